This is an optimization exercise on Yosys and OpenROAD, whose aim is a short achievable clock period and few clock cycles per item, not a production implementation. RTL that was checked went through simulation tests only; none was proved equivalent to the original. Order is by start time. A run may have started before the one above it ended, and the first run may already hold edits. Some runs may be left out. An edit can pass the tests and still lose a function that they never use. The RTL of run 1 was laid out without a check of its function.

[design/flow/config.mk]
export PLATFORM = sky130hd
export DESIGN_NAME = huff_codegen
export DESIGN_NICKNAME = huff_codegen
export VERILOG_FILES = /design/flow/design.v
export SDC_FILE = /design/flow/constraint.sdc
export NUM_CORES = 4
export LEC_CHECK = 0
export CAP_MARGIN = 20
export CORE_MARGIN = 2
export CORE_UTILIZATION = 40
export SLEW_MARGIN = 20
[design/flow/constraint.sdc]
create_clock -name core_clock -period 6.0 [get_ports {clk}]
set_input_delay 1.2000 -clock core_clock [delete_from_list [all_inputs] [get_ports {clk}]]
set_output_delay 1.2000 -clock core_clock [all_outputs]
set_load 0.01 [all_outputs]
[design/flow/design.v]
module huff_codegen (
    input  wire        clk,
    input  wire        rst,
    input  wire        in_valid,
    output wire        in_ready,
    input  wire [15:0] in_freq,
    output reg         out_valid,
    output reg  [4:0]  out_sym,
    output reg  [4:0]  out_len,
    output reg  [30:0] out_code,
    output reg         out_err
);
    localparam NSYM = 32;
    localparam NIQ  = 16;     
    localparam FW   = 21;     
    integer i;
    reg rdy;
    always @(posedge clk) rdy <= rdy | rst;
    assign in_ready = rdy;
    reg        iv;
    reg [15:0] ifq;
    reg [4:0]  ld_cnt;        
    reg [4:0]  in_cnt;        
    always @(posedge clk) begin
        ifq <= in_freq;
        if (rst) begin
            iv     <= 1'b0;
            in_cnt <= 5'd0;
        end else begin
            iv <= in_valid & rdy;
            if (in_valid & rdy) in_cnt <= in_cnt + 5'd1;
        end
        ld_cnt <= in_cnt;
    end
    reg [15:0] sw [0:NSYM-1];
    reg [4:0]  ss [0:NSYM-1];
    reg        sv [0:NSYM-1];
    reg [NSYM-1:0] spres;     
    reg [5:0]  scnt;          
    wire       inz  = (ifq != 16'd0);
    wire       ins  = iv & inz;
    wire       last = iv & (ld_cnt == 5'd31);
    reg [15:0] nw [0:NSYM-1];
    reg [4:0]  ns [0:NSYM-1];
    reg        nv [0:NSYM-1];
    reg [NSYM-1:0] gt;
    reg [NSYM-1:0] npres;
    always @(*) begin
        for (i = 0; i < NSYM; i = i + 1)
            gt[i] = !sv[i] || (sw[i] > ifq);
        for (i = 0; i < NSYM; i = i + 1) begin
            if (ins && gt[i]) begin
                if (i > 0 && gt[i-1]) begin
                    nw[i] = sw[i-1]; ns[i] = ss[i-1]; nv[i] = sv[i-1];
                end else begin
                    nw[i] = ifq; ns[i] = ld_cnt; nv[i] = 1'b1;
                end
            end else begin
                nw[i] = sw[i]; ns[i] = ss[i]; nv[i] = sv[i];
            end
        end
        npres = spres;
        npres[ld_cnt] = inz;
    end
    wire [5:0] ncnt = scnt + {5'd0, ins};
    always @(posedge clk) begin
        for (i = 0; i < NSYM; i = i + 1) begin
            sw[i] <= nw[i];
            ss[i] <= ns[i];
        end
        if (iv) spres <= npres;
        if (rst || last) begin
            for (i = 0; i < NSYM; i = i + 1) sv[i] <= 1'b0;
            scnt <= 6'd0;
        end else begin
            for (i = 0; i < NSYM; i = i + 1) sv[i] <= nv[i];
            scnt <= ncnt;
        end
    end
    reg [15:0] lw [0:NSYM-1];   
    reg [4:0]  ls [0:NSYM-1];
    reg        lv [0:NSYM+1];
    reg [FW-1:0] qw [0:NIQ-1];  
    reg [4:0]    qi [0:NIQ-1];
    reg [NIQ:0]  qv;            
    reg [4:0]  mrem;            
    reg        mact;            
    reg [4:0]  nid;             
    wire [FW-1:0] l0 = {5'd0, lw[0]};
    wire [FW-1:0] l1 = {5'd0, lw[1]};
    wire [FW-1:0] q0 = qw[0];
    wire [FW-1:0] q1 = qw[1];
    wire le_l0q0 = lv[0] && (!qv[0] || l0 <= q0);
    wire le_l1q0 = lv[1] && (!qv[0] || l1 <= q0);
    wire le_l0q1 = lv[0] && (!qv[1] || l0 <= q1);
    wire pick_ll = le_l0q0 && le_l1q0;
    wire pick_lq = le_l0q0 && !le_l1q0;
    wire pick_ql = !le_l0q0 && le_l0q1;
    wire pick_qq = !le_l0q0 && !le_l0q1;
    wire [FW-1:0] s_ll = l0 + l1;
    wire [FW-1:0] s_lq = l0 + q0;
    wire [FW-1:0] s_qq = q0 + q1;
    wire [FW-1:0] msum = pick_ll ? s_ll : pick_qq ? s_qq : s_lq;
    wire [5:0] ida = le_l0q0 ? {1'b0, ls[0]} : {1'b1, qi[0]};
    wire [5:0] idb = pick_ll ? {1'b0, ls[1]} : pick_lq ? {1'b1, qi[0]} :
                     pick_ql ? {1'b0, ls[0]} : {1'b1, qi[1]};
    reg [FW-1:0] nqw [0:NIQ-1];
    reg [4:0]    nqi [0:NIQ-1];
    reg [NIQ-1:0] nqv;
    always @(*) begin
        for (i = 0; i < NIQ; i = i + 1) begin
            if (pick_ll) begin
                nqw[i] = qv[i] ? qw[i] : msum;
                nqi[i] = qv[i] ? qi[i] : nid;
                nqv[i] = qv[i] | (i == 0 ? 1'b1 : qv[i-1]);
            end else if (pick_qq) begin
                nqw[i] = (i + 2 < NIQ && qv[i+2]) ? qw[(i+2)%NIQ] : msum;
                nqi[i] = (i + 2 < NIQ && qv[i+2]) ? qi[(i+2)%NIQ] : nid;
                nqv[i] = qv[i+1];
            end else begin
                nqw[i] = (i + 1 < NIQ && qv[i+1]) ? qw[(i+1)%NIQ] : msum;
                nqi[i] = (i + 1 < NIQ && qv[i+1]) ? qi[(i+1)%NIQ] : nid;
                nqv[i] = qv[i];
            end
        end
    end
    wire [5:0] nleaf = scnt + {5'd0, ins};    
    always @(posedge clk) begin
        if (last) begin
            for (i = 0; i < NSYM; i = i + 1) begin
                lw[i] <= nw[i];
                ls[i] <= ns[i];
                lv[i] <= nv[i];
            end
            qv   <= {(NIQ+1){1'b0}};
            nid  <= 5'd0;
        end else if (mact) begin
            for (i = 0; i < NSYM; i = i + 1) begin
                if (pick_ll) begin
                    lw[i] <= lw[(i+2)%NSYM]; ls[i] <= ls[(i+2)%NSYM]; lv[i] <= lv[i+2];
                end else if (!pick_qq) begin
                    lw[i] <= lw[(i+1)%NSYM]; ls[i] <= ls[(i+1)%NSYM]; lv[i] <= lv[i+1];
                end
            end
            for (i = 0; i < NIQ; i = i + 1) begin
                qw[i] <= nqw[i];
                qi[i] <= nqi[i];
            end
            qv[NIQ-1:0] <= nqv;
            nid <= nid + 5'd1;
        end
        lv[NSYM]   <= 1'b0;
        lv[NSYM+1] <= 1'b0;
        qv[NIQ]    <= 1'b0;
        if (rst) begin
            mact <= 1'b0;
        end else if (last) begin
            mact <= (nleaf >= 6'd2);
            mrem <= nleaf[4:0] - 5'd2;
        end else if (mact) begin
            mrem <= mrem - 5'd1;
            if (mrem == 5'd0) mact <= 1'b0;
        end
    end
    reg       dv;
    reg [5:0] da, db;
    reg [4:0] dn;
    reg       dlast;
    always @(posedge clk) begin
        if (rst) begin
            dv    <= 1'b0;
            dlast <= 1'b0;
        end else begin
            dv    <= mact;
            dlast <= mact && (mrem == 5'd0);
        end
        da <= ida;
        db <= idb;
        dn <= nid;
    end
    reg [5:0]  cg [0:NSYM-1];   
    reg [4:0]  cl [0:NSYM-1];
    reg [30:0] cc [0:NSYM-1];
    reg        cerr;
    reg        cpend;           
    reg [4:0]  ul [0:NSYM-1];   
    reg [30:0] uc [0:NSYM-1];
    reg [5:0]  ug [0:NSYM-1];
    always @(*) begin
        for (i = 0; i < NSYM; i = i + 1) begin
            ul[i] = cl[i];
            uc[i] = cc[i];
            ug[i] = cg[i];
            if (dv && (cg[i] == da || cg[i] == db)) begin
                ul[i] = cl[i] + 5'd1;
                uc[i] = cc[i] | ({30'd0, cg[i] == db} << cl[i]);
                ug[i] = {1'b1, dn};
            end
        end
    end
    reg  fin0;                
    wire fin = dlast | fin0;
    always @(posedge clk) begin
        if (rst) fin0 <= 1'b0;
        else     fin0 <= last && (nleaf < 6'd2);
    end
    reg [4:0]  ol [0:NSYM-1];
    reg [30:0] oc [0:NSYM-1];
    reg        oerr;
    reg [5:0]  ocnt;            
    wire       obusy = (ocnt != 6'd0);
    wire       ready = fin | cpend;
    wire       take  = ready & !obusy;
    always @(posedge clk) begin
        if (last) begin
            for (i = 0; i < NSYM; i = i + 1) begin
                cg[i] <= {1'b0, i[4:0]};
                cl[i] <= {4'd0, npres[i] & (nleaf == 6'd1)};
                cc[i] <= 31'd0;
            end
            cerr <= (nleaf == 6'd0);
        end else begin
            for (i = 0; i < NSYM; i = i + 1) begin
                cg[i] <= ug[i];
                cl[i] <= ul[i];
                cc[i] <= uc[i];
            end
        end
        if (rst) cpend <= 1'b0;
        else     cpend <= ready & obusy;
    end
    always @(posedge clk) begin
        if (take) begin
            for (i = 0; i < NSYM; i = i + 1) begin
                ol[i] <= ul[i];
                oc[i] <= uc[i];
            end
            oerr <= cerr;
        end else begin
            for (i = 0; i < NSYM - 1; i = i + 1) begin
                ol[i] <= ol[i+1];
                oc[i] <= oc[i+1];
            end
        end
        if (rst) begin
            ocnt      <= 6'd0;
            out_valid <= 1'b0;
        end else begin
            out_valid <= take | obusy;
            if (take)       ocnt <= 6'd31;
            else if (obusy) ocnt <= ocnt - 6'd1;
        end
        out_sym  <= take ? 5'd0 : out_sym + 5'd1;
        out_len  <= take ? ul[0] : ol[1];
        out_code <= take ? uc[0] : oc[1];
        out_err  <= take ? cerr : oerr;
    end
endmodule
[design/flow/run.sh]
#!/bin/bash
# synth_recipe.tcl (not shown) runs the flow's synth.tcl, then flattens the netlist and writes it again
# the make line also repeats each setting of config.mk as NAME=value (left out here)
make -C /OpenROAD-flow-scripts/flow DESIGN_CONFIG=/design/flow/config.mk WORK_HOME=/design/flow/orfs CLKGATE_MAP_FILE= SYNTH_SCRIPT=/design/flow/synth_recipe.tcl finish
==> flow_summary.yaml, run 1 <==
global_routing:
  grt_pass1_vias: 152000
  track_usage_pct: 24.0
  globalRouteMet1Util_pct: 33.2
  globalRouteMet2Util_pct: 39.3
  grt_start_max_net_pins: 245
  gr-usage-met3_pct: 2.84
  grt_pass1_wl_um: 951000
  total_congestion_overflow: 0
  top_usage_layer: "met2"
  initial_antenna_violation_count: 33
cts:
  clock-root-buffer: "sky130_fd_sc_hd__clkbuf_16"
  postCtsHoldBufs: 0
  clock-sinks: 4448
  cts_htree_levels: 5
  clk_pin_slew_worst_paths_ns: 0.07
  cts_inserted_buffers: 468
  clock_tree_from_tritoncts: "done"
  insertion_delay_ns: 1.06
  cts.path.max_buffers: 4
setup_path:
  timing.critical_path.mode_cell: "sky130_fd_sc_hd__buf_4"
  setup.worst_path.class: "reg2reg"
  r2r-start: "lw[0][14]"
  worst_setup_path_start_kind: "flop"
  r2r_setup_slack_ns: 0.21
  worst_setup_path_startpoint: "lw[0][14]"
  worstPathBufferInverterCount: 5
  cp.arrival_ns: 6.51
  timing.critical_path.required_ns: 6.71
  cp_max_fo: 15
  timing.critical_path.slowest_stage_cell: "sky130_fd_sc_hd__edfxtp_1"
  cp-end-kind: "flop"
  kind_of_cell_adding_the_most_delay_to_the_critical_path: "compound AO/OA/AOI/OAI gates"
  path_cells: "buf_4, ha_1, nand3_1, nor4_1, a21bo_2, o211ai_1, a31oi_4, buf_4, buf_4, o21ai_0, ha_1, nor2_1, a311o_1, o21ai_0, nor2_1, xnor2_2, buf_6, nand2b_2, buf_12, o211ai_1, and3_1"
  critPathMaxStageDelay_ns: 0.42
floorplan:
  placeableCoreArea_sq_mm: 0.491
  rows: 257
  die_area_sq_mm: 0.499
  io_pins: 63
  chipWidth_um: 706
  die_span_y_um: 706
  effective_utilization_at_floorplan_pct: 40.2
run_status:
  run_status: "timing/DRC/antenna clean"
sta:
  finalSetupViolCount: 0
  tightest_slew_ns: 1.12
  timing.final.max_slew_violations: 0
  fin_skew_ns: 0.122
  post-route-worst-setup-slack_ns: 0.205
  grt_setup_unrepaired: "true"
  final.period_utilization_pct: 96.6
  maxClockFrequency_ghz: 0.173
  fin_crit_ns: 5.79
  timing.max_slew.rel_slack_pct: 24.6
  hold_viol: 0
cells_and_area:
  final_nets: 21700
  drive_gt1_share_pct: 6.57
  n_fill_cell: 47200
  synthToLayoutAreaGrowth_pct: 11.7
  layout.cells.non_filler: 27900
placed_design:
  place.gp.congestion: 0.882
  dp_worst_setup_slack_ns: 0.180
  portBuffers: 62
  post-dp-hpwl_um: 413000
  placedCellCount: 27000
yosys:
  yosysUniqueCellTypes: 91
  instance_count_of_the_mapped_netlist: 21700
  synthDominantCellAreaShare_pct: 33.0
  synthesis.nets: 22400
  syn-cell-area_sq_mm: 0.197
  synthFlopType: "sky130_fd_sc_hd__dfxtp_1"
  synth.ff_latch_count: 4448
  post-synth-top-area-cell: "sky130_fd_sc_hd__dfxtp_1"
  post-synth-top-count-cell: "sky130_fd_sc_hd__nand2_1"
  netlist_top_cells_area: "sky130_fd_sc_hd__dfxtp_1 (33%), sky130_fd_sc_hd__edfxtp_1 (18%), sky130_fd_sc_hd__nand2_1 (6.3%)"
  synth_sequential_area_ratio_pct: 51.2
  synth.cells.most_frequent: "sky130_fd_sc_hd__nand2_1 (3321), sky130_fd_sc_hd__dfxtp_1 (3253), sky130_fd_sc_hd__nor2_1 (2333)"
  yosys_warnings: 25
  synth_edf_count: 1195
  syn_area_per_cell_sq_um: 9.08
  async_flop_share_pct: 0
detailed_routing:
  detailedRoute.firstIterationViolations: 16300
  drt-wirelength-per-cell_um: 22.5
  via_total_after_detailed_routing: 160000
  routed_wl_um: 628000
  drc: 0
  ant_nets: 0
  detailedRoute.firstPassIterationCount: 9
  route.detailed.vias_per_inst: 5.72
worst_hold_path:
  hp-start: "in_cnt[4]"
  min-delay-path-class: "reg2reg"
flow_run:
  cap_viol_max_count: 0
[area by class of cell]
type                    instances  area [sq um]  share of cell area [%]
multi-input cells           15400         89400                    40.6
inverters                     267          1010                   0.459
flip-flops and latches       4448        101000                    45.9
diodes                         12          30.0                  0.0136
well taps                    6475          8100                    3.68
clock inverters               201          2460                    1.12
clock buffers                 683         13700                    6.23
repair buffers                463          4550                    2.07
[through the flow]
stage | area [sq um] | hold WS, ns | setup TNS (ns) | utilization (%)
floorplan | 197000 | 0.329 | -12.45 | -
global placement | 204000 | 0.352 | 0 | 41.6
detailed placement | 204000 | 0.356 | 0 | 41.6
CTS | 220000 | 0.368 | 0 | 44.9
global route | 220000 | 0.380 | -0.0566 | 44.9
finish | 220000 | 0.368 | 0 | 44.9
[flip-flops by register name, indices dropped and copies added, names as in the netlist, 32 cells and up]
name,flops
ol,155
cg,192
sw,512
spres,32
lv,32
qw,336
ls,160
cc,992
qi,80
cl,160
sv,32
lw,512
ss,160
oc,961
[worst register-to-register path, cell delays in order, from the launching register on]
cell	delay [ns]
sky130_fd_sc_hd__edfxtp_1	0.42
sky130_fd_sc_hd__buf_4	0.19
sky130_fd_sc_hd__ha_1	0.30
sky130_fd_sc_hd__nand3_1	0.11
sky130_fd_sc_hd__nor4_1	0.40
sky130_fd_sc_hd__a21bo_2	0.29
sky130_fd_sc_hd__o211ai_1	0.32
sky130_fd_sc_hd__a31oi_4	0.34
sky130_fd_sc_hd__buf_4	0.24
sky130_fd_sc_hd__buf_4	0.13
sky130_fd_sc_hd__o21ai_0	0.33
sky130_fd_sc_hd__ha_1	0.38
sky130_fd_sc_hd__nor2_1	0.08
sky130_fd_sc_hd__a311o_1	0.37
sky130_fd_sc_hd__o21ai_0	0.29
sky130_fd_sc_hd__nor2_1	0.13
sky130_fd_sc_hd__xnor2_2	0.23
sky130_fd_sc_hd__buf_6	0.21
sky130_fd_sc_hd__nand2b_2	0.22
sky130_fd_sc_hd__buf_12	0.16
sky130_fd_sc_hd__o211ai_1	0.08
sky130_fd_sc_hd__and3_1	0.24
[repair_timing]
action	in CTS	in global routing
resized for setup	0	10
setup buffers	0	2
endpoints found under the setup margin	0	49
[layer usage]
metal	routed length (um)	share of wire, %
met5	27	0.0043
met4	20500	3.3
met3	39100	6.2
met2	292000	47
met1	276000	44
[path summary, 6_finish.rpt]
kind | to | depth (start not counted)
worst max register to register | qw[11][18] | 21
worst max-delay path | qw[11][18] | 21
worst min register to register | ld_cnt[4] | 0
worst min-delay path | ld_cnt[4] | 0
[cell usage in the layout (no fill, tap or decap), types with 95 or more instances in the layout]
master                      count
sky130_fd_sc_hd__a211oi_1     133
sky130_fd_sc_hd__a21o_1       325
sky130_fd_sc_hd__a21oi_1     2122
sky130_fd_sc_hd__a221oi_1     290
sky130_fd_sc_hd__a31oi_1      223
sky130_fd_sc_hd__and2_1       116
sky130_fd_sc_hd__and3_1       295
sky130_fd_sc_hd__buf_4        327
sky130_fd_sc_hd__clkbuf_1     110
sky130_fd_sc_hd__clkbuf_16    483
sky130_fd_sc_hd__clkinv_2     100
sky130_fd_sc_hd__dfxtp_1     3197
sky130_fd_sc_hd__edfxtp_1    1195
sky130_fd_sc_hd__ha_1         637
sky130_fd_sc_hd__inv_1        232
sky130_fd_sc_hd__mux2i_1      893
sky130_fd_sc_hd__nand2_1     3318
sky130_fd_sc_hd__nand2b_1      95
sky130_fd_sc_hd__nand3_1      501
sky130_fd_sc_hd__nand4_1      165
sky130_fd_sc_hd__nor2_1      2326
sky130_fd_sc_hd__nor2b_1      132
sky130_fd_sc_hd__nor3_1       219
sky130_fd_sc_hd__o211ai_1     129
sky130_fd_sc_hd__o21a_1       298
sky130_fd_sc_hd__o21ai_0     1675
sky130_fd_sc_hd__o22ai_1       95
sky130_fd_sc_hd__o31ai_1      176
sky130_fd_sc_hd__xnor2_1      318
sky130_fd_sc_hd__xor2_1       245
[cell families (layout without fill, tap and decap cells)]
logic type               count (synthesis)  in the layout  synth area share (%)
AND/OR/NAND/NOR                       7324           7324                  15.6
AO/OA/AOI/OAI                         5905           5906                  17.9
flip-flops                            4448           4448                  51.2
buffers and inverters                 1883           1614                  3.78
multiplexers                           961            961                  4.93
adder cells (fa/ha/maj)                642            642                  4.08
XOR/XNOR                               567            567                  2.52
other                                    0             12                     0
Power of run 1 is not shown: the default activity estimate is doubtful for this run.
==> inputs of run 2 (changes only) <==
==> design/flow/design.v (replaced) <==
module huff_codegen (
    input  wire        clk,
    input  wire        rst,
    input  wire        in_valid,
    output wire        in_ready,
    input  wire [15:0] in_freq,
    output reg         out_valid,
    output reg  [4:0]  out_sym,
    output reg  [4:0]  out_len,
    output reg  [30:0] out_code,
    output reg         out_err
);
    localparam NSYM = 32;
    localparam NIQ  = 16;     
    localparam FW   = 21;     
    integer i1, i2, i3, i4, i5, i6, i7, i8, i9, i10;
    function automatic le21(input [20:0] a, input [20:0] b);
        reg [31:0] g, l;
        integer k, d;
        begin
            g = 32'd0; l = 32'd0;
            for (k = 0; k < 21; k = k + 1) begin
                g[k] = a[k] & ~b[k];
                l[k] = ~a[k] & b[k];
            end
            for (d = 1; d < 32; d = d * 2)
                for (k = 0; k + d < 32; k = k + 2 * d) begin
                    g[k] = g[k + d] | (~l[k + d] & g[k]);
                    l[k] = l[k + d] | (~g[k + d] & l[k]);
                end
            le21 = ~g[0];
        end
    endfunction
    function automatic [20:0] add21(input [20:0] a, input [20:0] b);
        reg [20:0] g, p, p0;
        integer k, d;
        begin
            g = a & b; p = a ^ b; p0 = p;
            for (d = 1; d < 21; d = d * 2)
                for (k = 20; k >= d; k = k - 1) begin
                    g[k] = g[k] | (p[k] & g[k - d]);
                    p[k] = p[k] & p[k - d];
                end
            add21 = p0 ^ {g[19:0], 1'b0};
        end
    endfunction
    reg rdy;
    always @(posedge clk) rdy <= rdy | rst;
    assign in_ready = rdy;
    reg        iv;
    reg [15:0] ifq;
    reg [4:0]  ld_cnt;        
    reg [4:0]  in_cnt;        
    always @(posedge clk) begin
        ifq <= in_freq;
        if (rst) begin
            iv     <= 1'b0;
            in_cnt <= 5'd0;
        end else begin
            iv <= in_valid & rdy;
            if (in_valid & rdy) in_cnt <= in_cnt + 5'd1;
        end
        ld_cnt <= in_cnt;
    end
    reg [15:0] sw [0:NSYM-1];
    reg [4:0]  ss [0:NSYM-1];
    reg        sv [0:NSYM-1];
    reg [NSYM-1:0] spres;     
    reg [5:0]  scnt;          
    wire       inz  = (ifq != 16'd0);
    wire       ins  = iv & inz;
    wire       last = iv & (ld_cnt == 5'd31);
    reg [15:0] nw [0:NSYM-1];
    reg [4:0]  ns [0:NSYM-1];
    reg        nv [0:NSYM-1];
    reg [NSYM-1:0] gt;
    reg [NSYM-1:0] npres;
    always @(*) begin
        for (i3 = 0; i3 < NSYM; i3 = i3 + 1)
            gt[i3] = !sv[i3] || !le21({5'd0, sw[i3]}, {5'd0, ifq});
        for (i3 = 0; i3 < NSYM; i3 = i3 + 1) begin
            if (ins && gt[i3]) begin
                if (i3 > 0 && gt[i3-1]) begin
                    nw[i3] = sw[i3-1]; ns[i3] = ss[i3-1]; nv[i3] = sv[i3-1];
                end else begin
                    nw[i3] = ifq; ns[i3] = ld_cnt; nv[i3] = 1'b1;
                end
            end else begin
                nw[i3] = sw[i3]; ns[i3] = ss[i3]; nv[i3] = sv[i3];
            end
        end
        npres = spres;
        npres[ld_cnt] = inz;
    end
    wire [5:0] ncnt = scnt + {5'd0, ins};
    always @(posedge clk) begin
        for (i4 = 0; i4 < NSYM; i4 = i4 + 1) begin
            sw[i4] <= nw[i4];
            ss[i4] <= ns[i4];
        end
        if (iv) spres <= npres;
        if (rst || last) begin
            for (i4 = 0; i4 < NSYM; i4 = i4 + 1) sv[i4] <= 1'b0;
            scnt <= 6'd0;
        end else begin
            for (i4 = 0; i4 < NSYM; i4 = i4 + 1) sv[i4] <= nv[i4];
            scnt <= ncnt;
        end
    end
    reg [15:0]   lw [0:NSYM-1];   
    reg [4:0]    ls [0:NSYM-1];
    reg [5:0]    lcnt;            
    reg [FW-1:0] qw [0:NIQ-1];    
    reg [NIQ+1:0] qv;             
    reg [4:0]    qhd;             
    reg [4:0]    mrem;            
    reg          mact;            
    reg [4:0]    nid;             
    wire          lv0 = (lcnt != 6'd0);
    wire          lv1 = (lcnt[5:1] != 5'd0);
    wire [FW-1:0] l0 = {5'd0, lw[0]};
    wire [FW-1:0] l1 = {5'd0, lw[1]};
    wire [FW-1:0] q0 = qw[0];
    wire [FW-1:0] q1 = qw[1];
    wire le_l0q0 = lv0 && (!qv[0] || le21(l0, q0));
    wire le_l1q0 = lv1 && (!qv[0] || le21(l1, q0));
    wire le_l0q1 = lv0 && (!qv[1] || le21(l0, q1));
    wire pick_ll = le_l0q0 && le_l1q0;
    wire pick_lq = le_l0q0 && !le_l1q0;
    wire pick_ql = !le_l0q0 && le_l0q1;
    wire pick_qq = !le_l0q0 && !le_l0q1;
    wire [FW-1:0] s_ll = add21(l0, l1);
    wire [FW-1:0] s_lq = add21(l0, q0);
    wire [FW-1:0] s_qq = add21(q0, q1);
    wire [FW-1:0] msum = pick_ll ? s_ll : pick_qq ? s_qq : s_lq;
    wire [4:0] qhd1 = qhd + 5'd1;
    wire [5:0] ida = le_l0q0 ? {1'b0, ls[0]} : {1'b1, qhd};
    wire [5:0] idb = pick_ll ? {1'b0, ls[1]} : pick_lq ? {1'b1, qhd} :
                     pick_ql ? {1'b0, ls[0]} : {1'b1, qhd1};
    wire [5:0] nleaf = scnt + {5'd0, ins};    
    always @(posedge clk) begin
        if (last) begin
            for (i5 = 0; i5 < NSYM; i5 = i5 + 1) begin
                lw[i5] <= nw[i5];
                ls[i5] <= ns[i5];
            end
            lcnt <= nleaf;
            qv   <= {(NIQ+2){1'b0}};
            qhd  <= 5'd0;
            nid  <= 5'd0;
        end else begin
            for (i5 = 0; i5 < NSYM; i5 = i5 + 1) begin
                if (pick_ll) begin
                    lw[i5] <= lw[(i5+2)%NSYM]; ls[i5] <= ls[(i5+2)%NSYM];
                end else if (!pick_qq) begin
                    lw[i5] <= lw[(i5+1)%NSYM]; ls[i5] <= ls[(i5+1)%NSYM];
                end
            end
            lcnt <= lcnt - (pick_ll ? 6'd2 : pick_qq ? 6'd0 : 6'd1);
            for (i5 = 0; i5 < NIQ; i5 = i5 + 1) begin
                if (pick_ll)
                    qw[i5] <= qv[i5]   ? qw[i5]   : msum;
                else if (pick_qq)
                    qw[i5] <= qv[i5+2] ? qw[(i5+2)%NIQ] : msum;
                else
                    qw[i5] <= qv[i5+1] ? qw[(i5+1)%NIQ] : msum;
            end
            for (i5 = 0; i5 < NIQ; i5 = i5 + 1) begin
                if (pick_ll)
                    qv[i5] <= (i5 == 0) ? 1'b1 : qv[i5-1];
                else if (pick_qq)
                    qv[i5] <= qv[i5+1];
            end
            qhd <= pick_ll ? qhd : pick_qq ? qhd + 5'd2 : qhd1;
            nid <= nid + 5'd1;
        end
        qv[NIQ]   <= 1'b0;
        qv[NIQ+1] <= 1'b0;
        if (rst) begin
            mact <= 1'b0;
        end else if (last) begin
            mact <= (nleaf >= 6'd2);
            mrem <= nleaf[4:0] - 5'd2;
        end else if (mact) begin
            mrem <= mrem - 5'd1;
            if (mrem == 5'd0) mact <= 1'b0;
        end
    end
    reg       dv;
    reg [5:0] da, db;
    reg [4:0] dn;
    reg       dlast;
    always @(posedge clk) begin
        if (rst) begin
            dv    <= 1'b0;
            dlast <= 1'b0;
        end else begin
            dv    <= mact;
            dlast <= mact && (mrem == 5'd0);
        end
        da <= ida;
        db <= idb;
        dn <= nid;
    end
    reg [5:0]  cg [0:NSYM-1];   
    reg [4:0]  cl [0:NSYM-1];
    reg [30:0] cc [0:NSYM-1];
    reg        cerr;
    reg        cpend;           
    reg [4:0]  ul [0:NSYM-1];   
    reg [30:0] uc [0:NSYM-1];
    reg [5:0]  ug [0:NSYM-1];
    always @(*) begin
        for (i7 = 0; i7 < NSYM; i7 = i7 + 1) begin
            ul[i7] = cl[i7];
            uc[i7] = cc[i7];
            ug[i7] = cg[i7];
            if (dv && (cg[i7] == da || cg[i7] == db)) begin
                ul[i7] = cl[i7] + 5'd1;
                uc[i7] = cc[i7] | ({30'd0, cg[i7] == db} << cl[i7]);
                ug[i7] = {1'b1, dn};
            end
        end
    end
    reg  fin0;                
    wire fin = dlast | fin0;
    always @(posedge clk) begin
        if (rst) fin0 <= 1'b0;
        else     fin0 <= last && (nleaf < 6'd2);
    end
    reg [4:0]  ol [0:NSYM-1];
    reg [30:0] oc [0:NSYM-1];
    reg        oerr;
    reg [5:0]  ocnt;            
    wire       obusy = (ocnt != 6'd0);
    wire       ready = fin | cpend;
    wire       take  = ready & !obusy;
    always @(posedge clk) begin
        if (last) begin
            for (i9 = 0; i9 < NSYM; i9 = i9 + 1) begin
                cg[i9] <= {1'b0, i9[4:0]};
                cl[i9] <= {4'd0, npres[i9] & (nleaf == 6'd1)};
                cc[i9] <= 31'd0;
            end
            cerr <= (nleaf == 6'd0);
        end else begin
            for (i9 = 0; i9 < NSYM; i9 = i9 + 1) begin
                cg[i9] <= ug[i9];
                cl[i9] <= ul[i9];
                cc[i9] <= uc[i9];
            end
        end
        if (rst) cpend <= 1'b0;
        else     cpend <= ready & obusy;
    end
    always @(posedge clk) begin
        if (take) begin
            for (i10 = 0; i10 < NSYM; i10 = i10 + 1) begin
                ol[i10] <= ul[i10];
                oc[i10] <= uc[i10];
            end
            oerr <= cerr;
        end else begin
            for (i10 = 0; i10 < NSYM - 1; i10 = i10 + 1) begin
                ol[i10] <= ol[i10+1];
                oc[i10] <= oc[i10+1];
            end
        end
        if (rst) begin
            ocnt      <= 6'd0;
            out_valid <= 1'b0;
        end else begin
            out_valid <= take | obusy;
            if (take)       ocnt <= 6'd31;
            else if (obusy) ocnt <= ocnt - 6'd1;
        end
        out_sym  <= take ? 5'd0 : out_sym + 5'd1;
        out_len  <= take ? ul[0] : ol[1];
        out_code <= take ? uc[0] : oc[1];
        out_err  <= take ? cerr : oerr;
    end
endmodule
--- a/design/flow/config.mk
+++ b/design/flow/config.mk
@@ -8,4 +8,6 @@
 export CAP_MARGIN = 20
 export CORE_MARGIN = 2
 export CORE_UTILIZATION = 40
+export SETUP_SLACK_MARGIN = 3.0
 export SLEW_MARGIN = 20
+export TNS_END_PERCENT = 5
==> flow_summary.yaml, run 2 <==
run_status:
  run_status: "timing/DRC/antenna clean"
cts:
  insertion_delay_ns: 1.06
  clk_pin_slew_worst_paths_ns: 0.06
  clock-root-buffer: "sky130_fd_sc_hd__clkbuf_16"
  cts.path.max_buffers: 4
  cts_inserted_buffers: 457
  clock-sinks: 4347
  postCtsHoldBufs: 0
  clock_tree_from_tritoncts: "done"
  cts_htree_levels: 5
cells_and_area:
  layout_commonest_cell: "sky130_fd_sc_hd__dfxtp_1"
  final_nets: 21700
  layout_common_cells: "sky130_fd_sc_hd__dfxtp_1 (3209), sky130_fd_sc_hd__nand2_1 (3148), sky130_fd_sc_hd__nor2_1 (2417)"
  largestRegisters: "cc: 992 flops, oc: 961 flops"
  max_ffs_per_register: 992
  synthToLayoutAreaGrowth_pct: 19.7
  max_flop_register: "cc"
  drive_gt1_share_pct: 13.2
setup_path:
  setup.worst_path.class: "reg2reg"
  cp.arrival_ns: 4.62
  worst_setup_path_startpoint: "qw[0][13]"
  worst_setup_path_start_kind: "flop"
  reg2reg_depth: 14
  crit-reg2reg-capture: "lw[30][15]"
  crit_path_end: "lw[30][15]"
  r2r_setup_slack_ns: 2.23
  cp-end-kind: "flop"
  cp_max_fo: 15
  r2r-start: "qw[0][13]"
  timing.critical_path.required_ns: 6.86
yosys:
  synthDominantCellAreaShare_pct: 34.1
  syn-cell-area_sq_mm: 0.192
  syn_area_per_cell_sq_um: 8.87
  synthFlopType: "sky130_fd_sc_hd__dfxtp_1"
  instance_count_of_the_mapped_netlist: 21600
  netlist_top_cells_area: "sky130_fd_sc_hd__dfxtp_1 (34%), sky130_fd_sc_hd__edfxtp_1 (17%), sky130_fd_sc_hd__nand2_1 (6.4%)"
  synth_edf_count: 1083
  post-synth-top-count-cell: "sky130_fd_sc_hd__nand2_1"
  yosys_warnings: 19
  post-synth-top-area-cell: "sky130_fd_sc_hd__dfxtp_1"
  synth.cells.most_frequent: "sky130_fd_sc_hd__nand2_1 (3287), sky130_fd_sc_hd__dfxtp_1 (3264), sky130_fd_sc_hd__nor2_1 (2446)"
  synth_sequential_area_ratio_pct: 51.0
  synthesis.nets: 21800
  synth.ff_latch_count: 4347
  async_flop_share_pct: 0
  yosysUniqueCellTypes: 107
detailed_routing:
  routed_wl_um: 675000
  drt-wirelength-per-cell_um: 23.8
  route.detailed.vias_per_inst: 5.82
  detailedRoute.firstIterationViolations: 19700
  detailedRoute.firstPassIterationCount: 8
  via_total_after_detailed_routing: 165000
  ant_nets: 0
  drc: 0
floorplan:
  effective_utilization_at_floorplan_pct: 40.1
  rows: 254
  chipWidth_um: 696
  placeableCoreArea_sq_mm: 0.478
  die_area_sq_mm: 0.485
  io_pins: 63
  die_span_y_um: 696
global_routing:
  grt_pass1_wl_um: 946000
  grt_pass1_vias: 152000
  track_usage_pct: 24.9
  grt_start_max_net_pins: 241
  initial_antenna_violation_count: 36
  total_congestion_overflow: 0
flow_run:
  cap_viol_max_count: 0
placed_design:
  place.gp.congestion: 0.885
  post-dp-hpwl_um: 382000
  portBuffers: 62
sta:
  finalSetupViolCount: 0
  final.period_utilization_pct: 62.8
  hold_viol: 0
  fin_crit_ns: 3.77
  timing.final.max_slew_violations: 0
  grt_setup_unrepaired: "true"
  tightest_slew_ns: 1.39
  setup_total_negative_slack_ns: 0
  fin_skew_ns: 0.0777
  maxClockFrequency_ghz: 0.265
  timing.max_slew.rel_slack_pct: 7.27
worst_hold_path:
  min-delay-path-class: "reg2reg"
  hp-start: "in_cnt[4]"
run 2: cell types whose count changed in the layout (fill, tap and decap cells not counted), sizes merged, moves of 99 or more:
| cell | delta |
|---|---|
| a21o | -159 |
| a221oi | -167 |
| buf | +493 |
| clkbuf | +103 |
| edfxtp | -112 |
| ha | -509 |
| inv | +99 |
| maj3 | +211 |
| mux2 | +121 |
| mux2i | -206 |
| nand2b | +160 |
| nor2 | +118 |
| o21ai | +136 |
| o221ai | +131 |
run 2: layout make-up:
type	instances	area [sq um]
Antenna cell	27	67.6
Clock buffer	686	13500
Clock inverter	170	1780
Fill cell	44600	248000
Inverter	374	1600
Multi-Input combinational cell	15300	91200
Sequential cell	4347	98000
Tap cell	6400	8010
Timing Repair Buffer	1085	15300
Timing Repair inverter	8	141
run 2: stage by stage:
step | hold slack (ns) | setup WS [ns] | util, % | cells | area [sq um]
floorplan | 0.349 | 0.465 | - | 21600 | 192000
global placement | 0.349 | 1.31 | 41.3 | 26800 | 198000
detailed placement | 0.352 | 1.15 | 41.3 | 26800 | 198000
CTS | 0.360 | 2.34 | 46.1 | 28000 | 220000
global route | 0.373 | 2.24 | 48.0 | 28400 | 230000
finish | 0.361 | 2.23 | 48.0 | 28400 | 230000
run 2: critical path, stage by stage, from the launching register on:
cell	delay (ns)
sky130_fd_sc_hd__edfxtp_1	0.54
sky130_fd_sc_hd__ha_2	0.28
sky130_fd_sc_hd__inv_2	0.04
sky130_fd_sc_hd__a221oi_2	0.28
sky130_fd_sc_hd__o31ai_2	0.12
sky130_fd_sc_hd__a311oi_2	0.35
sky130_fd_sc_hd__a21oi_4	0.11
sky130_fd_sc_hd__a21o_4	0.23
sky130_fd_sc_hd__nor2_4	0.13
sky130_fd_sc_hd__buf_12	0.16
sky130_fd_sc_hd__buf_12	0.16
sky130_fd_sc_hd__clkinv_16	0.11
sky130_fd_sc_hd__buf_4	0.22
sky130_fd_sc_hd__o211ai_1	0.60
sky130_fd_sc_hd__o21a_1	0.23
run 2: per-layer routing:
| metal | vias up | global-route usage (%) | part of all wire [%] |
|---|---|---|---|
| met1 | 80100 | 33.3 | 41 |
| met3 | 1710 | 3.62 | 8.7 |
| met4 | 10 | 10.1 | 5.2 |
| met2 | 7838 | 40.3 | 45 |
| met5 | - | 0 | 0.010 |
| li1 | 75700 | - | - |
run 2: logic make-up after synthesis:
family | after synthesis | synth area share, %
DFF | 4347 | 51.0
and+or+nand+nor | 7606 | 17.0
muxes | 871 | 4.69
AOI/OAI and AO/OA | 5842 | 18.3
buffers and inverters | 2015 | 4.26
adders and majority gates | 346 | 2.00
xor gates and xnor gates | 597 | 2.73
run 2: how the worst min path moves through the flow:
stage	slack, ns	depth (start not counted)	endpoint
after floorplan	0.35	0	dn[4]
after global placement	0.35	0	dn[4]
after detailed placement	0.35	0	dn[4]
after CTS	0.36	0	ld_cnt[4]
after global routing	0.37	0	ld_cnt[4]
final	0.36	0	ld_cnt[4]
run 2: repair_timing:
item,CTS,global route
setup endpoints to repair,4630,4103
pin swaps,98,285
endpoints found under the hold margin,0,0
resized for setup,693,924
setup buffers,195,263
cloned,114,152
Testbench counts for the RTL of run 2, summed over its fixed seeds: cycles 6,664, tables 192.
Power of run 2 is not shown: the default activity estimate is doubtful for this run.
==> inputs of run 3 (changes only) <==
==> design/flow/design.v (replaced) <==
module huff_codegen (
    input  wire        clk,
    input  wire        rst,
    input  wire        in_valid,
    output wire        in_ready,
    input  wire [15:0] in_freq,
    output reg         out_valid,
    output reg  [4:0]  out_sym,
    output reg  [4:0]  out_len,
    output reg  [30:0] out_code,
    output reg         out_err
);
    localparam NSYM = 32;
    localparam NIQ  = 16;     
    localparam FW   = 21;     
    integer i1, i2, i3, i4, i5, i6, i7, i8, i9, i10;
    function automatic le21(input [20:0] a, input [20:0] b);
        reg [31:0] g, l;
        integer k, d;
        begin
            g = 32'd0; l = 32'd0;
            for (k = 0; k < 21; k = k + 1) begin
                g[k] = a[k] & ~b[k];
                l[k] = ~a[k] & b[k];
            end
            for (d = 1; d < 32; d = d * 2)
                for (k = 0; k + d < 32; k = k + 2 * d) begin
                    g[k] = g[k + d] | (~l[k + d] & g[k]);
                    l[k] = l[k + d] | (~g[k + d] & l[k]);
                end
            le21 = ~g[0];
        end
    endfunction
    function automatic [20:0] add21(input [20:0] a, input [20:0] b);
        reg [20:0] g, p, p0;
        integer k, d;
        begin
            g = a & b; p = a ^ b; p0 = p;
            for (d = 1; d < 21; d = d * 2)
                for (k = 20; k >= d; k = k - 1) begin
                    g[k] = g[k] | (p[k] & g[k - d]);
                    p[k] = p[k] & p[k - d];
                end
            add21 = p0 ^ {g[19:0], 1'b0};
        end
    endfunction
    function automatic le3(input [20:0] x, input [20:0] a, input [20:0] b);
        reg [22:0] aa, bb, nx, sv, cv;
        reg [31:0] g, p;
        integer k, d;
        begin
            aa = {2'b00, a}; bb = {2'b00, b}; nx = ~{2'b00, x};
            sv = aa ^ bb ^ nx;
            cv = {((aa & bb) | (aa & nx) | (bb & nx)), 1'b1} ;
            g = 32'd0; p = 32'hffffffff;    
            for (k = 0; k < 23; k = k + 1) begin
                g[k] = sv[k] & cv[k];
                p[k] = sv[k] | cv[k];
            end
            for (d = 1; d < 32; d = d * 2)
                for (k = 0; k + d < 32; k = k + 2 * d) begin
                    g[k] = g[k + d] | (p[k + d] & g[k]);
                    p[k] = p[k + d] & p[k];
                end
            le3 = g[0];
        end
    endfunction
    reg rdy;
    always @(posedge clk) rdy <= rdy | rst;
    assign in_ready = rdy;
    reg        iv;            
    reg [15:0] ifq;
    reg        inz;           
    reg [4:0]  ld_cnt;        
    reg [4:0]  in_cnt;        
    reg [NSYM-1:0] rgt;       
    reg        rpv;           
    reg [NSYM-1:0] ith;       
    reg        clr;           
    reg [15:0] sw [0:NSYM-1];
    reg [4:0]  ss [0:NSYM-1];
    reg        sv [0:NSYM-1];
    reg [5:0]  scnt;          
    wire       ins  = iv & inz;
    wire       last = iv & (ld_cnt == 5'd31);
    reg [NSYM-1:0] cgt;       
    always @(*) begin         
        for (i3 = 0; i3 < NSYM; i3 = i3 + 1)
            cgt[i3] = !sv[i3] || !le21({5'd0, sw[i3]}, {5'd0, in_freq});
    end
    wire       cpv = !le21({5'd0, ifq}, {5'd0, in_freq});
    always @(posedge clk) begin
        ifq    <= in_freq;
        inz    <= (in_freq != 16'd0);
        ld_cnt <= in_cnt;
        rgt    <= cgt;
        rpv    <= cpv;
        if (rst) begin
            iv     <= 1'b0;
            in_cnt <= 5'd0;
        end else begin
            iv <= in_valid & rdy;
            if (in_valid & rdy) in_cnt <= in_cnt + 5'd1;
        end
    end
    reg [15:0] nw [0:NSYM-1];
    reg [4:0]  ns [0:NSYM-1];
    reg        nv [0:NSYM-1];
    reg [NSYM-1:0] gt;        
    always @(*) begin
        for (i3 = 0; i3 < NSYM; i3 = i3 + 1) begin
            if (clr)
                gt[i3] = 1'b1;
            else if (!ith[i3])
                gt[i3] = rgt[i3];
            else if (i3 == 0 || !ith[(i3+NSYM-1)%NSYM])
                gt[i3] = rpv;
            else
                gt[i3] = rgt[(i3+NSYM-1)%NSYM];
        end
        for (i3 = 0; i3 < NSYM; i3 = i3 + 1) begin
            if (ins && gt[i3]) begin
                if (i3 > 0 && gt[(i3+NSYM-1)%NSYM]) begin
                    nw[i3] = sw[i3-1]; ns[i3] = ss[i3-1]; nv[i3] = sv[i3-1];
                end else begin
                    nw[i3] = ifq; ns[i3] = ld_cnt; nv[i3] = 1'b1;
                end
            end else begin
                nw[i3] = sw[i3]; ns[i3] = ss[i3]; nv[i3] = sv[i3];
            end
        end
    end
    wire [5:0] ncnt = scnt + {5'd0, ins};
    always @(posedge clk) begin
        for (i4 = 0; i4 < NSYM; i4 = i4 + 1) begin
            sw[i4] <= nw[i4];
            ss[i4] <= ns[i4];
        end
        ith <= ins ? gt : {NSYM{1'b0}};
        if (rst || last) begin
            for (i4 = 0; i4 < NSYM; i4 = i4 + 1) sv[i4] <= 1'b0;
            scnt <= 6'd0;
            clr  <= 1'b1;
        end else begin
            for (i4 = 0; i4 < NSYM; i4 = i4 + 1) sv[i4] <= nv[i4];
            scnt <= ncnt;
            clr  <= 1'b0;
        end
    end
    reg [15:0]   lw [0:NSYM-1];   
    reg [4:0]    ls [0:NSYM-1];
    reg [NSYM-1:0] lth;           
    reg [FW-1:0] qw [0:NIQ-1];    
    reg [NIQ-1:0] qth;            
    reg [4:0]    qhd;             
    reg [4:0]    mrem;            
    reg          mact;            
    reg [4:0]    nid;             
    reg          r_ll_a, r_ll_b, r_ll_c;
    reg          r_lq_a, r_lq_b, r_lq_c;
    reg          r_qq_a, r_qq_b, r_qq_c;
    reg          o_ll, o_qq;      
    wire c_l0q0 = o_ll ? r_ll_a : o_qq ? r_qq_a : r_lq_a;
    wire c_l1q0 = o_ll ? r_ll_b : o_qq ? r_qq_b : r_lq_b;
    wire c_l0q1 = o_ll ? r_ll_c : o_qq ? r_qq_c : r_lq_c;
    wire pick_ll = c_l0q0 && c_l1q0;
    wire pick_lq = c_l0q0 && !c_l1q0;
    wire pick_ql = !c_l0q0 && c_l0q1;
    wire pick_qq = !c_l0q0 && !c_l0q1;
    wire [FW-1:0] lx0 = {5'd0, lw[0]};
    wire [FW-1:0] lx1 = {5'd0, lw[1]};
    wire [FW-1:0] lx2 = {5'd0, lw[2]};
    wire [FW-1:0] lx3 = {5'd0, lw[3]};
    wire [FW-1:0] s_ll = add21(lx0, lx1);
    wire [FW-1:0] s_lq = add21(lx0, qw[0]);
    wire [FW-1:0] s_qq = add21(qw[0], qw[1]);
    wire [FW-1:0] msum = pick_ll ? s_ll : pick_qq ? s_qq : s_lq;
    wire [4:0] qhd1 = qhd + 5'd1;
    wire [5:0] ida = c_l0q0 ? {1'b0, ls[0]} : {1'b1, qhd};
    wire [5:0] idb = pick_ll ? {1'b0, ls[1]} : pick_lq ? {1'b1, qhd} :
                     pick_ql ? {1'b0, ls[0]} : {1'b1, qhd1};
    wire e20 = le21(lx2, qw[0]);
    wire e30 = le21(lx3, qw[0]);
    wire e21 = le21(lx2, qw[1]);
    wire e11 = le21(lx1, qw[1]);
    wire e12 = le21(lx1, qw[2]);
    wire e02 = le21(lx0, qw[2]);
    wire e03 = le21(lx0, qw[3]);
    wire s2ll = le3(lx2, lx0, lx1);
    wire s3ll = le3(lx3, lx0, lx1);
    wire s1lq = le3(lx1, lx0, qw[0]);
    wire s2lq = le3(lx2, lx0, qw[0]);
    wire s0qq = le3(lx0, qw[0], qw[1]);
    wire s1qq = le3(lx1, qw[0], qw[1]);
    wire n_ll_a = lth[2] && (qth[0] ? e20 : s2ll);
    wire n_ll_b = lth[3] && (qth[0] ? e30 : s3ll);
    wire n_ll_c = lth[2] && (qth[1] ? e21 : qth[0] ? s2ll : 1'b1);
    wire n_lq_a = lth[1] && (qth[1] ? e11 : s1lq);
    wire n_lq_b = lth[2] && (qth[1] ? e21 : s2lq);
    wire n_lq_c = lth[1] && (qth[2] ? e12 : qth[1] ? s1lq : 1'b1);
    wire n_qq_a = lth[0] && (qth[2] ? e02 : s0qq);
    wire n_qq_b = lth[1] && (qth[2] ? e12 : s1qq);
    wire n_qq_c = lth[0] && (qth[3] ? e03 : qth[2] ? s0qq : 1'b1);
    wire [5:0] nleaf = scnt + {5'd0, ins};    
    reg  [NSYM-1:0] nlth;
    always @(*) begin
        for (i1 = 0; i1 < NSYM; i1 = i1 + 1)
            nlth[i1] = (nleaf > i1);
    end
    always @(posedge clk) begin
        if (last) begin
            for (i2 = 0; i2 < NSYM; i2 = i2 + 1) begin
                lw[i2] <= nw[i2];
                ls[i2] <= ns[i2];
            end
            lth    <= nlth;
            qth    <= {NIQ{1'b0}};
            qhd    <= 5'd0;
            nid    <= 5'd0;
            r_ll_a <= nlth[0]; r_ll_b <= nlth[1]; r_ll_c <= nlth[0];
            r_lq_a <= nlth[0]; r_lq_b <= nlth[1]; r_lq_c <= nlth[0];
            r_qq_a <= nlth[0]; r_qq_b <= nlth[1]; r_qq_c <= nlth[0];
        end else begin
            for (i2 = 0; i2 < NSYM; i2 = i2 + 1) begin
                if (pick_ll) begin
                    lw[i2] <= lw[(i2+2)%NSYM]; ls[i2] <= ls[(i2+2)%NSYM];
                end else if (!pick_qq) begin
                    lw[i2] <= lw[(i2+1)%NSYM]; ls[i2] <= ls[(i2+1)%NSYM];
                end
            end
            if (pick_ll)       lth <= {2'b00, lth[NSYM-1:2]};
            else if (!pick_qq) lth <= {1'b0, lth[NSYM-1:1]};
            for (i2 = 0; i2 < NIQ; i2 = i2 + 1) begin
                if (pick_ll)
                    qw[i2] <= qth[i2] ? qw[i2] : msum;
                else if (pick_qq)
                    qw[i2] <= (i2 + 2 < NIQ && qth[(i2+2)%NIQ]) ? qw[(i2+2)%NIQ] : msum;
                else
                    qw[i2] <= (i2 + 1 < NIQ && qth[(i2+1)%NIQ]) ? qw[(i2+1)%NIQ] : msum;
            end
            if (pick_ll) begin
                qth <= {qth[NIQ-2:0], 1'b1};
            end else if (pick_qq) begin
                qth <= {1'b0, qth[NIQ-1:1]};
                qhd <= qhd + 5'd2;
            end else begin
                qhd <= qhd1;
            end
            nid <= nid + 5'd1;
            r_ll_a <= n_ll_a; r_ll_b <= n_ll_b; r_ll_c <= n_ll_c;
            r_lq_a <= n_lq_a; r_lq_b <= n_lq_b; r_lq_c <= n_lq_c;
            r_qq_a <= n_qq_a; r_qq_b <= n_qq_b; r_qq_c <= n_qq_c;
        end
        if (last) begin
            o_ll <= 1'b1;
            o_qq <= 1'b0;
        end else begin
            o_ll <= pick_ll;
            o_qq <= pick_qq;
        end
        if (rst) begin
            mact <= 1'b0;
        end else if (last) begin
            mact <= (nleaf >= 6'd2);
            mrem <= nleaf[4:0] - 5'd2;
        end else if (mact) begin
            mrem <= mrem - 5'd1;
            if (mrem == 5'd0) mact <= 1'b0;
        end
    end
    reg       lastd, lastdd;    
    reg       one1;             
    reg       zero0, zero0d;    
    reg [4:0] sym1;             
    reg       dv;
    reg [5:0] da, db;
    reg [4:0] dn;
    reg       dlast, mlast;
    always @(posedge clk) begin
        if (rst) begin
            lastd  <= 1'b0;
            lastdd <= 1'b0;
            one1   <= 1'b0;
            zero0  <= 1'b0;
            zero0d <= 1'b0;
            dv     <= 1'b0;
            dlast  <= 1'b0;
            mlast  <= 1'b0;
        end else begin
            lastd  <= last;
            lastdd <= lastd;
            one1   <= last && (nleaf == 6'd1);
            zero0  <= last && (nleaf == 6'd0);
            zero0d <= zero0;
            dv     <= mact | one1;
            dlast  <= (mact && (mrem == 5'd0)) | one1;
            mlast  <= dlast;
        end
        sym1 <= ns[0];
        da <= one1 ? {1'b0, sym1} : ida;
        db <= one1 ? 6'h3f : idb;
        dn <= nid;
    end
    reg [5:0]  cg [0:NSYM-1];   
    reg [NSYM-1:0] ma, mb;      
    reg [4:0]  cl [0:NSYM-1];
    reg [30:0] cc [0:NSYM-1];
    reg        cerr;
    reg        fin;             
    reg        cpend;           
    always @(posedge clk) begin
        for (i9 = 0; i9 < NSYM; i9 = i9 + 1) begin
            ma[i9] <= dv && (cg[i9] == da);
            mb[i9] <= dv && (cg[i9] == db);
            if (lastd)
                cg[i9] <= {1'b0, i9[4:0]};
            else if (dv && (cg[i9] == da || cg[i9] == db))
                cg[i9] <= {1'b1, dn};
        end
        for (i9 = 0; i9 < NSYM; i9 = i9 + 1) begin
            if (lastdd) begin
                cl[i9] <= 5'd0;
                cc[i9] <= 31'd0;
            end else if (ma[i9] || mb[i9]) begin
                cl[i9] <= cl[i9] + 5'd1;
                cc[i9] <= cc[i9] | ({30'd0, mb[i9]} << cl[i9]);
            end
        end
        if (lastdd) cerr <= zero0d;
    end
    reg [4:0]  ol [0:NSYM-1];
    reg [30:0] oc [0:NSYM-1];
    reg        oerr;
    reg [5:0]  ocnt;            
    reg        take;
    wire       obusy = (ocnt != 6'd0);
    wire       ready = fin | cpend;
    wire       fin_n   = mlast | zero0d;
    wire       cpend_n = ready & obusy;
    always @(posedge clk) begin
        if (rst) begin
            fin   <= 1'b0;
            cpend <= 1'b0;
            take  <= 1'b0;
        end else begin
            fin   <= fin_n;
            cpend <= cpend_n;
            take  <= (fin_n | cpend_n) && !take && (ocnt <= 6'd1);
        end
    end
    always @(posedge clk) begin
        if (take) begin
            for (i10 = 0; i10 < NSYM; i10 = i10 + 1) begin
                ol[i10] <= cl[i10];
                oc[i10] <= cc[i10];
            end
            oerr <= cerr;
        end else begin
            for (i10 = 0; i10 < NSYM - 1; i10 = i10 + 1) begin
                ol[i10] <= ol[i10+1];
                oc[i10] <= oc[i10+1];
            end
        end
        if (rst) begin
            ocnt      <= 6'd0;
            out_valid <= 1'b0;
        end else begin
            out_valid <= take | obusy;
            if (take)       ocnt <= 6'd31;
            else if (obusy) ocnt <= ocnt - 6'd1;
        end
        out_sym  <= take ? 5'd0 : out_sym + 5'd1;
        out_len  <= take ? cl[0] : ol[1];
        out_code <= take ? cc[0] : oc[1];
        out_err  <= take ? cerr : oerr;
    end
endmodule
==> design/flow/flow/run.sh (new file) <==
#!/bin/bash
# Layout flow: the standard ORFS flow, unchanged, except that the port
# buffers are plain buffers (sky130_fd_sc_hd__buf_4) instead of the delay
# buffer that buffer_ports picks by default. Every port still gets a buffer.
cp standard.sh standard.sh.log
cp config.mk config.mk.log
export BUFFER_PORTS_ARGS="-buffer_cell sky130_fd_sc_hd__buf_4"
bash standard.sh > standard.log 2>&1
status=$?
tail -50 standard.log
exit $status
==> design/flow/standard.sh (new file) <==
#!/bin/bash
# synth_recipe.tcl (not shown) runs the flow's synth.tcl, then flattens the netlist and writes it again
# the make line also repeats each setting of config.mk as NAME=value (left out here)
make -C /OpenROAD-flow-scripts/flow DESIGN_CONFIG=/design/flow/config.mk WORK_HOME=/design/flow/orfs CLKGATE_MAP_FILE= SYNTH_SCRIPT=/design/flow/synth_recipe.tcl "${@:-finish}"
==> design/flow/config.mk (replaced) <==
export PLATFORM = sky130hd
export DESIGN_NAME = huff_codegen
export DESIGN_NICKNAME = huff_codegen
export VERILOG_FILES = /design/flow/design.v
export SDC_FILE = /design/flow/constraint.sdc
export NUM_CORES = 4
export LEC_CHECK = 0
export ABC_CLOCK_PERIOD_IN_PS = 1500
export CAP_MARGIN = 20
export CORE_MARGIN = 2
export CORE_UTILIZATION = 40
export SETUP_SLACK_MARGIN = 3.4
export SLEW_MARGIN = 20
export TNS_END_PERCENT = 20
removed: design/flow/run.sh
==> flow_summary.yaml, run 3 <==
run_status:
  run_status: "timing/DRC/antenna clean"
sta:
  timing.max_slew.rel_slack_pct: 9.64
  setup_total_negative_slack_ns: 0
  grt_setup_unrepaired: "true"
  fin_skew_ns: 0.116
  hold_viol: 0
  post-route-worst-setup-slack_ns: 2.37
  timing.final.max_slew_violations: 0
  fin_crit_ns: 3.63
  finalSetupViolCount: 0
  maxClockFrequency_ghz: 0.276
  tightest_slew_ns: 1.35
  final.period_utilization_pct: 60.5
yosys:
  syn_area_per_cell_sq_um: 9.55
  syn-cell-area_sq_mm: 0.194
  synthFlopType: "sky130_fd_sc_hd__dfxtp_1"
  synthDominantCellAreaShare_pct: 35.1
  synthesis.nets: 20600
  synth.ff_latch_count: 4490
  async_flop_share_pct: 0
  synth.cells.most_frequent: "sky130_fd_sc_hd__dfxtp_1 (3407), sky130_fd_sc_hd__nand2_1 (2709), sky130_fd_sc_hd__nor2_1 (2551)"
  instance_count_of_the_mapped_netlist: 20400
  synth_edf_count: 1083
  synth_sequential_area_ratio_pct: 51.8
  yosys_warnings: 15
  netlist_top_cells_area: "sky130_fd_sc_hd__dfxtp_1 (35%), sky130_fd_sc_hd__edfxtp_1 (17%), sky130_fd_sc_hd__mux2_2 (6.7%)"
  post-synth-top-area-cell: "sky130_fd_sc_hd__dfxtp_1"
  post-synth-top-count-cell: "sky130_fd_sc_hd__dfxtp_1"
  yosysUniqueCellTypes: 90
placed_design:
  detailed_place.area_sq_mm: 0.201
  portBuffers: 62
  placedCellCount: 25700
  place.gp.congestion: 0.918
  post-dp-hpwl_um: 391000
  dp_worst_setup_slack_ns: 1.02
floorplan:
  die_area_sq_mm: 0.492
  io_pins: 63
  placeableCoreArea_sq_mm: 0.485
  rows: 256
  chipWidth_um: 701
  effective_utilization_at_floorplan_pct: 40.1
  die_span_y_um: 701
global_routing:
  grt_pass1_vias: 142000
  total_congestion_overflow: 0
  initial_antenna_violation_count: 27
  track_usage_pct: 23.6
  grt_pass1_wl_um: 907000
  grt_start_max_net_pins: 215
worst_hold_path:
  min-delay-path-class: "reg2reg"
flow_run:
  cap_viol_max_count: 0
cts:
  cts_htree_levels: 5
  clock-root-buffer: "sky130_fd_sc_hd__clkbuf_16"
  clock_tree_from_tritoncts: "done"
  clock-sinks: 4490
  clk_pin_slew_worst_paths_ns: 0.06
  insertion_delay_ns: 1.07
  cts_inserted_buffers: 465
  cts.path.max_buffers: 4
setup_path:
  cp.arrival_ns: 4.44
  timing.critical_path.required_ns: 6.81
  r2r_setup_slack_ns: 2.37
  cp_max_fo: 6
  setup.worst_path.class: "reg2reg"
  cp-end-kind: "flop"
  worst_setup_path_start_kind: "flop"
detailed_routing:
  ant_nets: 0
  route.detailed.vias_per_inst: 5.75
  drc: 0
  via_total_after_detailed_routing: 157000
  routed_wl_um: 660000
  detailedRoute.firstPassIterationCount: 9
  drt-wirelength-per-cell_um: 24.2
  detailedRoute.firstIterationViolations: 19100
cells_and_area:
  layout_commonest_cell: "sky130_fd_sc_hd__dfxtp_1"
  final_nets: 20700
  layout.cells.non_filler: 27300
  layout_common_cells: "sky130_fd_sc_hd__dfxtp_1 (3348), sky130_fd_sc_hd__nand2_1 (2596), sky130_fd_sc_hd__nor2_1 (2481)"
  design_area_sq_mm: 0.233
  drive_gt1_share_pct: 19.6
  max_flop_register: "cc"
  max_ffs_per_register: 992
  largestRegisters: "cc: 992 flops, oc: 961 flops"
  synthToLayoutAreaGrowth_pct: 20.0
## run 3: cell type report
class | count | area, sq um
flip-flops and latches | 4490 | 101000
inverters | 318 | 1340
well taps | 6450 | 8070
multi-input cells | 14100 | 94200
clock inverters | 229 | 2990
repair inverters | 2 | 22.5
fillers | 44200 | 252000
clock buffers | 650 | 13600
repair buffers | 1029 | 12400
diodes | 2 | 5.00
## run 3: metrics by stage
step                      utilization (%)  hold slack (ns)
after global placement               41.4            0.348
final                                48.1            0.363
after detailed placement             41.4            0.350
after CTS                            45.6            0.350
after global routing                 48.1            0.377
after floorplan                         -            0.349
## run 3: critical path: stages, from the launching register on
cell                       delay (ns)
sky130_fd_sc_hd__edfxtp_1        0.43
sky130_fd_sc_hd__buf_6           0.13
sky130_fd_sc_hd__ha_4            0.13
sky130_fd_sc_hd__inv_2           0.04
sky130_fd_sc_hd__fa_2            0.43
sky130_fd_sc_hd__o21bai_4        0.18
sky130_fd_sc_hd__a21oi_4         0.09
sky130_fd_sc_hd__o21ai_4         0.22
sky130_fd_sc_hd__nand3_2         0.10
sky130_fd_sc_hd__a31o_4          0.27
sky130_fd_sc_hd__a21o_4          0.23
sky130_fd_sc_hd__mux2i_4         0.28
sky130_fd_sc_hd__buf_4           0.19
sky130_fd_sc_hd__nand3_4         0.12
sky130_fd_sc_hd__mux2_4          0.30
sky130_fd_sc_hd__a221o_1         0.31
## run 3: cell families after synthesis
logic type	synth area share, %
adder cells (fa/ha/maj)	3.12
AND/OR/NAND/NOR	13.7
multiplexers	11.3
AO/OA/AOI/OAI	14.1
buffers and inverters	3.47
flip-flops	51.8
XOR/XNOR	2.52
## run 3: what timing repair did
item | 4_1_cts | 5_1_grt
hold buffers | 0 | 0
endpoints found under the setup margin | 2465 | 2691
pin swaps | 125 | 468
hold endpoints to repair | 0 | 0
cloned | 28 | 144
setup buffers | 166 | 338
resized for setup | 419 | 1484
## run 3: worst paths after layout
path / cells past startpoint / end / from
min: 0 / ld_cnt[2] / in_cnt[2]
max: 15 / qw[1][16] / lw[0][0]
min reg2reg: 0 / ld_cnt[2] / in_cnt[2]
max reg2reg: 15 / qw[1][16] / lw[0][0]
## run 3: layer usage
layer,wire length [um],vias up,global-route usage (%)
met5,82,-,0
met4,25300,12,6.64
met3,68100,1344,4.42
met2,275000,7696,34.4
met1,291000,76000,35.2
li1,-,71800,-
Testbench counts for the RTL of run 3, summed over its fixed seeds: cycles 6,680, tables 192.
Power of run 3 is not shown: the default activity estimate is doubtful for this run.
==> inputs of run 4 (changes only) <==
--- a/design/flow/design.v
+++ b/design/flow/design.v
@@ -13,7 +13,7 @@
     localparam NSYM = 32;
     localparam NIQ  = 16;     
     localparam FW   = 21;     
-    integer i1, i2, i3, i4, i5, i6, i7, i8, i9, i10;
+    integer i11, i1, i2, i3, i4, i5, i6, i7, i8, i9, i10;
     function automatic le21(input [20:0] a, input [20:0] b);
         reg [31:0] g, l;
         integer k, d;
@@ -65,6 +65,43 @@
             le3 = g[0];
         end
     endfunction
+    function automatic [2:0] lep(input [20:0] x, input [20:0] y);
+        begin
+            lep = {!le21({11'd0, y[20:11]}, {11'd0, x[20:11]}),
+                   x[20:11] == y[20:11],
+                   le21({10'd0, x[10:0]}, {10'd0, y[10:0]})};
+        end
+    endfunction
+    function automatic [2:0] le3p(input [20:0] x, input [20:0] a, input [20:0] b);
+        reg [22:0] aa, bb, nx, sv, cv;
+        reg [15:0] gl, pl, gh, ph;
+        integer k, d;
+        begin
+            aa = {2'b00, a}; bb = {2'b00, b}; nx = ~{2'b00, x};
+            sv = aa ^ bb ^ nx;
+            cv = {((aa & bb) | (aa & nx) | (bb & nx)), 1'b1};
+            gl = 16'd0; pl = 16'hffff; gh = 16'd0; ph = 16'hffff;
+            for (k = 0; k < 11; k = k + 1) begin
+                gl[k] = sv[k] & cv[k];
+                pl[k] = sv[k] | cv[k];
+            end
+            for (k = 11; k < 23; k = k + 1) begin
+                gh[k - 11] = sv[k] & cv[k];
+                ph[k - 11] = sv[k] | cv[k];
+            end
+            for (d = 1; d < 16; d = d * 2)
+                for (k = 0; k + d < 16; k = k + 2 * d) begin
+                    gl[k] = gl[k + d] | (pl[k + d] & gl[k]);
+                    pl[k] = pl[k + d] & pl[k];
+                    gh[k] = gh[k + d] | (ph[k + d] & gh[k]);
+                    ph[k] = ph[k + d] & ph[k];
+                end
+            le3p = {gh[0], ph[0], gl[0]};
+        end
+    endfunction
+    function automatic le3c(input [2:0] p);
+        le3c = p[2] | (p[1] & p[0]);
+    endfunction
     reg rdy;
     always @(posedge clk) rdy <= rdy | rst;
     assign in_ready = rdy;
@@ -73,8 +110,8 @@
     reg        inz;           
     reg [4:0]  ld_cnt;        
     reg [4:0]  in_cnt;        
-    reg [NSYM-1:0] rgt;       
-    reg        rpv;           
+    reg [NSYM-1:0] rgh, reh, rgl;   
+    reg [2:0]  rpp;           
     reg [NSYM-1:0] ith;       
     reg        clr;           
     reg [15:0] sw [0:NSYM-1];
@@ -83,18 +120,27 @@
     reg [5:0]  scnt;          
     wire       ins  = iv & inz;
     wire       last = iv & (ld_cnt == 5'd31);
-    reg [NSYM-1:0] cgt;       
-    always @(*) begin         
-        for (i3 = 0; i3 < NSYM; i3 = i3 + 1)
-            cgt[i3] = !sv[i3] || !le21({5'd0, sw[i3]}, {5'd0, in_freq});
+    reg [NSYM-1:0] cgh, ceh, cgl;   
+    always @(*) begin               
+        for (i3 = 0; i3 < NSYM; i3 = i3 + 1) begin
+            cgh[i3] = !sv[i3] || !le21({13'd0, sw[i3][15:8]}, {13'd0, in_freq[15:8]});
+            ceh[i3] = (sw[i3][15:8] == in_freq[15:8]);
+            cgl[i3] = !le21({13'd0, sw[i3][7:0]}, {13'd0, in_freq[7:0]});
+        end
     end
-    wire       cpv = !le21({5'd0, ifq}, {5'd0, in_freq});
+    wire [2:0] cpp = {!le21({13'd0, ifq[15:8]}, {13'd0, in_freq[15:8]}),
+                      ifq[15:8] == in_freq[15:8],
+                      !le21({13'd0, ifq[7:0]}, {13'd0, in_freq[7:0]})};
+    wire [NSYM-1:0] rgt = rgh | (reh & rgl);
+    wire       rpv = rpp[2] | (rpp[1] & rpp[0]);
     always @(posedge clk) begin
         ifq    <= in_freq;
         inz    <= (in_freq != 16'd0);
         ld_cnt <= in_cnt;
-        rgt    <= cgt;
-        rpv    <= cpv;
+        rgh    <= cgh;
+        reh    <= ceh;
+        rgl    <= cgl;
+        rpp    <= cpp;
         if (rst) begin
             iv     <= 1'b0;
             in_cnt <= 5'd0;
@@ -156,13 +202,37 @@
     reg [4:0]    mrem;            
     reg          mact;            
     reg [4:0]    nid;             
-    reg          r_ll_a, r_ll_b, r_ll_c;
-    reg          r_lq_a, r_lq_b, r_lq_c;
-    reg          r_qq_a, r_qq_b, r_qq_c;
+    reg [2:0]    t_ll_a, t_ll_b, t_ll_c;
+    reg [2:0]    t_lq_a, t_lq_b, t_lq_c;
+    reg [2:0]    t_qq_a, t_qq_b, t_qq_c;
+    reg [1:0]    ivl;             
+    reg          cinit;           
     reg          o_ll, o_qq;      
-    wire c_l0q0 = o_ll ? r_ll_a : o_qq ? r_qq_a : r_lq_a;
-    wire c_l1q0 = o_ll ? r_ll_b : o_qq ? r_qq_b : r_lq_b;
-    wire c_l0q1 = o_ll ? r_ll_c : o_qq ? r_qq_c : r_lq_c;
+    wire c_l0q0 = cinit ? ivl[0] : o_ll ? le3c(t_ll_a) : o_qq ? le3c(t_qq_a) : le3c(t_lq_a);
+    wire c_l1q0 = cinit ? ivl[1] : o_ll ? le3c(t_ll_b) : o_qq ? le3c(t_qq_b) : le3c(t_lq_b);
+    wire c_l0q1 = cinit ? ivl[0] : o_ll ? le3c(t_ll_c) : o_qq ? le3c(t_qq_c) : le3c(t_lq_c);
+    wire [2:0] e20 = lep(lx2, qw[0]);
+    wire [2:0] e30 = lep(lx3, qw[0]);
+    wire [2:0] e21 = lep(lx2, qw[1]);
+    wire [2:0] e11 = lep(lx1, qw[1]);
+    wire [2:0] e12 = lep(lx1, qw[2]);
+    wire [2:0] e02 = lep(lx0, qw[2]);
+    wire [2:0] e03 = lep(lx0, qw[3]);
+    wire [2:0] s2ll = le3p(lx2, lx0, lx1);
+    wire [2:0] s3ll = le3p(lx3, lx0, lx1);
+    wire [2:0] s1lq = le3p(lx1, lx0, qw[0]);
+    wire [2:0] s2lq = le3p(lx2, lx0, qw[0]);
+    wire [2:0] s0qq = le3p(lx0, qw[0], qw[1]);
+    wire [2:0] s1qq = le3p(lx1, qw[0], qw[1]);
+    wire [2:0] n_ll_a = !lth[2] ? 3'b000 : qth[0] ? e20 : s2ll;
+    wire [2:0] n_ll_b = !lth[3] ? 3'b000 : qth[0] ? e30 : s3ll;
+    wire [2:0] n_ll_c = !lth[2] ? 3'b000 : qth[1] ? e21 : qth[0] ? s2ll : 3'b100;
+    wire [2:0] n_lq_a = !lth[1] ? 3'b000 : qth[1] ? e11 : s1lq;
+    wire [2:0] n_lq_b = !lth[2] ? 3'b000 : qth[1] ? e21 : s2lq;
+    wire [2:0] n_lq_c = !lth[1] ? 3'b000 : qth[2] ? e12 : qth[1] ? s1lq : 3'b100;
+    wire [2:0] n_qq_a = !lth[0] ? 3'b000 : qth[2] ? e02 : s0qq;
+    wire [2:0] n_qq_b = !lth[1] ? 3'b000 : qth[2] ? e12 : s1qq;
+    wire [2:0] n_qq_c = !lth[0] ? 3'b000 : qth[3] ? e03 : qth[2] ? s0qq : 3'b100;
     wire pick_ll = c_l0q0 && c_l1q0;
     wire pick_lq = c_l0q0 && !c_l1q0;
     wire pick_ql = !c_l0q0 && c_l0q1;
@@ -174,33 +244,29 @@
     wire [FW-1:0] s_ll = add21(lx0, lx1);
     wire [FW-1:0] s_lq = add21(lx0, qw[0]);
     wire [FW-1:0] s_qq = add21(qw[0], qw[1]);
-    wire [FW-1:0] msum = pick_ll ? s_ll : pick_qq ? s_qq : s_lq;
+    reg [FW-1:0]  qsh [0:NIQ-1];
+    reg [NIQ-1:0] tsum, ts_ll, ts_lq, ts_qq;
+    always @(*) begin
+        for (i11 = 0; i11 < NIQ; i11 = i11 + 1) begin
+            if (pick_ll) begin
+                qsh[i11]  = qw[i11];
+                tsum[i11] = !qth[i11];
+            end else if (pick_qq) begin
+                qsh[i11]  = qw[(i11+2)%NIQ];
+                tsum[i11] = !(i11 + 2 < NIQ && qth[(i11+2)%NIQ]);
+            end else begin
+                qsh[i11]  = qw[(i11+1)%NIQ];
+                tsum[i11] = !(i11 + 1 < NIQ && qth[(i11+1)%NIQ]);
+            end
+            ts_ll[i11] = tsum[i11] & pick_ll;
+            ts_qq[i11] = tsum[i11] & pick_qq;
+            ts_lq[i11] = tsum[i11] & !pick_ll & !pick_qq;
+        end
+    end
     wire [4:0] qhd1 = qhd + 5'd1;
     wire [5:0] ida = c_l0q0 ? {1'b0, ls[0]} : {1'b1, qhd};
     wire [5:0] idb = pick_ll ? {1'b0, ls[1]} : pick_lq ? {1'b1, qhd} :
                      pick_ql ? {1'b0, ls[0]} : {1'b1, qhd1};
-    wire e20 = le21(lx2, qw[0]);
-    wire e30 = le21(lx3, qw[0]);
-    wire e21 = le21(lx2, qw[1]);
-    wire e11 = le21(lx1, qw[1]);
-    wire e12 = le21(lx1, qw[2]);
-    wire e02 = le21(lx0, qw[2]);
-    wire e03 = le21(lx0, qw[3]);
-    wire s2ll = le3(lx2, lx0, lx1);
-    wire s3ll = le3(lx3, lx0, lx1);
-    wire s1lq = le3(lx1, lx0, qw[0]);
-    wire s2lq = le3(lx2, lx0, qw[0]);
-    wire s0qq = le3(lx0, qw[0], qw[1]);
-    wire s1qq = le3(lx1, qw[0], qw[1]);
-    wire n_ll_a = lth[2] && (qth[0] ? e20 : s2ll);
-    wire n_ll_b = lth[3] && (qth[0] ? e30 : s3ll);
-    wire n_ll_c = lth[2] && (qth[1] ? e21 : qth[0] ? s2ll : 1'b1);
-    wire n_lq_a = lth[1] && (qth[1] ? e11 : s1lq);
-    wire n_lq_b = lth[2] && (qth[1] ? e21 : s2lq);
-    wire n_lq_c = lth[1] && (qth[2] ? e12 : qth[1] ? s1lq : 1'b1);
-    wire n_qq_a = lth[0] && (qth[2] ? e02 : s0qq);
-    wire n_qq_b = lth[1] && (qth[2] ? e12 : s1qq);
-    wire n_qq_c = lth[0] && (qth[3] ? e03 : qth[2] ? s0qq : 1'b1);
     wire [5:0] nleaf = scnt + {5'd0, ins};    
     reg  [NSYM-1:0] nlth;
     always @(*) begin
@@ -217,9 +283,6 @@
             qth    <= {NIQ{1'b0}};
             qhd    <= 5'd0;
             nid    <= 5'd0;
-            r_ll_a <= nlth[0]; r_ll_b <= nlth[1]; r_ll_c <= nlth[0];
-            r_lq_a <= nlth[0]; r_lq_b <= nlth[1]; r_lq_c <= nlth[0];
-            r_qq_a <= nlth[0]; r_qq_b <= nlth[1]; r_qq_c <= nlth[0];
         end else begin
             for (i2 = 0; i2 < NSYM; i2 = i2 + 1) begin
                 if (pick_ll) begin
@@ -230,14 +293,9 @@
             end
             if (pick_ll)       lth <= {2'b00, lth[NSYM-1:2]};
             else if (!pick_qq) lth <= {1'b0, lth[NSYM-1:1]};
-            for (i2 = 0; i2 < NIQ; i2 = i2 + 1) begin
-                if (pick_ll)
-                    qw[i2] <= qth[i2] ? qw[i2] : msum;
-                else if (pick_qq)
-                    qw[i2] <= (i2 + 2 < NIQ && qth[(i2+2)%NIQ]) ? qw[(i2+2)%NIQ] : msum;
-                else
-                    qw[i2] <= (i2 + 1 < NIQ && qth[(i2+1)%NIQ]) ? qw[(i2+1)%NIQ] : msum;
-            end
+            for (i2 = 0; i2 < NIQ; i2 = i2 + 1)
+                qw[i2] <= ({FW{ts_ll[i2]}} & s_ll) | ({FW{ts_lq[i2]}} & s_lq) |
+                          ({FW{ts_qq[i2]}} & s_qq) | ({FW{!tsum[i2]}} & qsh[i2]);
             if (pick_ll) begin
                 qth <= {qth[NIQ-2:0], 1'b1};
             end else if (pick_qq) begin
@@ -247,17 +305,14 @@
                 qhd <= qhd1;
             end
             nid <= nid + 5'd1;
-            r_ll_a <= n_ll_a; r_ll_b <= n_ll_b; r_ll_c <= n_ll_c;
-            r_lq_a <= n_lq_a; r_lq_b <= n_lq_b; r_lq_c <= n_lq_c;
-            r_qq_a <= n_qq_a; r_qq_b <= n_qq_b; r_qq_c <= n_qq_c;
-        end
-        if (last) begin
-            o_ll <= 1'b1;
-            o_qq <= 1'b0;
-        end else begin
-            o_ll <= pick_ll;
-            o_qq <= pick_qq;
         end
+        o_ll   <= pick_ll;
+        o_qq   <= pick_qq;
+        cinit  <= last;
+        ivl    <= nlth[1:0];
+        t_ll_a <= n_ll_a; t_ll_b <= n_ll_b; t_ll_c <= n_ll_c;
+        t_lq_a <= n_lq_a; t_lq_b <= n_lq_b; t_lq_c <= n_lq_c;
+        t_qq_a <= n_qq_a; t_qq_b <= n_qq_b; t_qq_c <= n_qq_c;
         if (rst) begin
             mact <= 1'b0;
         end else if (last) begin
@@ -333,6 +388,9 @@
     reg        oerr;
     reg [5:0]  ocnt;            
     reg        take;
+    reg        p_valid, p_err;     
+    reg [4:0]  p_sym, p_len;
+    reg [30:0] p_code;
     wire       obusy = (ocnt != 6'd0);
     wire       ready = fin | cpend;
     wire       fin_n   = mlast | zero0d;
@@ -363,15 +421,21 @@
         end
         if (rst) begin
             ocnt      <= 6'd0;
+            p_valid   <= 1'b0;
             out_valid <= 1'b0;
         end else begin
-            out_valid <= take | obusy;
+            p_valid   <= take | obusy;
+            out_valid <= p_valid;
             if (take)       ocnt <= 6'd31;
             else if (obusy) ocnt <= ocnt - 6'd1;
         end
-        out_sym  <= take ? 5'd0 : out_sym + 5'd1;
-        out_len  <= take ? cl[0] : ol[1];
-        out_code <= take ? cc[0] : oc[1];
-        out_err  <= take ? cerr : oerr;
+        p_sym    <= take ? 5'd0 : p_sym + 5'd1;
+        p_len    <= take ? cl[0] : ol[1];
+        p_code   <= take ? cc[0] : oc[1];
+        p_err    <= take ? cerr : oerr;
+        out_sym  <= p_sym;
+        out_len  <= p_len;
+        out_code <= p_code;
+        out_err  <= p_err;
     end
 endmodule
--- a/design/flow/config.mk
+++ b/design/flow/config.mk
@@ -5,7 +5,6 @@
 export SDC_FILE = /design/flow/constraint.sdc
 export NUM_CORES = 4
 export LEC_CHECK = 0
-export ABC_CLOCK_PERIOD_IN_PS = 1500
 export CAP_MARGIN = 20
 export CORE_MARGIN = 2
 export CORE_UTILIZATION = 40
==> flow_summary.yaml, run 4 <==
run_status:
  run_status: "timing/DRC/antenna clean"
detailed_routing:
  via_total_after_detailed_routing: 170000
  route.detailed.vias_per_inst: 5.82
  routed_wl_um: 738000
  drc: 0
  ant_nets: 0
  detailedRoute.firstIterationViolations: 21200
  detailedRoute.firstPassIterationCount: 10
  drt-wirelength-per-cell_um: 25.3
sta:
  tightest_slew_ns: 1.30
  fin_crit_ns: 3.73
  fin_skew_ns: 0.101
  hold_viol: 0
  timing.final.max_slew_violations: 0
  final.period_utilization_pct: 62.2
  finalSetupViolCount: 0
  post-route-worst-setup-slack_ns: 2.27
  timing.max_slew.rel_slack_pct: 13.2
  maxClockFrequency_ghz: 0.268
  setup_total_negative_slack_ns: 0
  grt_setup_unrepaired: "true"
cts:
  cts_htree_levels: 5
  clk_pin_slew_worst_paths_ns: 0.07
  clock-root-buffer: "sky130_fd_sc_hd__clkbuf_16"
  clock_tree_from_tritoncts: "done"
  insertion_delay_ns: 1.07
  cts_inserted_buffers: 475
  clock-sinks: 4620
  cts.path.max_buffers: 4
yosys:
  syn_area_per_cell_sq_um: 9.51
  netlist_top_cells_area: "sky130_fd_sc_hd__dfxtp_1 (34%), sky130_fd_sc_hd__edfxtp_1 (16%), sky130_fd_sc_hd__mux2_2 (6.1%)"
  post-synth-top-area-cell: "sky130_fd_sc_hd__dfxtp_1"
  yosys_warnings: 16
  synthesis.nets: 22400
  synth_edf_count: 1083
  syn-cell-area_sq_mm: 0.205
  synth_sequential_area_ratio_pct: 50.3
  post-synth-top-count-cell: "sky130_fd_sc_hd__dfxtp_1"
  instance_count_of_the_mapped_netlist: 21600
  synthFlopType: "sky130_fd_sc_hd__dfxtp_1"
  yosysUniqueCellTypes: 91
  async_flop_share_pct: 0
  synth.ff_latch_count: 4620
  synthDominantCellAreaShare_pct: 34.5
  synth.cells.most_frequent: "sky130_fd_sc_hd__dfxtp_1 (3537), sky130_fd_sc_hd__nand2_1 (2908), sky130_fd_sc_hd__nor2_1 (2736)"
setup_path:
  worst_setup_path_start_kind: "flop"
  setup.worst_path.class: "reg2reg"
  crit-reg2reg-capture: "qw[5][16]"
  timing.critical_path.required_ns: 6.84
  cp.arrival_ns: 4.57
  timing.critical_path.slowest_stage_cell: "sky130_fd_sc_hd__xor2_4"
  worstPathBufferInverterCount: 2
  r2r-start: "qw[0][1]"
  cp_max_fo: 15
  reg2reg_depth: 12
  cp-end-kind: "flop"
  timing.critical_path.mode_cell: "sky130_fd_sc_hd__buf_6"
  kind_of_cell_adding_the_most_delay_to_the_critical_path: "compound AO/OA/AOI/OAI gates"
  path_cells: "buf_6, buf_6, ha_4, a21o_1, a21oi_2, o211ai_1, and2_4, a221o_2, xor2_4, a22o_1, a21oi_1, o21ai_2"
  critPathMaxStageDelay_ns: 0.83
  r2r_setup_slack_ns: 2.27
floorplan:
  die_area_sq_mm: 0.519
  die_span_y_um: 720
  io_pins: 63
  effective_utilization_at_floorplan_pct: 40.1
  chipWidth_um: 720
  rows: 263
  placeableCoreArea_sq_mm: 0.512
worst_hold_path:
  worst_hold_endpoint: "ifq[8]"
  hp-start: "in_freq[8]"
  min-delay-path-class: "in2reg"
  holdPathStages: 1
global_routing:
  track_usage_pct: 25.3
  grt_pass1_wl_um: 1020000
  initial_antenna_violation_count: 27
  grt_pass1_vias: 158000
  grt_start_max_net_pins: 213
  total_congestion_overflow: 0
placed_design:
  place.gp.congestion: 0.912
  portBuffers: 62
  post-dp-hpwl_um: 413000
  dp_worst_setup_slack_ns: 1.33
  placedCellCount: 27300
cells_and_area:
  max_flop_register: "cc"
  drive_gt1_share_pct: 18.5
  final_nets: 22800
  layout.cells.non_filler: 29200
  layout_commonest_cell: "sky130_fd_sc_hd__dfxtp_1"
  max_ffs_per_register: 992
  synthToLayoutAreaGrowth_pct: 21.7
  layout_common_cells: "sky130_fd_sc_hd__dfxtp_1 (3484), sky130_fd_sc_hd__nand2_1 (2776), sky130_fd_sc_hd__nor2_1 (2676)"
  largestRegisters: "cc: 992 flops, oc: 961 flops"
flow_run:
  cap_viol_max_count: 0
-- run 4: how the worst max path moves through the flow --
stage,end,depth (start not counted),startpoint
finish,qw[5][16],12,qw[0][1]
global route,qw[8][19],13,lw[0][1]
CTS,qw[0][20],14,lw[0][1]
detailed placement,qw[2][18],11,lw[0][1]
global placement,qw[3][18],11,lw[0][1]
floorplan,ls[0][0],8,ld_cnt[2]
-- run 4: timing repair --
item	CTS	global route
cloned	162	166
hold buffers	0	0
pin swaps	165	438
gates resized for setup	934	980
setup buffers	394	221
endpoints found under the setup margin	3459	3222
-- run 4: layout make-up --
type	instances	area [sq um]
Timing Repair inverter	6	80.1
Sequential cell	4620	103000
Multi-Input combinational cell	14900	99200
Timing Repair Buffer	1328	19500
Tap cell	6757	8450
Fill cell	46300	262000
Clock inverter	222	2970
Clock buffer	668	13600
Inverter	638	2500
Antenna cell	11	27.5
-- run 4: through the flow --
step | utilization (%) | area (sq um) | hold slack (ns)
floorplan | - | 205000 | 0.310
global placement | 41.5 | 212000 | 0.313
detailed placement | 41.5 | 212000 | 0.313
CTS | 47.0 | 241000 | 0.241
global route | 48.8 | 250000 | 0.285
finish | 48.8 | 250000 | 0.302
-- run 4: per-layer routing --
metal / up-vias / track usage, % / share of wire [%]
li1: 76100 / - / -
met1: 81700 / 33.4 / 39
met2: 9582 / 39.6 / 44
met3: 2303 / 6.17 / 11
met4: 16 / 10.2 / 5.8
met5: - / 0.222 / 0.033
-- run 4: kinds of logic after synthesis --
group                    share of synthesized area [%]
flip-flops                                        50.3
adder cells (fa/ha/maj)                           6.01
AO/OA/AOI/OAI                                     13.1
AND/OR/NAND/NOR                                   14.1
buffers and inverters                             3.90
multiplexers                                      10.1
XOR/XNOR                                          2.36
Testbench counts for the RTL of run 4, summed over its fixed seeds: cycles 6,688, tables 192.
Power of run 4 is not shown: the default activity estimate is doubtful for this run.

==> static timing again, ports no longer ideal <==
No port has a modelled driver above. Below, the same layouts with a new extraction and two added sets of constraints. Step 1: set_driving_cell puts a clkbuf_16 on clk and a buf_2 on each other input, an assumption about the parent block. Step 2 times the ports against the registers' clock, not the clock port: input delays grow and output delays shrink by t, the midpoint of the rising clock arrivals with the driver on. Slacks: no drivers / after step 1 / after step 2; pairs: no drivers / after step 1.
| run | t (ns) | slack for setup (ns) | worst setup path after step 2 | cell pins on the clock port's net |
|---|---|---|---|---|
| run 1 | 1.116 | 0.205 / 0.205 / 0.205 | register to register | 1 |
| run 2 | 1.155 | 2.233 / 2.233 / 2.176 | input to register | 1 |
| run 3 | 1.152 | 2.370 / 2.370 / 1.481 | input to register | 1 |
| run 4 | 1.151 | 2.268 / 2.268 / 1.850 | input to register | 1 |
After both steps setup and hold are still met in every run listed. The setup slack of run 3, which loses most, moves by 0.000 ns with the drivers and by -0.889 ns with both steps.
